This is an optimization exercise on Yosys and OpenROAD, whose aim is small area, a short achievable clock period and few clock cycles, not a production implementation. In this exercise RTL edits were held to simulation tests only and were not proved equivalent to the original. Runs are listed by start time; runs that overlapped did not see each other's results, and the first one shown may already differ from the original design. Not every run is shown, and edits may drop behaviour that the tests do not exercise.

## design/flow/config.mk

```make
export PLATFORM = sky130hd
export DESIGN_NAME = tmon_fcodec
export DESIGN_NICKNAME = tmon_fcodec
export VERILOG_FILES = /design/flow/design.v
export SDC_FILE = /design/flow/constraint.sdc
export NUM_CORES = 4
export LEC_CHECK = 0
export CAP_MARGIN = 20
export CORE_MARGIN = 2
export CORE_UTILIZATION = 40
export SLEW_MARGIN = 20
export SYNTH_MEMORY_MAX_BITS = 4096
```

## design/flow/constraint.sdc

```tcl
create_clock -name core_clock -period 10.0 [get_ports {clk}]
set_input_delay 2.0000 -clock core_clock [delete_from_list [all_inputs] [get_ports {clk}]]
set_output_delay 2.0000 -clock core_clock [all_outputs]
set_load 0.01 [all_outputs]
```

## design/flow/design.v

```verilog
module tmon_fcodec (
    input  wire        clk,
    input  wire        rst,       
    input  wire        req,
    input  wire        we,
    input  wire [11:0] idx,
    input  wire [31:0] wdata,
    output wire        ready,
    output reg         rvalid,
    output reg  [31:0] rdata
);
  localparam integer BUF_BYTES = 261;
  localparam [3:0] OP_NOP     = 4'h0;
  localparam [3:0] OP_CRCINIT = 4'h1;
  localparam [3:0] OP_CRCBYTE = 4'h2;
  localparam [3:0] OP_CRCBUF  = 4'h3;
  localparam [3:0] OP_ENCODE  = 4'h4;
  localparam [3:0] OP_DECODE  = 4'h5;
  localparam [3:0] OP_RPACK   = 4'h6;
  localparam [3:0] OP_RUNPACK = 4'h7;
  localparam [3:0] E_NONE      = 4'h0;
  localparam [3:0] D_SHORT     = 4'h1;
  localparam [3:0] D_SENTINEL  = 4'h2;
  localparam [3:0] D_LENGTH    = 4'h3;
  localparam [3:0] D_CHECKSUM  = 4'h4;
  localparam [3:0] D_ADDRESS   = 4'h5;
  localparam [3:0] E_ADDRESS   = 4'h6;
  localparam [3:0] E_CAPACITY  = 4'h7;
  localparam [3:0] E_PLEN      = 4'h8;
  localparam [3:0] E_RANGE     = 4'h9;
  localparam [3:0] R_LENGTH    = 4'hA;
  localparam [3:0] ILLEGAL_OP  = 4'hB;
  localparam [2:0] S_IDLE    = 3'd0;
  localparam [2:0] S_CRCBUF  = 3'd1;
  localparam [2:0] S_ENCODE  = 3'd2;
  localparam [2:0] S_DECODE  = 3'd3;
  localparam [2:0] S_RPACK   = 3'd4;
  localparam [2:0] S_RUNPACK = 3'd5;
  function [15:0] crc_step;
    input [15:0] r_in;
    input [7:0]  b;
    integer k;
    reg [15:0] r;
    begin
      r = r_in ^ {8'h00, b};
      for (k = 0; k < 8; k = k + 1)
        r = r[0] ? ((r >> 1) ^ 16'hA001) : (r >> 1);
      crc_step = r;
    end
  endfunction
  reg        st_ok;
  reg [3:0]  st_err;
  reg [3:0]  st_lastop;
  reg [15:0] crc_acc;
  reg [7:0]  crc_din;
  reg [7:0]  f_addr;
  reg [7:0]  f_cmd;
  reg [8:0]  p_off;
  reg [8:0]  p_len;
  reg [15:0] in_len;
  reg [15:0] out_cap;
  reg [15:0] out_len;
  reg [7:0]  d_addr;
  reg [7:0]  d_cmd;
  reg [15:0] ch0, ch1, ch2, ch3;
  reg [7:0]  ibuf [0:BUF_BYTES-1];
  reg [7:0]  obuf [0:BUF_BYTES-1];
  reg [2:0]  state;
  reg [3:0]  cur_op;
  reg [8:0]  pos;        
  reg [8:0]  cnt;        
  reg [15:0] acc;        
  reg [7:0]  nlen;       
  reg [7:0]  rx_lo;      
  reg [63:0] unpk;       
  assign ready = (state == S_IDLE);
  wire acc_wr  = req && ready && we;
  wire acc_rd  = req && ready && !we;
  wire ctrl_wr = acc_wr && (idx == 12'h000);
  wire [3:0] op = wdata[3:0];
  reg  [8:0] eng_raddr;
  wire [8:0] ib_raddr = ready ? (idx[8:0]) : eng_raddr;
  wire [7:0] ib_rdata = ib_raddr < BUF_BYTES ? ibuf[ib_raddr] : 8'h00;
  wire [7:0] ib0 = ibuf[0];
  wire [7:0] ib1 = ibuf[1];
  wire [7:0] ib3 = ibuf[3];
  reg        ib_we;
  reg  [8:0] ib_waddr;
  reg  [7:0] ib_wdata;
  always @* begin
    ib_we    = 1'b0;
    ib_waddr = idx[8:0];
    ib_wdata = wdata[7:0];
    if (state == S_RPACK) begin
      ib_we    = 1'b1;
      ib_waddr = pos;
      case (pos[2:0])
        3'd0: ib_wdata = ch0[7:0];
        3'd1: ib_wdata = ch0[15:8];
        3'd2: ib_wdata = ch1[7:0];
        3'd3: ib_wdata = ch1[15:8];
        3'd4: ib_wdata = ch2[7:0];
        3'd5: ib_wdata = ch2[15:8];
        3'd6: ib_wdata = ch3[7:0];
        default: ib_wdata = ch3[15:8];
      endcase
    end else if (acc_wr && idx[11:9] == 3'b001 && idx[8:0] < BUF_BYTES) begin
      ib_we = 1'b1;
    end
  end
  always @(posedge clk)
    if (ib_we) ibuf[ib_waddr] <= ib_wdata;
  reg        ob_we;
  reg  [8:0] ob_waddr;
  reg  [7:0] ob_wdata;
  wire [7:0] ob_rdata = idx[8:0] < BUF_BYTES ? obuf[idx[8:0]] : 8'h00;
  always @(posedge clk)
    if (ob_we) obuf[ob_waddr] <= ob_wdata;
  wire [8:0] enc_n4 = {1'b0, nlen} + 9'd4;
  reg  [7:0] enc_byte;
  always @* begin
    if (pos == 9'd0)            enc_byte = 8'h01;
    else if (pos == 9'd1)       enc_byte = f_addr;
    else if (pos == 9'd2)       enc_byte = f_cmd;
    else if (pos == 9'd3)       enc_byte = nlen;
    else if (pos < enc_n4)      enc_byte = ib_rdata;
    else if (pos == enc_n4)     enc_byte = acc[7:0];
    else                        enc_byte = acc[15:8];
  end
  always @* begin
    ob_we    = (state == S_ENCODE);
    ob_waddr = pos;
    ob_wdata = enc_byte;
  end
  always @* begin
    case (state)
      S_CRCBUF:  eng_raddr = pos;
      S_ENCODE:  eng_raddr = p_off + pos - 9'd4;
      S_DECODE:  eng_raddr = pos;
      S_RUNPACK: eng_raddr = p_off + pos;
      default:   eng_raddr = 9'd0;
    endcase
  end
  wire [15:0] acc_step = crc_step(acc, (state == S_ENCODE) ? enc_byte : ib_rdata);
  wire [9:0]  off_plus_len = {1'b0, p_off} + {1'b0, p_len};
  wire [9:0]  off_plus_8   = {1'b0, p_off} + 10'd8;
  wire [16:0] need_cap     = {8'h00, p_len} + 17'd6;
  wire [16:0] dec_len      = {9'h000, ib3} + 17'd6;
  wire        addr_bad_f   = (f_addr == 8'd0) || (f_addr > 8'd247);
  wire        addr_bad_d   = (ib1 == 8'd0) || (ib1 > 8'd247);
  task finish;
    input [3:0] opv;
    input [3:0] code;
    begin
      st_lastop <= opv;
      st_err    <= code;
      st_ok     <= (code == E_NONE);
      state     <= S_IDLE;
    end
  endtask
  always @(posedge clk) begin
    if (rst) begin
      state     <= S_IDLE;
      st_ok     <= 1'b0;
      st_err    <= 4'h0;
      st_lastop <= 4'h0;
      crc_acc   <= 16'hFFFF;
      crc_din   <= 8'h00;
      f_addr    <= 8'h00;
      f_cmd     <= 8'h00;
      p_off     <= 9'h000;
      p_len     <= 9'h000;
      in_len    <= 16'h0000;
      out_cap   <= 16'h0000;
      out_len   <= 16'h0000;
      d_addr    <= 8'h00;
      d_cmd     <= 8'h00;
      ch0       <= 16'h0000;
      ch1       <= 16'h0000;
      ch2       <= 16'h0000;
      ch3       <= 16'h0000;
      cur_op    <= 4'h0;
      pos       <= 9'd0;
      cnt       <= 9'd0;
      acc       <= 16'hFFFF;
      nlen      <= 8'h00;
      rx_lo     <= 8'h00;
      unpk      <= 64'h0;
    end else begin
      case (state)
        S_IDLE: begin
          if (acc_wr) begin
            case (idx)
              12'h003: crc_din <= wdata[7:0];
              12'h004: f_addr  <= wdata[7:0];
              12'h005: f_cmd   <= wdata[7:0];
              12'h006: p_off   <= wdata[8:0];
              12'h007: p_len   <= wdata[8:0];
              12'h008: in_len  <= wdata[15:0];
              12'h009: out_cap <= wdata[15:0];
              12'h00D: ch0     <= wdata[15:0];
              12'h00E: ch1     <= wdata[15:0];
              12'h00F: ch2     <= wdata[15:0];
              12'h010: ch3     <= wdata[15:0];
              default: ;
            endcase
          end
          if (ctrl_wr) begin
            cur_op <= op;
            pos    <= 9'd0;
            acc    <= 16'hFFFF;
            case (op)
              OP_NOP: ;
              OP_CRCINIT: begin
                crc_acc <= 16'hFFFF;
                finish(op, E_NONE);
              end
              OP_CRCBYTE: begin
                crc_acc <= crc_step(crc_acc, crc_din);
                finish(op, E_NONE);
              end
              OP_CRCBUF: begin
                if (off_plus_len > BUF_BYTES) begin
                  finish(op, E_RANGE);
                end else if (p_len == 9'd0) begin
                  crc_acc <= 16'hFFFF;
                  finish(op, E_NONE);
                end else begin
                  pos   <= p_off;
                  cnt   <= p_len;
                  state <= S_CRCBUF;
                end
              end
              OP_ENCODE: begin
                if (addr_bad_f) begin
                  out_len <= 16'h0000;
                  finish(op, E_ADDRESS);
                end else if (p_len > 9'd255) begin
                  out_len <= 16'h0000;
                  finish(op, E_PLEN);
                end else if (off_plus_len > BUF_BYTES) begin
                  out_len <= 16'h0000;
                  finish(op, E_RANGE);
                end else if ({1'b0, out_cap} < need_cap) begin
                  out_len <= 16'h0000;
                  finish(op, E_CAPACITY);
                end else begin
                  nlen  <= p_len[7:0];
                  state <= S_ENCODE;
                end
              end
              OP_DECODE: begin
                if (in_len < 16'd6) begin
                  finish(op, D_SHORT);
                end else if (ib0 != 8'h01) begin
                  finish(op, D_SENTINEL);
                end else if (dec_len != {1'b0, in_len}) begin
                  finish(op, D_LENGTH);
                end else begin
                  nlen  <= ib3;
                  pos   <= 9'd1;
                  state <= S_DECODE;
                end
              end
              OP_RPACK: begin
                state <= S_RPACK;
              end
              OP_RUNPACK: begin
                if (p_len != 9'd8) begin
                  finish(op, R_LENGTH);
                end else if (off_plus_8 > BUF_BYTES) begin
                  finish(op, E_RANGE);
                end else begin
                  state <= S_RUNPACK;
                end
              end
              default: begin
                finish(op, ILLEGAL_OP);
              end
            endcase
          end
        end
        S_CRCBUF: begin
          acc <= acc_step;
          pos <= pos + 9'd1;
          cnt <= cnt - 9'd1;
          if (cnt == 9'd1) begin
            crc_acc <= acc_step;
            finish(cur_op, E_NONE);
          end
        end
        S_ENCODE: begin
          if (pos != 9'd0 && pos < enc_n4)
            acc <= acc_step;
          pos <= pos + 9'd1;
          if (pos == enc_n4 + 9'd1) begin
            out_len <= {7'h00, enc_n4} + 16'd2;
            finish(cur_op, E_NONE);
          end
        end
        S_DECODE: begin
          pos <= pos + 9'd1;
          if (pos < {1'b0, nlen} + 9'd4) begin
            acc <= acc_step;
          end else if (pos == {1'b0, nlen} + 9'd4) begin
            rx_lo <= ib_rdata;
          end else begin
            if ({ib_rdata, rx_lo} != acc) begin
              finish(cur_op, D_CHECKSUM);
            end else if (addr_bad_d) begin
              finish(cur_op, D_ADDRESS);
            end else begin
              d_addr <= ib1;
              d_cmd  <= ibuf[2];
              p_off  <= 9'd4;
              p_len  <= {1'b0, nlen};
              finish(cur_op, E_NONE);
            end
          end
        end
        S_RPACK: begin
          pos <= pos + 9'd1;
          if (pos == 9'd7) begin
            p_off <= 9'd0;
            p_len <= 9'd8;
            finish(cur_op, E_NONE);
          end
        end
        S_RUNPACK: begin
          pos  <= pos + 9'd1;
          unpk <= {ib_rdata, unpk[63:8]};
          if (pos == 9'd7) begin
            ch0 <= unpk[23:8];
            ch1 <= unpk[39:24];
            ch2 <= unpk[55:40];
            ch3 <= {ib_rdata, unpk[63:56]};
            finish(cur_op, E_NONE);
          end
        end
        default: state <= S_IDLE;
      endcase
    end
  end
  reg [31:0] rd_val;
  always @* begin
    rd_val = 32'h0;
    if (idx[11:9] == 3'b001)
      rd_val = {24'h0, ib_rdata};
    else if (idx[11:9] == 3'b010)
      rd_val = {24'h0, ob_rdata};
    else begin
      case (idx)
        12'h001: rd_val = {20'h0, st_lastop, st_err, 3'b000, st_ok};
        12'h002: rd_val = {16'h0, crc_acc};
        12'h003: rd_val = {24'h0, crc_din};
        12'h004: rd_val = {24'h0, f_addr};
        12'h005: rd_val = {24'h0, f_cmd};
        12'h006: rd_val = {23'h0, p_off};
        12'h007: rd_val = {23'h0, p_len};
        12'h008: rd_val = {16'h0, in_len};
        12'h009: rd_val = {16'h0, out_cap};
        12'h00A: rd_val = {16'h0, out_len};
        12'h00B: rd_val = {24'h0, d_addr};
        12'h00C: rd_val = {24'h0, d_cmd};
        12'h00D: rd_val = {16'h0, ch0};
        12'h00E: rd_val = {16'h0, ch1};
        12'h00F: rd_val = {16'h0, ch2};
        12'h010: rd_val = {16'h0, ch3};
        default: rd_val = 32'h0;
      endcase
    end
  end
  always @(posedge clk) begin
    if (rst) begin
      rvalid <= 1'b0;
      rdata  <= 32'h0;
    end else begin
      rvalid <= acc_rd;
      if (acc_rd)
        rdata <= rd_val;
    end
  end
endmodule
```

## design/flow/run.sh

```bash
#!/bin/bash
# synth_recipe.tcl (not shown) runs the flow's synth.tcl, then flattens the netlist and writes it again
# the make line also repeats each setting of config.mk as NAME=value (left out here)
make -C /OpenROAD-flow-scripts/flow DESIGN_CONFIG=/design/flow/config.mk WORK_HOME=/design/flow/orfs CLKGATE_MAP_FILE= SYNTH_SCRIPT=/design/flow/synth_recipe.tcl finish
```

==> summary.txt, run 1 <==
Drt
  – Total routed wirelength: ~520000 µm
  – Vias: roughly 100k
  – Drt first pass iters: 7
  – Via density: between 5 and 6
  – Wire length per cell: a little over 30 µm
  – DRC: 0
  – Iter 0 DRT Violations: between 10000 and 15000
  – ANT nets after route: 0

STA
  – Final Setup Violations: 0
  – Tmin final: 8.44 ns
  – Final Hold Fails: 0
  – Worst slew margin: between 15 and 20%
  – Fin Hold WS: approximately 0.46 ns
  – Clk_skew: 0.112 ns
  – Worst-Margin Slew: 1.25 ns
  – Final worst-path cycle share: 84.4%
  – RSZ-0062 raised after global routing: no
  – Max-slew violation count: 0
  – Max Freq: roughly 120 MHz

Final layout
  – Fin cells: ~17000
  – Layout Nets: between 10000 and 15000
  – P&R area growth vs syn: 12.3%
  – Share of layout cells above drive strength 1: slightly below 20%
  – Footprint of the multi-input gates: roughly 0.047 mm²
  – FILL cells: between 30000 and 40000
  – Sequential Area: 0.133 mm²

Floorplanning
  – Die width: 678 µm
  – Die area: 0.460 mm²
  – CORE AREA: between 0.4 and 0.5 mm²
  – # IOs: slightly above 80
  – Die H: between 600 and 700 µm
  – Initial core utilization: 40.2%
  – Core Rows: roughly 250

Clock tree
  – H-tree levels: 5
  – Root Buffer: clkbuf_16
  – Clock transition at the registers of the reported paths: around 0.06 ns
  – Post-CTS Resized: 0
  – Post-CTS setup buffers: 0
  – TritonCTS clock tree: built
  – Post-CTS Hold Buffers: 0
  – Max Root-Sink Buffers: 4
  – Num CTS Buffers: ~440
  – CTS Sinks: 4519
  – Skew-Pair Late Insertion Delay: slightly above 1 ns

Worst setup path
  – CP startpoint kind: register
  – Req. time, crit path: around 11 ns
  – CP delay by family, top: simple AND/OR/NAND/NOR gates
  – CP Cell Sequence: ha_1 -> inv_1 -> fa_1 -> xnor2_1 -> inv_1 -> ha_1 -> and2_1 -> o31a_1 -> o211a_4 -> nor2_4 -> buf_4 -> a22oi_1 -> and3_1 -> o311ai_0 -> buf_4 -> a2bb2oi_1 -> a31oi_1 -> xor2_1 -> nand4_2 -> nor4_4 -> nand4_4 -> mux2i_1 -> nor2_1
  – Crit-path slowest cell: nor2_4
  – CP Class: register to register
  – Setup crit end kind: register
  – Crit-path max cell delay: approximately 0.9 ns
  – Crit-path max FO: 16
  – Crit path DAT: ~9.3 ns
  – Crit. Startpoint: p_off[0]
  – Reg2reg start: p_off[0]
  – Buf/Inv on CP: 4

Global routing
  – First-pass GRT wire length: approximately 740000 µm
  – GRT Total Usage: around 22%
  – Initial antenna violation count: 20
  – Grt ovf: 0
  – Vias in the first global route: 99200
  – Largest net degree at the start of global routing: 220

Logic synthesis
  – Dominant synthesized flop cell: edfxtp_1
  – Adder-cell share of the synthesized area: 0.373%
  – EDFF count, synth: 4200
  – XOR/XNOR share of the synthesized area: 0.609%
  – Synthesized area: approximately 0.18 mm²
  – Mean Syn Cell Area: 17.7 µm²
  – Simple-Gate Fraction of Synth Area: between 5 and 6%
  – Post-synthesis sequential area ratio: approximately 73%
  – Multiplexer share of the synthesized area: 14.2%
  – Syn Inst Count: between 10000 and 15000
  – Flops & latches, synth: around 4500
  – Ys async rst share: 0%
  – YS warnings: 1
  – Post-synthesis compound-gate area fraction: ~4.3%
  – Yosys cell types: 118
  – Largest family of logic cells by synthesized area: multiplexers

Hold path
  – Hold Path Class: register to register
  – Hold path start: cur_op[3]

Placement
  – Post-DP HPWL: 320000 µm
  – Port Buf Inserts: 49
  – Placed instance count: around 16000
  – RePlAce Congestion: slightly above 0.9

Job
  – Max_cap viols: 0

Status
  – Status: finished clean
[Yosys cell counts, types with 9 or more instances]
master | count | area [µm²]
a221oi_1 | 26 | 228
nand2b_1 | 9 | 56.3
o21ai_0 | 98 | 490
ha_1 | 51 | 638
a21o_1 | 20 | 150
nor2b_1 | 16 | 100
and2_1 | 35 | 219
o22ai_1 | 34 | 213
buf_4 | 43 | 323
mux2_2 | 17 | 191
a22oi_1 | 158 | 1190
buf_2 | 108 | 541
nor3_1 | 71 | 355
xnor2_1 | 68 | 596
mux2i_1 | 187 | 1870
nand4_1 | 69 | 432
xor2_1 | 42 | 368
and3_1 | 45 | 282
a32o_1 | 14 | 140
nand2_1 | 1037 | 3890
mux4_2 | 1058 | 23800
nor4_1 | 25 | 156
a222oi_1 | 37 | 370
buf_1 | 117 | 439
a31oi_1 | 40 | 250
nand3_1 | 235 | 1180
nor3b_1 | 16 | 120
a32oi_1 | 65 | 569
clkbuf_1 | 366 | 1370
nand3b_1 | 16 | 120
dfxtp_1 | 319 | 6390
o211ai_1 | 34 | 255
a22o_1 | 20 | 175
inv_1 | 36 | 135
edfxtp_1 | 4200 | 126000
nor2_1 | 850 | 3190
a211oi_1 | 90 | 676
a311oi_1 | 29 | 254
buf_6 | 19 | 214
a21oi_1 | 310 | 1550
[cell type report]
type,instances,area share (%)
flip-flops and latches,4519,64.9
multi-input cells,5057,22.9
clock buffers,564,5.73
well taps,5976,3.66
repair buffers,354,1.67
clock inverters,249,1.09
inverters,37,0.0680
diodes,10,0.0123
[logic make-up after synthesis]
group,count (synthesis)
flip-flops,4519
AND/OR/NAND/NOR,2492
multiplexers,1262
AO/OA/AOI/OAI,1116
buffers and inverters,692
XOR/XNOR,118
adder cells (fa/ha/maj),53
other,1
[layout by cell type (no fill, tap or decap), types with 69 or more instances in the layout]
cell	Yosys	layout
o21ai_0	98	88
nor2_1	850	840
a21oi_1	310	307
clkinv_2	0	80
clkinv_1	1	101
mux2i_1	187	187
nand3_1	235	234
a211oi_1	90	89
clkbuf_16	0	446
mux4_2	1058	1058
nand2_1	1037	1018
nand4_1	69	69
edfxtp_1	4200	4200
dfxtp_1	319	319
buf_4	43	254
a22oi_1	158	158
clkbuf_1	366	109
[final timing paths]
path               endpoint  slack, ns  depth (start not counted)
hold reg to reg   cur_op[3]       0.46                          2
setup reg to reg   d_cmd[3]       1.56                         23
setup / recovery   d_cmd[3]       1.56                         23
hold / removal    cur_op[3]       0.46                          2
[through the flow]
stage | TNS [ns] | utilization (%) | worst slack, ns | cell area [µm²]
floorplan | -5097.13 | - | -4.21 | 182000
global placement | 0 | 42.0 | 1.21 | 190000
detailed placement | 0 | 42.0 | 1.41 | 190000
CTS | 0 | 45.1 | 1.73 | 204000
global route | 0 | 45.1 | 1.42 | 204000
finish | 0 | 45.1 | 1.56 | 204000
[sequential cells by signal (all words and copies together), names as in the netlist, 9 cells and up]
name	count
ch2	16
crc_acc	16
p_len	9
in_len	16
out_len	10
ch0	16
unpk	56
ch1	16
out_cap	16
cnt	9
p_off	9
obuf	2088
ch3	16
rdata	16
acc	16
ibuf	2112
pos	9
[layer usage]
| metal | part of all wire (%) | global-route usage, % |
|---|---|---|
| met1 | 39 | 30.1 |
| met2 | 47 | 35.4 |
| met3 | 8.9 | 3.75 |
| met4 | 4.5 | 8.96 |
| met5 | 0.017 | 0 |
[tightest hold or removal path: cells and delay by family, from the launching register on]
kind	cells	cell delay, ns
AO/OA/AOI/OAI	1	0.05
flip-flops	1	0.31
AND/OR/NAND/NOR	1	0.05
Testbench counts, summed over its fixed seeds: cycles 159,167.
Power of run 1 is not shown: the default activity estimate is doubtful for this run.
==> run 2: changes to the inputs <==
==> design/flow/design.v (replaced) <==
module tmon_fcodec (
    input  wire        clk,
    input  wire        rst,       
    input  wire        req,
    input  wire        we,
    input  wire [11:0] idx,
    input  wire [31:0] wdata,
    output wire        ready,
    output reg         rvalid,
    output reg  [31:0] rdata
);
  localparam integer NB = 261;
  localparam [3:0] OP_NOP     = 4'h0;
  localparam [3:0] OP_CRCINIT = 4'h1;
  localparam [3:0] OP_CRCBYTE = 4'h2;
  localparam [3:0] OP_CRCBUF  = 4'h3;
  localparam [3:0] OP_ENCODE  = 4'h4;
  localparam [3:0] OP_DECODE  = 4'h5;
  localparam [3:0] OP_RPACK   = 4'h6;
  localparam [3:0] OP_RUNPACK = 4'h7;
  localparam [3:0] E_NONE      = 4'h0;
  localparam [3:0] D_SHORT     = 4'h1;
  localparam [3:0] D_SENTINEL  = 4'h2;
  localparam [3:0] D_LENGTH    = 4'h3;
  localparam [3:0] D_CHECKSUM  = 4'h4;
  localparam [3:0] D_ADDRESS   = 4'h5;
  localparam [3:0] E_ADDRESS   = 4'h6;
  localparam [3:0] E_CAPACITY  = 4'h7;
  localparam [3:0] E_PLEN      = 4'h8;
  localparam [3:0] E_RANGE     = 4'h9;
  localparam [3:0] R_LENGTH    = 4'hA;
  localparam [3:0] ILLEGAL_OP  = 4'hB;
  localparam [2:0] M_CRCBUF = 3'd0;
  localparam [2:0] M_ENC    = 3'd1;
  localparam [2:0] M_DEC    = 3'd2;
  localparam [2:0] M_UNPK   = 3'd3;
  localparam [2:0] M_DRETRY = 3'd4;
  function [15:0] crc_b1;
    input [15:0] s;
    input [7:0] d;
    begin
      crc_b1[0] = ^(s & 16'h01FF) ^ ^(d & 8'hFF);
      crc_b1[1] = ^(s & 16'h0200) ^ ^(d & 8'h00);
      crc_b1[2] = ^(s & 16'h0400) ^ ^(d & 8'h00);
      crc_b1[3] = ^(s & 16'h0800) ^ ^(d & 8'h00);
      crc_b1[4] = ^(s & 16'h1000) ^ ^(d & 8'h00);
      crc_b1[5] = ^(s & 16'h2000) ^ ^(d & 8'h00);
      crc_b1[6] = ^(s & 16'h4001) ^ ^(d & 8'h01);
      crc_b1[7] = ^(s & 16'h8003) ^ ^(d & 8'h03);
      crc_b1[8] = ^(s & 16'h0006) ^ ^(d & 8'h06);
      crc_b1[9] = ^(s & 16'h000C) ^ ^(d & 8'h0C);
      crc_b1[10] = ^(s & 16'h0018) ^ ^(d & 8'h18);
      crc_b1[11] = ^(s & 16'h0030) ^ ^(d & 8'h30);
      crc_b1[12] = ^(s & 16'h0060) ^ ^(d & 8'h60);
      crc_b1[13] = ^(s & 16'h00C0) ^ ^(d & 8'hC0);
      crc_b1[14] = ^(s & 16'h007F) ^ ^(d & 8'h7F);
      crc_b1[15] = ^(s & 16'h00FF) ^ ^(d & 8'hFF);
    end
  endfunction
  function [15:0] crc_b8;
    input [15:0] s;
    input [63:0] d;
    begin
      crc_b8[0] = ^(s & 16'hFE1F) ^ ^(d & 64'hFFFBFFE7FFAFFE1F);
      crc_b8[1] = ^(s & 16'h0220) ^ ^(d & 64'h000C002800F00220);
      crc_b8[2] = ^(s & 16'h0440) ^ ^(d & 64'h0018005001E00440);
      crc_b8[3] = ^(s & 16'h0880) ^ ^(d & 64'h003000A003C00880);
      crc_b8[4] = ^(s & 16'h1100) ^ ^(d & 64'h0060014007801100);
      crc_b8[5] = ^(s & 16'h2200) ^ ^(d & 64'h00C002800F002200);
      crc_b8[6] = ^(s & 16'h4401) ^ ^(d & 64'h018005001E004401);
      crc_b8[7] = ^(s & 16'h8803) ^ ^(d & 64'h03000A003C008803);
      crc_b8[8] = ^(s & 16'h1006) ^ ^(d & 64'h0600140078011006);
      crc_b8[9] = ^(s & 16'h200C) ^ ^(d & 64'h0C002800F002200C);
      crc_b8[10] = ^(s & 16'h4019) ^ ^(d & 64'h18005001E0044019);
      crc_b8[11] = ^(s & 16'h8033) ^ ^(d & 64'h3000A003C0088033);
      crc_b8[12] = ^(s & 16'h0066) ^ ^(d & 64'h6001400780110066);
      crc_b8[13] = ^(s & 16'h00CC) ^ ^(d & 64'hC002800F002200CC);
      crc_b8[14] = ^(s & 16'hFF87) ^ ^(d & 64'h7FFEFFF9FFEBFF87);
      crc_b8[15] = ^(s & 16'hFF0F) ^ ^(d & 64'hFFFDFFF3FFD7FF0F);
    end
  endfunction
  function [15:0] crc_init_lz;
    input [2:0] k;
    begin
      case (k)
        3'd0: crc_init_lz = 16'hFFFF;
        3'd1: crc_init_lz = 16'hFE54;
        3'd2: crc_init_lz = 16'h1557;
        3'd3: crc_init_lz = 16'h1733;
        3'd4: crc_init_lz = 16'hF335;
        3'd5: crc_init_lz = 16'hF445;
        3'd6: crc_init_lz = 16'h044F;
        3'd7: crc_init_lz = 16'h0F0F;
        default: crc_init_lz = 16'hFFFF;
      endcase
    end
  endfunction
  reg        st_ok;
  reg [3:0]  st_err;
  reg [3:0]  st_lastop;
  reg [15:0] crc_acc;
  reg [7:0]  crc_din;
  reg [7:0]  f_addr;
  reg [7:0]  f_cmd;
  reg [8:0]  p_off;
  reg [8:0]  p_len;
  reg [15:0] in_len;
  reg [15:0] out_cap;
  reg [15:0] out_len;
  reg [7:0]  d_addr;
  reg [7:0]  d_cmd;
  reg [15:0] ch0, ch1, ch2, ch3;
  reg [8*NB-1:0] ibv;
  reg [8*NB-1:0] obv;
  reg        busy;
  reg [2:0]  e_mode;
  reg [8:0]  ea;         
  reg [5:0]  ea_hi1;     
  reg [8:0]  eo;         
  reg [5:0]  eo_hi1;     
  reg [2:0]  e_k0;       
  reg [1:0]  e_ck;       
  reg [5:0]  e_cnt;      
  reg        e_dv;       
  reg        e_cmp;      
  reg [15:0] eacc;
  reg [63:0] dreg;
  reg        ob_pend;    
  reg        wp_valid;
  reg [8:0]  wp_addr;
  reg [7:0]  wp_data;
  reg        brd;
  reg        brd_ob;
  reg [8:0]  brd_addr;
  reg        sn_valid;
  reg [8:0]  sn_pos;
  reg [15:0] sn_crc;
  reg [7:0]  sn_n;
  reg [15:0] sn_cap;
  reg [7:0]  sn_rxlo;
  reg [7:0]  sn_rxhi;
  assign ready = !busy;
  wire acc_wr  = req && ready && we;
  wire acc_rd  = req && ready && !we;
  wire ctrl_wr = acc_wr && (idx == 12'h000);
  wire [3:0] op = wdata[3:0];
  wire ib_win = (idx[11:9] == 3'b001);
  wire ob_win = (idx[11:9] == 3'b010);
  wire [63:0] bank_q;
  genvar gb, gr;
  generate
    for (gb = 0; gb < 8; gb = gb + 1) begin : g_bank
      localparam integer NR = (NB - gb + 7) / 8;
      wire [8*NR-1:0] vec;
      for (gr = 0; gr < NR; gr = gr + 1) begin : g_row
        assign vec[8*gr +: 8] = ibv[8*(8*gr+gb) +: 8];
      end
      wire [5:0] row = (gb < ea[2:0]) ? ea_hi1 : ea[8:3];
      assign bank_q[8*gb +: 8] = vec[8*row +: 8];
    end
  endgenerate
  wire [127:0] bank_q2 = {bank_q, bank_q};
  wire [63:0]  port_q  = bank_q2[8*ea[2:0] +: 64];    
  wire        m_enc = (e_mode == M_ENC);
  reg  [63:0] lane_d;
  reg  [7:0]  lane_m;    
  reg  [4:0]  pj, hj;
  integer j;
  always @* begin
    for (j = 0; j < 8; j = j + 1) begin
      pj = {e_ck, 3'b000} + j;
      hj = pj - {2'b00, e_k0};
      lane_m[j] = (pj < {2'b00, e_k0});
      if (lane_m[j])
        lane_d[8*j +: 8] = 8'h00;
      else if (m_enc && hj == 5'd0)
        lane_d[8*j +: 8] = f_addr;
      else if (m_enc && hj == 5'd1)
        lane_d[8*j +: 8] = f_cmd;
      else if (m_enc && hj == 5'd2)
        lane_d[8*j +: 8] = p_len[7:0];
      else
        lane_d[8*j +: 8] = dreg[8*j +: 8];
    end
  end
  wire [15:0] eacc_next = crc_b8(eacc, lane_d);
  wire        ob_wact = (busy && m_enc && e_dv) || ob_pend;
  wire [63:0] w_lane_d = ob_pend ? {48'h0, eacc} : lane_d;
  wire [7:0]  w_lane_v = ob_pend ? 8'b0000_0011 : ~lane_m;
  wire [2:0]  eo_rot   = 3'd0 - eo[2:0];
  wire [127:0] w_lane_d2 = {w_lane_d, w_lane_d};
  wire [15:0]  w_lane_v2 = {w_lane_v, w_lane_v};
  wire [63:0] obank_d = w_lane_d2[8*eo_rot +: 64];   
  wire [7:0]  obank_v = w_lane_v2[eo_rot +: 8];
  reg [47:0] orow;
  integer b;
  always @* begin
    for (b = 0; b < 8; b = b + 1)
      orow[6*b +: 6] = (b < eo[2:0]) ? eo_hi1 : eo[8:3];
  end
  integer i;
  always @(posedge clk) begin
    for (i = 1; i < NB; i = i + 1)
      if (ob_wact && obank_v[i % 8] && orow[6*(i % 8) +: 6] == (i / 8))
        obv[8*i +: 8] <= obank_d[8*(i % 8) +: 8];
  end
  wire pack_now = ctrl_wr && (op == OP_RPACK);
  wire [63:0] pack_d = {ch3, ch2, ch1, ch0};
  always @(posedge clk) begin
    for (i = 0; i < NB; i = i + 1) begin
      if (i < 8 && pack_now)
        ibv[8*i +: 8] <= pack_d[8*(i % 8) +: 8];
      else if (wp_valid && wp_addr == i)
        ibv[8*i +: 8] <= wp_data;
    end
  end
  wire [7:0]  ib0 = ibv[7:0];
  wire [7:0]  ib1 = ibv[15:8];
  wire [7:0]  ib2 = ibv[23:16];
  wire [7:0]  ib3 = ibv[31:24];
  wire [9:0]  off_plus_len = {1'b0, p_off} + {1'b0, p_len};
  wire        range_bad    = off_plus_len > NB;
  wire [9:0]  off_plus_8   = {1'b0, p_off} + 10'd8;
  wire        addr_bad_f   = (f_addr == 8'd0) || (f_addr > 8'd247);
  wire        cap_bad      = {1'b0, out_cap} < ({8'h00, p_len} + 17'd6);
  wire        dec_short    = in_len < 16'd6;
  wire        dec_sent     = ib0 != 8'h01;
  wire        dec_lenbad   = ({8'h00, ib3} + 16'd6) != in_len;
  wire        addr_bad_d   = (ib1 == 8'd0) || (ib1 > 8'd247);
  wire        sn_ready     = sn_valid && !wp_valid && ({1'b0, sn_pos} >= ({2'b00, sn_n} + 10'd5));
  wire        sn_crc_ok    = sn_cap == {sn_rxhi, sn_rxlo};
  wire [2:0]  cb_k0  = 3'd0 - p_len[2:0];
  wire [5:0]  cb_cnt = (p_len + 9'd7) >> 3;
  wire [8:0]  cb_ea  = p_off - {6'd0, cb_k0};
  wire [8:0]  en_len = {1'b0, p_len[7:0]} + 9'd3;
  wire [2:0]  en_k0  = 3'd0 - en_len[2:0];
  wire [5:0]  en_cnt = (en_len + 9'd7) >> 3;
  wire [8:0]  en_ea  = p_off - 9'd3 - {6'd0, en_k0};
  wire [8:0]  en_eo  = 9'd1 - {6'd0, en_k0};
  wire [8:0]  de_len = {1'b0, ib3} + 9'd3;
  wire [2:0]  de_k0  = 3'd0 - de_len[2:0];
  wire [5:0]  de_cnt = (de_len + 9'd7) >> 3;
  wire [8:0]  de_ea  = 9'd1 - {6'd0, de_k0};
  wire [15:0] crc_byte_next = crc_b1(crc_acc, crc_din);
  wire [15:0] sn_next       = crc_b1(sn_crc, wp_data);
  wire [15:0] sn_first      = crc_b1(16'hFFFF, wp_data);
  wire dec_acc   = ctrl_wr && (op == OP_DECODE);
  wire dec_go    = (dec_acc && !wp_valid) || (busy && e_mode == M_DRETRY);
  wire dec_defer = dec_acc && wp_valid;
  wire [7:0] ob_q = (brd_addr == 9'd0) ? 8'h01 : obv[8*brd_addr +: 8];
  reg [31:0] rd_val;
  always @* begin
    case (idx)
      12'h001: rd_val = {20'h0, st_lastop, st_err, 3'b000, st_ok};
      12'h002: rd_val = {16'h0, crc_acc};
      12'h003: rd_val = {24'h0, crc_din};
      12'h004: rd_val = {24'h0, f_addr};
      12'h005: rd_val = {24'h0, f_cmd};
      12'h006: rd_val = {23'h0, p_off};
      12'h007: rd_val = {23'h0, p_len};
      12'h008: rd_val = {16'h0, in_len};
      12'h009: rd_val = {16'h0, out_cap};
      12'h00A: rd_val = {16'h0, out_len};
      12'h00B: rd_val = {24'h0, d_addr};
      12'h00C: rd_val = {24'h0, d_cmd};
      12'h00D: rd_val = {16'h0, ch0};
      12'h00E: rd_val = {16'h0, ch1};
      12'h00F: rd_val = {16'h0, ch2};
      12'h010: rd_val = {16'h0, ch3};
      default: rd_val = 32'h0;
    endcase
  end
  task finish;
    input [3:0] opv;
    input [3:0] code;
    begin
      st_lastop <= opv;
      st_err    <= code;
      st_ok     <= (code == E_NONE);
    end
  endtask
  task start_engine;
    input [2:0]  mode;
    input [8:0]  a;
    input [2:0]  k0;
    input [5:0]  cnt;
    begin
      busy   <= 1'b1;
      e_mode <= mode;
      ea     <= a;
      ea_hi1 <= a[8:3] + 6'd1;
      e_k0   <= k0;
      e_cnt  <= cnt;
      e_ck   <= 2'd0;
      e_dv   <= 1'b0;
      e_cmp  <= 1'b0;
      eacc   <= crc_init_lz(k0);
    end
  endtask
  always @(posedge clk) begin
    dreg <= port_q;
    if (rst) begin
      st_ok     <= 1'b0;
      st_err    <= 4'h0;
      st_lastop <= 4'h0;
      crc_acc   <= 16'hFFFF;
      crc_din   <= 8'h00;
      f_addr    <= 8'h00;
      f_cmd     <= 8'h00;
      p_off     <= 9'h000;
      p_len     <= 9'h000;
      in_len    <= 16'h0000;
      out_cap   <= 16'h0000;
      out_len   <= 16'h0000;
      d_addr    <= 8'h00;
      d_cmd     <= 8'h00;
      ch0       <= 16'h0000;
      ch1       <= 16'h0000;
      ch2       <= 16'h0000;
      ch3       <= 16'h0000;
      busy      <= 1'b0;
      e_mode    <= M_CRCBUF;
      ea        <= 9'd0;
      ea_hi1    <= 6'd1;
      eo        <= 9'd0;
      eo_hi1    <= 6'd1;
      e_k0      <= 3'd0;
      e_ck      <= 2'd0;
      e_cnt     <= 6'd0;
      e_dv      <= 1'b0;
      e_cmp     <= 1'b0;
      eacc      <= 16'hFFFF;
      ob_pend   <= 1'b0;
      wp_valid  <= 1'b0;
      wp_addr   <= 9'd0;
      wp_data   <= 8'h00;
      brd       <= 1'b0;
      brd_ob    <= 1'b0;
      brd_addr  <= 9'd0;
      sn_valid  <= 1'b0;
      sn_pos    <= 9'd0;
      sn_crc    <= 16'hFFFF;
      sn_n      <= 8'h00;
      sn_cap    <= 16'h0000;
      sn_rxlo   <= 8'h00;
      sn_rxhi   <= 8'h00;
      rvalid    <= 1'b0;
      rdata     <= 32'h0;
    end else begin
      wp_valid <= acc_wr && ib_win && (idx[8:0] < NB);
      wp_addr  <= idx[8:0];
      wp_data  <= wdata[7:0];
      if (pack_now) begin
        sn_valid <= 1'b0;
      end else if (wp_valid) begin
        if (wp_addr == 9'd1) begin
          sn_valid <= 1'b1;
          sn_pos   <= 9'd1;
          sn_crc   <= sn_first;
        end else if (sn_valid && wp_addr == sn_pos + 9'd1) begin
          sn_pos <= wp_addr;
          sn_crc <= sn_next;
          if (wp_addr == 9'd3) begin
            sn_n <= wp_data;
            if (wp_data == 8'h00) sn_cap <= sn_next;
          end else if (wp_addr > 9'd3) begin
            if (wp_addr == {1'b0, sn_n} + 9'd3) sn_cap  <= sn_next;
            if (wp_addr == {1'b0, sn_n} + 9'd4) sn_rxlo <= wp_data;
            if (wp_addr == {1'b0, sn_n} + 9'd5) sn_rxhi <= wp_data;
          end
        end else if (sn_valid && wp_addr >= 9'd2 && wp_addr <= sn_pos) begin
          sn_valid <= 1'b0;
        end
      end
      if (ob_pend) ob_pend <= 1'b0;
      if (busy) begin
        ea[8:3] <= ea_hi1;
        ea_hi1  <= ea_hi1 + 6'd1;
        e_dv    <= 1'b1;
        case (e_mode)
          M_UNPK: begin
            ch0  <= port_q[15:0];
            ch1  <= port_q[31:16];
            ch2  <= port_q[47:32];
            ch3  <= port_q[63:48];
            busy <= 1'b0;
          end
          M_CRCBUF, M_ENC, M_DEC: begin
            if (e_cmp) begin
              busy  <= 1'b0;
              e_cmp <= 1'b0;
              if (dreg[15:0] != eacc) begin
                finish(OP_DECODE, D_CHECKSUM);
              end else if (addr_bad_d) begin
                finish(OP_DECODE, D_ADDRESS);
              end else begin
                d_addr <= ib1;
                d_cmd  <= ib2;
                p_off  <= 9'd4;
                p_len  <= {1'b0, ib3};
                finish(OP_DECODE, E_NONE);
              end
            end else if (e_dv) begin
              eacc  <= eacc_next;
              e_cnt <= e_cnt - 6'd1;
              if (e_ck != 2'd2) e_ck <= e_ck + 2'd1;
              if (m_enc) begin
                eo[8:3] <= eo_hi1;
                eo_hi1  <= eo_hi1 + 6'd1;
              end
              if (e_cnt == 6'd1) begin
                case (e_mode)
                  M_CRCBUF: begin
                    crc_acc <= eacc_next;
                    busy    <= 1'b0;
                  end
                  M_ENC: begin
                    ob_pend <= 1'b1;
                    busy    <= 1'b0;
                  end
                  default: e_cmp <= 1'b1;
                endcase
              end
            end
          end
          default: ;
        endcase
      end
      if (acc_wr) begin
        case (idx)
          12'h003: crc_din <= wdata[7:0];
          12'h004: f_addr  <= wdata[7:0];
          12'h005: f_cmd   <= wdata[7:0];
          12'h006: p_off   <= wdata[8:0];
          12'h007: p_len   <= wdata[8:0];
          12'h008: in_len  <= wdata[15:0];
          12'h009: out_cap <= wdata[15:0];
          12'h00D: ch0     <= wdata[15:0];
          12'h00E: ch1     <= wdata[15:0];
          12'h00F: ch2     <= wdata[15:0];
          12'h010: ch3     <= wdata[15:0];
          default: ;
        endcase
      end
      if (ctrl_wr) begin
        case (op)
          OP_NOP: ;
          OP_CRCINIT: begin
            crc_acc <= 16'hFFFF;
            finish(op, E_NONE);
          end
          OP_CRCBYTE: begin
            crc_acc <= crc_byte_next;
            finish(op, E_NONE);
          end
          OP_CRCBUF: begin
            if (range_bad) begin
              finish(op, E_RANGE);
            end else if (p_len == 9'd0) begin
              crc_acc <= 16'hFFFF;
              finish(op, E_NONE);
            end else begin
              finish(op, E_NONE);
              start_engine(M_CRCBUF, cb_ea, cb_k0, cb_cnt);
            end
          end
          OP_ENCODE: begin
            if (addr_bad_f) begin
              out_len <= 16'h0000;
              finish(op, E_ADDRESS);
            end else if (p_len > 9'd255) begin
              out_len <= 16'h0000;
              finish(op, E_PLEN);
            end else if (range_bad) begin
              out_len <= 16'h0000;
              finish(op, E_RANGE);
            end else if (cap_bad) begin
              out_len <= 16'h0000;
              finish(op, E_CAPACITY);
            end else begin
              out_len <= {7'h00, p_len} + 16'd6;
              finish(op, E_NONE);
              start_engine(M_ENC, en_ea, en_k0, en_cnt);
              eo     <= en_eo;
              eo_hi1 <= en_eo[8:3] + 6'd1;
            end
          end
          OP_DECODE: ;    
          OP_RPACK: begin
            p_off <= 9'd0;
            p_len <= 9'd8;
            finish(op, E_NONE);
          end
          OP_RUNPACK: begin
            if (p_len != 9'd8) begin
              finish(op, R_LENGTH);
            end else if (off_plus_8 > NB) begin
              finish(op, E_RANGE);
            end else begin
              finish(op, E_NONE);
              start_engine(M_UNPK, p_off, 3'd0, 6'd1);
            end
          end
          default: begin
            finish(op, ILLEGAL_OP);
          end
        endcase
      end
      if (dec_defer) begin
        busy   <= 1'b1;
        e_mode <= M_DRETRY;
      end
      if (dec_go) begin
        busy <= 1'b0;
        if (dec_short) begin
          finish(OP_DECODE, D_SHORT);
        end else if (dec_sent) begin
          finish(OP_DECODE, D_SENTINEL);
        end else if (dec_lenbad) begin
          finish(OP_DECODE, D_LENGTH);
        end else if (sn_ready) begin
          if (!sn_crc_ok) begin
            finish(OP_DECODE, D_CHECKSUM);
          end else if (addr_bad_d) begin
            finish(OP_DECODE, D_ADDRESS);
          end else begin
            d_addr <= ib1;
            d_cmd  <= ib2;
            p_off  <= 9'd4;
            p_len  <= {1'b0, ib3};
            finish(OP_DECODE, E_NONE);
          end
        end else begin
          start_engine(M_DEC, de_ea, de_k0, de_cnt);
        end
      end
      rvalid <= 1'b0;
      if (acc_rd) begin
        if (ib_win || ob_win) begin
          brd      <= 1'b1;
          brd_ob   <= ob_win;
          brd_addr <= idx[8:0];
          if (ib_win) begin
            ea     <= idx[8:0];
            ea_hi1 <= idx[8:3] + 6'd1;
          end
        end else begin
          rvalid <= 1'b1;
          rdata  <= rd_val;
        end
      end
      if (brd) begin
        brd    <= 1'b0;
        rvalid <= 1'b1;
        if (brd_addr >= NB)
          rdata <= 32'h0;
        else if (brd_ob)
          rdata <= {24'h0, ob_q};
        else
          rdata <= {24'h0, port_q[7:0]};
      end
    end
  end
endmodule
==> run 2 against run 1 <==
  * Still clean on timing, DRC and antenna
  * Register-to-register slack better by 1.6 ns
  * Worst hold slack better by 0.00082 ns
  * Utilization down 0.086 points
  * Via count up 23%
  * Sequential share of layout area down 4.7 points
  * Critical path depth down 8
  * Critical endpoint is now rdata[2]
==> summary.txt, run 2 <==
Clock tree
  – CTS Sinks: 4597
  – Post-CTS Resized: 0
  – Root Buffer: clkbuf_16
  – TritonCTS clock tree: built
  – H-tree levels: 5
  – Clock transition at the registers of the reported paths: 0.06 ns
  – Post-CTS setup buffers: 0
  – Skew-Pair Late Insertion Delay: 1.10 ns
  – Post-CTS Hold Buffers: 0
  – Num CTS Buffers: 453
  – Max Root-Sink Buffers: 4

STA
  – Tmin final: 6.80 ns
  – Setup TNS Final: 0 ns
  – Worst-Margin Slew: about 1.3 ns
  – Max-slew violation count: 0
  – Clk_skew: roughly 0.096 ns
  – Final Setup Violations: 0
  – Final worst-path cycle share: 68.0%
  – Final Hold Fails: 0
  – Max Freq: roughly 150 MHz
  – RSZ-0062 raised after global routing: no
  – Worst slew margin: approximately 15%

Final layout
  – Biggest register: ibv
  – Most common cell after layout, fill and taps aside: edfxtp_1
  – Commonest cells after routing, fill and taps aside: 4168 x edfxtp_1, 1623 x nand2_1, 1172 x nor2_1
  – P&R area growth vs syn: 12.2%
  – Layout Nets: 13100
  – Largest register FFs: roughly 2100
  – Share of layout cells above drive strength 1: between 10% and 20%
  – Largest regs: ibv: 2088 flops, obv: 2080 flops, dreg: 64 flops

Logic synthesis
  – EDFF count, synth: ~4200
  – Commonest cells post-synth: 4168 x edfxtp_1, 1633 x nand2_1, 1191 x nor2_1
  – Ys async rst share: 0%
  – Top post-synthesis cells by area: edfxtp_1 63%, mux4_2 12%, dfxtp_1 4.3%, nand2_1 3.1%, nor2_1 2.3%
  – Post-synthesis compound-gate area fraction: about 5.6%
  – YS warnings: 9
  – Largest family of logic cells by synthesized area: multiplexers
  – Flops & latches, synth: approximately 4600
  – Post-synthesis sequential area ratio: between 60 and 70%
  – Adder-cell share of the synthesized area: less than 1%
  – Synth top area share: 63.2%
  – Multiplexer share of the synthesized area: between 10 and 15%
  – XOR/XNOR share of the synthesized area: ~1.9%
  – Mean Syn Cell Area: approximately 15 µm²
  – Dominant cell type by area after synthesis: edfxtp_1
  – Synthesized area: 0.198 mm²
  – Dominant synthesized flop cell: edfxtp_1
  – Syn Inst Count: between 10000 and 15000
  – Yosys cell types: between 100 and 150
  – Most frequent cell after synthesis: edfxtp_1
  – Simple-Gate Fraction of Synth Area: about 7.9%

Placement
  – Port Buf Inserts: slightly below 50
  – RePlAce Congestion: between 0.9 and 1
  – Post-DP HPWL: between 400000 and 500000 µm

Worst setup path
  – Crit-path max cell delay: ~1 ns
  – CP Class: register to register
  – CP startpoint kind: register
  – Crit path DAT: 7.77 ns
  – Crit-path slowest cell: a2111oi_0
  – Crit path top cell by count: o21ai_0
  – Req. time, crit path: approximately 11 ns
  – R2R setup slack: approximately 3.2 ns
  – CP Cell Sequence: o211a_1 -> a21o_4 -> buf_4 -> nand2_1 -> and3_1 -> a311oi_1 -> nor3_1 -> a2111oi_0 -> a22o_1 -> o21ai_0 -> o31a_1 -> nand3_1 -> nor2b_1 -> o21ai_0 -> a211oi_1
  – Crit-path max FO: 67
  – Setup crit end kind: register

Floorplanning
  – Die H: roughly 710 µm
  – CORE AREA: a little under 0.5 mm²
  – # IOs: ~80
  – Die width: between 700 and 800 µm
  – Die area: 0.501 mm²
  – Core Rows: roughly 260
  – Initial core utilization: between 40% and 50%

Drt
  – DRC: 0
  – Wire length per cell: roughly 34 µm
  – Iter 0 DRT Violations: 20700
  – Drt first pass iters: 9
  – ANT nets after route: 0
  – Vias: around 120k
  – Total routed wirelength: 687000 µm
  – Via density: 6.21

Hold path
  – Hold Path Class: register to register

Global routing
  – Grt ovf: 0
  – GRT Total Usage: between 20% and 30%
  – Initial antenna violation count: 97
  – First-pass GRT wire length: 943000 µm
  – Vias in the first global route: around 120k
  – Largest net degree at the start of global routing: slightly above 200

Job
  – Max_cap viols: 0

Status
  – Status: finished clean
## run 2: cell types whose count changed in the layout (fill, tap and decap cells not counted), sizes merged, moves of 142 or more
cell	delta
a21oi	+202
mux2i	+142
nand2	+598
nor2	+340
o21ai	+214
xnor2	+173
## run 2: layer usage
layer,share of wire (%),GRT usage [%]
met4,5.9,13.6
met2,45,40.6
met3,12,6.66
met1,37,35.6
met5,0.039,0
## run 2: cells by family after synthesis
kind of cell / count (synthesis)
flip-flops: 4597
AND/OR/NAND/NOR: 3696
AO/OA/AOI/OAI: 1687
multiplexers: 1487
buffers and inverters: 928
XOR/XNOR: 397
adder cells (fa/ha/maj): 109
other: 1
## run 2: critical path, delay by kind of cell (launching register included)
kind            cells  cell delay (ns)
compound gates      9             3.75
simple gates        5             1.18
flops               1             0.97
buf+inv             1             0.72
## run 2: layout make-up
| type | instances | area [µm²] |
|---|---|---|
| Fill cell | 42900 | 271000 |
| Clock buffer | 564 | 12000 |
| Inverter | 108 | 405 |
| Sequential cell | 4597 | 134000 |
| Antenna cell | 69 | 173 |
| Multi-Input combinational cell | 7392 | 61600 |
| Timing Repair Buffer | 408 | 3440 |
| Clock inverter | 273 | 2730 |
| Tap cell | 6500 | 8130 |
## run 2: worst paths after layout
path	depth (start not counted)	start	to
max	15	ea_hi1[1]	rdata[2]
min	2	d_addr[2]	d_addr[2]
max reg2reg	15	ea_hi1[1]	rdata[2]
min reg2reg	2	d_addr[2]	d_addr[2]
## run 2: per-stage QoR
step,cells,hold WS [ns],util (%),setup slack [ns],area [µm²]
final,19900,0.456,45.0,3.20,222000
after global routing,19900,0.475,45.0,3.07,222000
after CTS,19800,0.454,45.0,3.33,222000
after detailed placement,19000,0.448,42.0,3.00,207000
after global placement,19000,0.448,42.0,3.13,207000
after floorplan,12900,0.431,-,4.03,198000
Testbench counts for the RTL of run 2, summed over its fixed seeds: cycles 67,526.
Power of run 2 is not shown: the default activity estimate is doubtful for this run.
==> run 3: changes to the inputs <==
--- a/design/flow/design.v
+++ b/design/flow/design.v
@@ -96,4 +96,12 @@
     end
   endfunction
+  function [47:0] rows_of;
+    input [8:0] a;
+    integer k;
+    begin
+      for (k = 0; k < 8; k = k + 1)
+        rows_of[6*k +: 6] = a[8:3] + ((k < a[2:0]) ? 6'd1 : 6'd0);
+    end
+  endfunction
   reg        st_ok;
   reg [3:0]  st_err;
@@ -115,8 +123,8 @@
   reg        busy;
   reg [2:0]  e_mode;
-  reg [8:0]  ea;         
-  reg [5:0]  ea_hi1;     
-  reg [8:0]  eo;         
-  reg [5:0]  eo_hi1;     
+  reg [47:0] brow;       
+  reg [2:0]  ea_lo;      
+  reg [47:0] orow;       
+  reg [2:0]  eo_lo;      
   reg [2:0]  e_k0;       
   reg [1:0]  e_ck;       
@@ -125,11 +133,10 @@
   reg        e_cmp;      
   reg [15:0] eacc;
-  reg [63:0] dreg;
+  reg [63:0] bq_r;       
   reg        ob_pend;    
   reg        wp_valid;
   reg [8:0]  wp_addr;
   reg [7:0]  wp_data;
-  reg        brd;
-  reg        brd_ob;
+  reg        brd_ib1, brd_ib2, brd_ob;
   reg [8:0]  brd_addr;
   reg        sn_valid;
@@ -141,6 +148,6 @@
   reg [7:0]  sn_rxhi;
   assign ready = !busy;
-  wire acc_wr  = req && ready && we;
-  wire acc_rd  = req && ready && !we;
+  wire acc_wr  = req && !busy && we;
+  wire acc_rd  = req && !busy && !we;
   wire ctrl_wr = acc_wr && (idx == 12'h000);
   wire [3:0] op = wdata[3:0];
@@ -156,10 +163,10 @@
         assign vec[8*gr +: 8] = ibv[8*(8*gr+gb) +: 8];
       end
-      wire [5:0] row = (gb < ea[2:0]) ? ea_hi1 : ea[8:3];
+      wire [5:0] row = brow[6*gb +: 6];
       assign bank_q[8*gb +: 8] = vec[8*row +: 8];
     end
   endgenerate
-  wire [127:0] bank_q2 = {bank_q, bank_q};
-  wire [63:0]  port_q  = bank_q2[8*ea[2:0] +: 64];    
+  wire [127:0] bq2     = {bq_r, bq_r};
+  wire [63:0]  lanes_q = bq2[8*ea_lo +: 64];    
   wire        m_enc = (e_mode == M_ENC);
   reg  [63:0] lane_d;
@@ -181,5 +188,5 @@
         lane_d[8*j +: 8] = p_len[7:0];
       else
-        lane_d[8*j +: 8] = dreg[8*j +: 8];
+        lane_d[8*j +: 8] = lanes_q[8*j +: 8];
     end
   end
@@ -188,15 +195,9 @@
   wire [63:0] w_lane_d = ob_pend ? {48'h0, eacc} : lane_d;
   wire [7:0]  w_lane_v = ob_pend ? 8'b0000_0011 : ~lane_m;
-  wire [2:0]  eo_rot   = 3'd0 - eo[2:0];
+  wire [2:0]  eo_rot   = 3'd0 - eo_lo;
   wire [127:0] w_lane_d2 = {w_lane_d, w_lane_d};
   wire [15:0]  w_lane_v2 = {w_lane_v, w_lane_v};
   wire [63:0] obank_d = w_lane_d2[8*eo_rot +: 64];   
   wire [7:0]  obank_v = w_lane_v2[eo_rot +: 8];
-  reg [47:0] orow;
-  integer b;
-  always @* begin
-    for (b = 0; b < 8; b = b + 1)
-      orow[6*b +: 6] = (b < eo[2:0]) ? eo_hi1 : eo[8:3];
-  end
   integer i;
   always @(posedge clk) begin
@@ -242,10 +243,46 @@
   wire [5:0]  de_cnt = (de_len + 9'd7) >> 3;
   wire [8:0]  de_ea  = 9'd1 - {6'd0, de_k0};
+  wire [3:0] cb_code  = range_bad ? E_RANGE : E_NONE;
+  wire       cb_run   = !range_bad && (p_len != 9'd0);
+  wire [3:0] en_code  = addr_bad_f ? E_ADDRESS :
+                        (p_len > 9'd255) ? E_PLEN :
+                        range_bad ? E_RANGE :
+                        cap_bad ? E_CAPACITY : E_NONE;
+  wire       en_run   = (en_code == E_NONE);
+  wire [3:0] dp_code  = dec_short ? D_SHORT :
+                        dec_sent ? D_SENTINEL :
+                        dec_lenbad ? D_LENGTH : E_NONE;
+  wire [3:0] df_code  = !sn_crc_ok ? D_CHECKSUM :
+                        addr_bad_d ? D_ADDRESS : E_NONE;
+  wire       de_run   = (dp_code == E_NONE) && !sn_ready;
+  wire [3:0] de_code  = (dp_code != E_NONE) ? dp_code : df_code;
+  wire       de_ok    = !de_run && (de_code == E_NONE);
+  wire [3:0] un_code  = (p_len != 9'd8) ? R_LENGTH :
+                        (off_plus_8 > NB) ? E_RANGE : E_NONE;
+  wire       un_run   = (un_code == E_NONE);
+  reg  [3:0] op_code;
+  always @* begin
+    case (op)
+      OP_NOP, OP_CRCINIT, OP_CRCBYTE, OP_RPACK: op_code = E_NONE;
+      OP_CRCBUF:  op_code = cb_code;
+      OP_ENCODE:  op_code = en_code;
+      OP_DECODE:  op_code = de_code;
+      OP_RUNPACK: op_code = un_code;
+      default:    op_code = ILLEGAL_OP;
+    endcase
+  end
+  wire [47:0] cb_rows = rows_of(cb_ea);
+  wire [47:0] en_rows = rows_of(en_ea);
+  wire [47:0] de_rows = rows_of(de_ea);
+  wire [47:0] un_rows = rows_of(p_off);
+  wire [47:0] eo_rows = rows_of(en_eo);
+  wire [47:0] hr_rows = rows_of(idx[8:0]);
   wire [15:0] crc_byte_next = crc_b1(crc_acc, crc_din);
   wire [15:0] sn_next       = crc_b1(sn_crc, wp_data);
   wire [15:0] sn_first      = crc_b1(16'hFFFF, wp_data);
+  wire dec_retry = busy && (e_mode == M_DRETRY);
   wire dec_acc   = ctrl_wr && (op == OP_DECODE);
-  wire dec_go    = (dec_acc && !wp_valid) || (busy && e_mode == M_DRETRY);
   wire dec_defer = dec_acc && wp_valid;
+  wire dec_go    = (dec_acc && !wp_valid) || dec_retry;
   wire [7:0] ob_q = (brd_addr == 9'd0) ? 8'h01 : obv[8*brd_addr +: 8];
   reg [31:0] rd_val;
@@ -271,4 +308,69 @@
     endcase
   end
+  integer k;
+  always @(posedge clk) begin
+    bq_r <= bank_q;
+    if (busy) begin
+      for (k = 0; k < 8; k = k + 1)
+        brow[6*k +: 6] <= brow[6*k +: 6] + 6'd1;
+      e_dv <= 1'b1;
+      if (e_dv && !e_cmp) begin
+        eacc  <= eacc_next;
+        e_cnt <= e_cnt - 6'd1;
+        if (e_ck != 2'd2) e_ck <= e_ck + 2'd1;
+        if (m_enc)
+          for (k = 0; k < 8; k = k + 1)
+            orow[6*k +: 6] <= orow[6*k +: 6] + 6'd1;
+      end
+    end
+    if (ctrl_wr && op == OP_CRCBUF) begin
+      e_mode <= M_CRCBUF;
+      brow   <= cb_rows;
+      ea_lo  <= cb_ea[2:0];
+      e_k0   <= cb_k0;
+      e_cnt  <= cb_cnt;
+      eacc   <= crc_init_lz(cb_k0);
+    end
+    if (ctrl_wr && op == OP_ENCODE) begin
+      e_mode <= M_ENC;
+      brow   <= en_rows;
+      ea_lo  <= en_ea[2:0];
+      e_k0   <= en_k0;
+      e_cnt  <= en_cnt;
+      eacc   <= crc_init_lz(en_k0);
+      orow   <= eo_rows;
+      eo_lo  <= en_eo[2:0];
+    end
+    if (ctrl_wr && op == OP_RUNPACK) begin
+      e_mode <= M_UNPK;
+      brow   <= un_rows;
+      ea_lo  <= p_off[2:0];
+    end
+    if (dec_defer)
+      e_mode <= M_DRETRY;
+    if (dec_go) begin
+      e_mode <= M_DEC;
+      brow   <= de_rows;
+      ea_lo  <= de_ea[2:0];
+      e_k0   <= de_k0;
+      e_cnt  <= de_cnt;
+      eacc   <= crc_init_lz(de_k0);
+    end
+    if (ctrl_wr || dec_go) begin
+      e_ck  <= 2'd0;
+      e_dv  <= 1'b0;
+      e_cmp <= 1'b0;
+    end
+    if (busy && e_dv && !e_cmp && e_cnt == 6'd1 && e_mode == M_DEC)
+      e_cmp <= 1'b1;
+    if (acc_rd && ib_win) begin
+      brow  <= hr_rows;
+      ea_lo <= idx[2:0];
+    end
+    brd_addr <= idx[8:0];
+    if (!acc_rd) brd_addr <= brd_addr;
+    wp_addr <= idx[8:0];
+    wp_data <= wdata[7:0];
+  end
   task finish;
     input [3:0] opv;
@@ -280,24 +382,5 @@
     end
   endtask
-  task start_engine;
-    input [2:0]  mode;
-    input [8:0]  a;
-    input [2:0]  k0;
-    input [5:0]  cnt;
-    begin
-      busy   <= 1'b1;
-      e_mode <= mode;
-      ea     <= a;
-      ea_hi1 <= a[8:3] + 6'd1;
-      e_k0   <= k0;
-      e_cnt  <= cnt;
-      e_ck   <= 2'd0;
-      e_dv   <= 1'b0;
-      e_cmp  <= 1'b0;
-      eacc   <= crc_init_lz(k0);
-    end
-  endtask
   always @(posedge clk) begin
-    dreg <= port_q;
     if (rst) begin
       st_ok     <= 1'b0;
@@ -320,22 +403,9 @@
       ch3       <= 16'h0000;
       busy      <= 1'b0;
-      e_mode    <= M_CRCBUF;
-      ea        <= 9'd0;
-      ea_hi1    <= 6'd1;
-      eo        <= 9'd0;
-      eo_hi1    <= 6'd1;
-      e_k0      <= 3'd0;
-      e_ck      <= 2'd0;
-      e_cnt     <= 6'd0;
-      e_dv      <= 1'b0;
-      e_cmp     <= 1'b0;
-      eacc      <= 16'hFFFF;
       ob_pend   <= 1'b0;
       wp_valid  <= 1'b0;
-      wp_addr   <= 9'd0;
-      wp_data   <= 8'h00;
-      brd       <= 1'b0;
+      brd_ib1   <= 1'b0;
+      brd_ib2   <= 1'b0;
       brd_ob    <= 1'b0;
-      brd_addr  <= 9'd0;
       sn_valid  <= 1'b0;
       sn_pos    <= 9'd0;
@@ -349,6 +419,4 @@
     end else begin
       wp_valid <= acc_wr && ib_win && (idx[8:0] < NB);
-      wp_addr  <= idx[8:0];
-      wp_data  <= wdata[7:0];
       if (pack_now) begin
         sn_valid <= 1'b0;
@@ -374,21 +442,29 @@
       end
       if (ob_pend) ob_pend <= 1'b0;
-      if (busy) begin
-        ea[8:3] <= ea_hi1;
-        ea_hi1  <= ea_hi1 + 6'd1;
-        e_dv    <= 1'b1;
+      if (busy && e_dv) begin
         case (e_mode)
           M_UNPK: begin
-            ch0  <= port_q[15:0];
-            ch1  <= port_q[31:16];
-            ch2  <= port_q[47:32];
-            ch3  <= port_q[63:48];
+            ch0  <= lanes_q[15:0];
+            ch1  <= lanes_q[31:16];
+            ch2  <= lanes_q[47:32];
+            ch3  <= lanes_q[63:48];
             busy <= 1'b0;
           end
-          M_CRCBUF, M_ENC, M_DEC: begin
+          M_CRCBUF: begin
+            if (e_cnt == 6'd1) begin
+              crc_acc <= eacc_next;
+              busy    <= 1'b0;
+            end
+          end
+          M_ENC: begin
+            if (e_cnt == 6'd1) begin
+              ob_pend <= 1'b1;
+              busy    <= 1'b0;
+            end
+          end
+          M_DEC: begin
             if (e_cmp) begin
-              busy  <= 1'b0;
-              e_cmp <= 1'b0;
-              if (dreg[15:0] != eacc) begin
+              busy <= 1'b0;
+              if (lanes_q[15:0] != eacc) begin
                 finish(OP_DECODE, D_CHECKSUM);
               end else if (addr_bad_d) begin
@@ -401,25 +477,4 @@
                 finish(OP_DECODE, E_NONE);
               end
-            end else if (e_dv) begin
-              eacc  <= eacc_next;
-              e_cnt <= e_cnt - 6'd1;
-              if (e_ck != 2'd2) e_ck <= e_ck + 2'd1;
-              if (m_enc) begin
-                eo[8:3] <= eo_hi1;
-                eo_hi1  <= eo_hi1 + 6'd1;
-              end
-              if (e_cnt == 6'd1) begin
-                case (e_mode)
-                  M_CRCBUF: begin
-                    crc_acc <= eacc_next;
-                    busy    <= 1'b0;
-                  end
-                  M_ENC: begin
-                    ob_pend <= 1'b1;
-                    busy    <= 1'b0;
-                  end
-                  default: e_cmp <= 1'b1;
-                endcase
-              end
             end
           end
@@ -443,120 +498,59 @@
         endcase
       end
-      if (ctrl_wr) begin
-        case (op)
-          OP_NOP: ;
-          OP_CRCINIT: begin
-            crc_acc <= 16'hFFFF;
-            finish(op, E_NONE);
-          end
-          OP_CRCBYTE: begin
-            crc_acc <= crc_byte_next;
-            finish(op, E_NONE);
-          end
-          OP_CRCBUF: begin
-            if (range_bad) begin
-              finish(op, E_RANGE);
-            end else if (p_len == 9'd0) begin
-              crc_acc <= 16'hFFFF;
-              finish(op, E_NONE);
-            end else begin
-              finish(op, E_NONE);
-              start_engine(M_CRCBUF, cb_ea, cb_k0, cb_cnt);
-            end
-          end
-          OP_ENCODE: begin
-            if (addr_bad_f) begin
-              out_len <= 16'h0000;
-              finish(op, E_ADDRESS);
-            end else if (p_len > 9'd255) begin
-              out_len <= 16'h0000;
-              finish(op, E_PLEN);
-            end else if (range_bad) begin
-              out_len <= 16'h0000;
-              finish(op, E_RANGE);
-            end else if (cap_bad) begin
-              out_len <= 16'h0000;
-              finish(op, E_CAPACITY);
-            end else begin
-              out_len <= {7'h00, p_len} + 16'd6;
-              finish(op, E_NONE);
-              start_engine(M_ENC, en_ea, en_k0, en_cnt);
-              eo     <= en_eo;
-              eo_hi1 <= en_eo[8:3] + 6'd1;
-            end
-          end
-          OP_DECODE: ;    
-          OP_RPACK: begin
-            p_off <= 9'd0;
-            p_len <= 9'd8;
-            finish(op, E_NONE);
-          end
-          OP_RUNPACK: begin
-            if (p_len != 9'd8) begin
-              finish(op, R_LENGTH);
-            end else if (off_plus_8 > NB) begin
-              finish(op, E_RANGE);
-            end else begin
-              finish(op, E_NONE);
-              start_engine(M_UNPK, p_off, 3'd0, 6'd1);
-            end
-          end
-          default: begin
-            finish(op, ILLEGAL_OP);
-          end
-        endcase
+      if (ctrl_wr && op != OP_NOP && !dec_defer)
+        finish(op, op_code);
+      if (ctrl_wr && op == OP_CRCINIT)
+        crc_acc <= 16'hFFFF;
+      if (ctrl_wr && op == OP_CRCBYTE)
+        crc_acc <= crc_byte_next;
+      if (ctrl_wr && op == OP_CRCBUF && !range_bad && p_len == 9'd0)
+        crc_acc <= 16'hFFFF;
+      if (ctrl_wr && op == OP_ENCODE)
+        out_len <= en_run ? ({7'h00, p_len} + 16'd6) : 16'h0000;
+      if (pack_now) begin
+        p_off <= 9'd0;
+        p_len <= 9'd8;
       end
-      if (dec_defer) begin
-        busy   <= 1'b1;
-        e_mode <= M_DRETRY;
-      end
-      if (dec_go) begin
-        busy <= 1'b0;
-        if (dec_short) begin
-          finish(OP_DECODE, D_SHORT);
-        end else if (dec_sent) begin
-          finish(OP_DECODE, D_SENTINEL);
-        end else if (dec_lenbad) begin
-          finish(OP_DECODE, D_LENGTH);
-        end else if (sn_ready) begin
-          if (!sn_crc_ok) begin
-            finish(OP_DECODE, D_CHECKSUM);
-          end else if (addr_bad_d) begin
-            finish(OP_DECODE, D_ADDRESS);
-          end else begin
-            d_addr <= ib1;
-            d_cmd  <= ib2;
-            p_off  <= 9'd4;
-            p_len  <= {1'b0, ib3};
-            finish(OP_DECODE, E_NONE);
-          end
-        end else begin
-          start_engine(M_DEC, de_ea, de_k0, de_cnt);
-        end
+      if (ctrl_wr && ((op == OP_CRCBUF && cb_run) || (op == OP_ENCODE && en_run) ||
+                      (op == OP_RUNPACK && un_run)))
+        busy <= 1'b1;
+      if (dec_defer)
+        busy <= 1'b1;
+      if (dec_retry) begin
+        busy <= de_run;
+        if (!de_run) finish(OP_DECODE, de_code);
+      end
+      if (dec_acc && !wp_valid)
+        busy <= de_run;
+      if (dec_go && de_ok) begin
+        d_addr <= ib1;
+        d_cmd  <= ib2;
+        p_off  <= 9'd4;
+        p_len  <= {1'b0, ib3};
       end
       rvalid <= 1'b0;
       if (acc_rd) begin
-        if (ib_win || ob_win) begin
-          brd      <= 1'b1;
-          brd_ob   <= ob_win;
-          brd_addr <= idx[8:0];
-          if (ib_win) begin
-            ea     <= idx[8:0];
-            ea_hi1 <= idx[8:3] + 6'd1;
-          end
-        end else begin
+        if (ib_win)
+          brd_ib1 <= 1'b1;
+        else if (ob_win)
+          brd_ob <= 1'b1;
+        else begin
           rvalid <= 1'b1;
           rdata  <= rd_val;
         end
       end
-      if (brd) begin
-        brd    <= 1'b0;
+      if (brd_ib1) begin
+        brd_ib1 <= 1'b0;
+        brd_ib2 <= 1'b1;
+      end
+      if (brd_ib2) begin
+        brd_ib2 <= 1'b0;
+        rvalid  <= 1'b1;
+        rdata   <= (brd_addr < NB) ? {24'h0, lanes_q[7:0]} : 32'h0;
+      end
+      if (brd_ob) begin
+        brd_ob <= 1'b0;
         rvalid <= 1'b1;
-        if (brd_addr >= NB)
-          rdata <= 32'h0;
-        else if (brd_ob)
-          rdata <= {24'h0, ob_q};
-        else
-          rdata <= {24'h0, port_q[7:0]};
+        rdata  <= (brd_addr < NB) ? {24'h0, ob_q} : 32'h0;
       end
     end
--- a/design/flow/config.mk
+++ b/design/flow/config.mk
@@ -6,7 +6,9 @@
 export NUM_CORES = 4
 export LEC_CHECK = 0
+export ABC_CLOCK_PERIOD_IN_PS = 4000
 export CAP_MARGIN = 20
 export CORE_MARGIN = 2
-export CORE_UTILIZATION = 40
+export CORE_UTILIZATION = 50
+export SETUP_SLACK_MARGIN = 5
 export SLEW_MARGIN = 20
 export SYNTH_MEMORY_MAX_BITS = 4096
==> run 3 against run 2 <==
  * Still clean
  * Routed wire length increased by 5.6%
  * Non-clock buffer count rose by 59
  * Synthesized area is 2.3% higher
  * Utilization increased by 12 points
  * Design area up 2.7%
  * Highest routed layer unchanged
==> summary.txt, run 3 <==
Logic synthesis
  – Post-synthesis compound-gate area fraction: under 10%
  – Most frequent cell after synthesis: edfxtp_1
  – Post-synthesis sequential area ratio: approximately two thirds
  – Dominant synthesized flop cell: edfxtp_1
  – EDFF count, synth: between 4000 and 5000
  – Ys async rst share: 0%
  – XOR/XNOR share of the synthesized area: about 2.4%
  – Simple-Gate Fraction of Synth Area: around 5.7%
  – Mean Syn Cell Area: around 16 µm²
  – Flops & latches, synth: ~4700
  – Syn Inst Count: 12600
  – Largest family of logic cells by synthesized area: multiplexers
  – Top post-synthesis cells by area: edfxtp_1 64%, mux4_2 13%, dfxtp_1 3.6%, mux2i_1 2.6%, nor2_1 2.4%
  – Dominant cell type by area after synthesis: edfxtp_1
  – Synthesized area: 0.203 mm²
  – Multiplexer share of the synthesized area: between 15 and 20%
  – Synth top area share: around 64%
  – Adder-cell share of the synthesized area: 1.33%
  – Yosys cell types: 122
  – YS warnings: 9
  – Commonest cells post-synth: 4304 x edfxtp_1, 1295 x nor2_1, 1141 x mux4_2

STA
  – Worst-Margin Slew: about 1.2 ns
  – Clk_skew: 0.0566 ns
  – Final Hold Fails: 0
  – Max-slew violation count: 0
  – Tmin final: 5.23 ns
  – Worst slew margin: 16.2%
  – Setup TNS Final: 0 ns
  – RSZ-0062 raised after global routing: yes
  – Final Setup Violations: 0
  – Final worst-path cycle share: between 50% and 60%
  – Max Freq: roughly 190 MHz

Drt
  – Via density: around 6.7
  – Total routed wirelength: around 720000 µm
  – Iter 0 DRT Violations: between 15000 and 20000
  – DRC: 0
  – Drt first pass iters: 8
  – ANT nets after route: 0
  – Vias: 124000
  – Wire length per cell: slightly below 40 µm

Global routing
  – GRT Total Usage: about a third
  – First-pass GRT wire length: around 990000 µm
  – Initial antenna violation count: 73
  – Vias in the first global route: approximately 120k
  – Largest net degree at the start of global routing: 159
  – Grt ovf: 0

Final layout
  – Layout Nets: 13000
  – P&R area growth vs syn: 12.6%
  – Largest regs: ibv: 2088 flops, obv: 2080 flops, bq_r: 64 flops
  – Most common cell after layout, fill and taps aside: edfxtp_1
  – Share of layout cells above drive strength 1: 20.9%
  – Commonest cells after routing, fill and taps aside: 4304 x edfxtp_1, 1141 x mux4_2, 1139 x nor2_1
  – Biggest register: ibv
  – Largest register FFs: around 2100

Clock tree
  – CTS Sinks: approximately 4700
  – TritonCTS clock tree: built
  – Root Buffer: clkbuf_16
  – H-tree levels: 5
  – Num CTS Buffers: between 400 and 500
  – Clock transition at the registers of the reported paths: 0.06 ns
  – Max Root-Sink Buffers: 4
  – Skew-Pair Late Insertion Delay: 1.06 ns

Worst setup path
  – CP Class: register to register
  – Crit-path max FO: 27
  – R2R setup slack: between 4 and 5 ns
  – Crit-path max cell delay: around 0.70 ns
  – CP Cell Sequence: or3b_1 -> buf_4 -> nor2_4 -> o211ai_1 -> buf_4 -> o31ai_1 -> a211oi_1 -> a211oi_2 -> xnor3_1 -> xnor2_1 -> xnor3_2 -> xnor3_1 -> nand3_1 -> nand2_1
  – Crit path DAT: roughly 6 ns
  – Req. time, crit path: approximately 11 ns
  – Setup crit end kind: register
  – Crit-path slowest cell: o31ai_1
  – CP startpoint kind: register

Floorplanning
  – Core Rows: roughly 230
  – Initial core utilization: 50.3%
  – # IOs: 82
  – CORE AREA: just over 0.4 mm²
  – Die area: between 0.4 and 0.5 mm²
  – Die H: 641 µm
  – Die width: ~640 µm

Job
  – Max_cap viols: 0

Placement
  – Post-DP HPWL: ~460000 µm
  – Port Buf Inserts: 49
  – RePlAce Congestion: 1.01

Status
  – Status: finished clean

Hold path
  – Hold Path Class: register to register
-- run 3: worst max-delay path, delay by kind of cell (launching register included) --
family / cells / cell delay, ns
xor gates and xnor gates: 4 / 1.47
buffers and inverters: 2 / 0.56
DFF: 1 / 0.57
AOI/OAI and AO/OA: 4 / 1.25
and+or+nand+nor: 4 / 1.06
-- run 3: repair_timing --
item                                    4_1_cts  5_1_grt
endpoints found under the setup margin     3974     2493
resized for setup                           285      124
setup buffers                                30       18
cloned                                        5        0
pin swaps                                    15        6
hold buffers                                  0        0
-- run 3: logic make-up (layout without fill, tap and decap cells) --
group	Yosys count	after routing
other	1	107
and+or+nand+nor	2739	2739
AOI/OAI and AO/OA	1719	1720
adders and majority gates	214	214
xor gates and xnor gates	533	533
DFF	4670	4670
muxes	1746	1746
buffers and inverters	941	1462
-- run 3: area by class of cell --
class	instances	area (µm²)
Sequential cell	4670	137000
Inverter	128	499
Fill cell	31200	175000
Tap cell	5405	6760
Antenna cell	91	228
Timing Repair Buffer	467	4310
Clock inverter	277	2770
Multi-Input combinational cell	6968	64600
Clock buffer	590	12500
-- run 3: path summary, 6_finish.rpt --
check	from	endpoint	depth (start not counted)
max reg2reg	e_mode[0]	eacc[14]	14
max	e_mode[0]	eacc[14]	14
min reg2reg	ibv[2066]	bq_r[18]	2
min	ibv[2066]	bq_r[18]	2
-- run 3: per-layer routing --
layer  track usage [%]  vias up  wire length (µm)
met4              23.0       20             55000
met3              6.99     1859             69500
met1              44.6    64200            261000
met5                 0        -               190
met2              55.0     7830            339000
li1                  -    49800                 -
-- run 3: per-stage QoR --
stage | cell area, µm² | cells | utilization, % | worst slack (ns) | hold WS [ns]
finish | 228000 | 18600 | 56.6 | 4.77 | 0.452
global route | 228000 | 18500 | 56.6 | 4.81 | 0.467
detailed placement | 211000 | 17600 | 52.3 | 2.93 | 0.435
floorplan | 203000 | 12600 | - | 4.67 | 0.391
global placement | 211000 | 17600 | 52.2 | 3.00 | 0.434
CTS | 227000 | 18500 | 56.4 | 4.97 | 0.453
Testbench counts for the RTL of run 3, summed over its fixed seeds: cycles 67,667.
Power of run 3 is not shown: the default activity estimate is doubtful for this run.
==> run 4: changes to the inputs <==
--- a/design/flow/design.v
+++ b/design/flow/design.v
@@ -104,4 +104,22 @@
     end
   endfunction
+  function [7:0] pay_lanes;
+    input [1:0] c;
+    input [2:0] k0;
+    integer q;
+    begin
+      for (q = 0; q < 8; q = q + 1)
+        pay_lanes[q] = ({c, 3'b000} + q) >= ({2'b00, k0} + 5'd3);
+    end
+  endfunction
+  function [7:0] rotl8;
+    input [7:0] v;
+    input [2:0] s;
+    reg [15:0] t;
+    begin
+      t = {v, v} << s;
+      rotl8 = t[15:8];
+    end
+  endfunction
   reg        st_ok;
   reg [3:0]  st_err;
@@ -126,5 +144,8 @@
   reg [2:0]  ea_lo;      
   reg [47:0] orow;       
-  reg [2:0]  eo_lo;      
+  reg [2:0]  rot_io;     
+  reg [7:0]  obw;        
+  reg [7:0]  ob_selo;    
+  reg [7:0]  ob_sehi;    
   reg [2:0]  e_k0;       
   reg [1:0]  e_ck;       
@@ -134,8 +155,8 @@
   reg [15:0] eacc;
   reg [63:0] bq_r;       
-  reg        ob_pend;    
   reg        wp_valid;
   reg [8:0]  wp_addr;
   reg [7:0]  wp_data;
+  reg        pk_pend;
   reg        brd_ib1, brd_ib2, brd_ob;
   reg [8:0]  brd_addr;
@@ -168,8 +189,8 @@
   endgenerate
   wire [127:0] bq2     = {bq_r, bq_r};
-  wire [63:0]  lanes_q = bq2[8*ea_lo +: 64];    
+  wire [63:0]  lanes_q = bq2[8*ea_lo +: 64];     
+  wire [63:0]  ob_pay  = bq2[8*rot_io +: 64];    
   wire        m_enc = (e_mode == M_ENC);
   reg  [63:0] lane_d;
-  reg  [7:0]  lane_m;    
   reg  [4:0]  pj, hj;
   integer j;
@@ -178,6 +199,5 @@
       pj = {e_ck, 3'b000} + j;
       hj = pj - {2'b00, e_k0};
-      lane_m[j] = (pj < {2'b00, e_k0});
-      if (lane_m[j])
+      if (pj < {2'b00, e_k0})
         lane_d[8*j +: 8] = 8'h00;
       else if (m_enc && hj == 5'd0)
@@ -192,23 +212,29 @@
   end
   wire [15:0] eacc_next = crc_b8(eacc, lane_d);
-  wire        ob_wact = (busy && m_enc && e_dv) || ob_pend;
-  wire [63:0] w_lane_d = ob_pend ? {48'h0, eacc} : lane_d;
-  wire [7:0]  w_lane_v = ob_pend ? 8'b0000_0011 : ~lane_m;
-  wire [2:0]  eo_rot   = 3'd0 - eo_lo;
-  wire [127:0] w_lane_d2 = {w_lane_d, w_lane_d};
-  wire [15:0]  w_lane_v2 = {w_lane_v, w_lane_v};
-  wire [63:0] obank_d = w_lane_d2[8*eo_rot +: 64];   
-  wire [7:0]  obank_v = w_lane_v2[eo_rot +: 8];
+  wire ob_hdr = busy && !e_dv && m_enc;
+  reg [63:0] obank_d;
+  integer b;
+  always @* begin
+    for (b = 0; b < 8; b = b + 1)
+      obank_d[8*b +: 8] = ob_selo[b] ? eacc[7:0] :
+                          ob_sehi[b] ? eacc[15:8] : ob_pay[8*b +: 8];
+  end
   integer i;
   always @(posedge clk) begin
-    for (i = 1; i < NB; i = i + 1)
-      if (ob_wact && obank_v[i % 8] && orow[6*(i % 8) +: 6] == (i / 8))
+    for (i = 1; i < NB; i = i + 1) begin
+      if (i == 1 && ob_hdr)
+        obv[8*i +: 8] <= f_addr;
+      else if (i == 2 && ob_hdr)
+        obv[8*i +: 8] <= f_cmd;
+      else if (i == 3 && ob_hdr)
+        obv[8*i +: 8] <= p_len[7:0];
+      else if (obw[i % 8] && orow[6*(i % 8) +: 6] == (i / 8))
         obv[8*i +: 8] <= obank_d[8*(i % 8) +: 8];
+    end
   end
-  wire pack_now = ctrl_wr && (op == OP_RPACK);
   wire [63:0] pack_d = {ch3, ch2, ch1, ch0};
   always @(posedge clk) begin
     for (i = 0; i < NB; i = i + 1) begin
-      if (i < 8 && pack_now)
+      if (i < 8 && pk_pend)
         ibv[8*i +: 8] <= pack_d[8*(i % 8) +: 8];
       else if (wp_valid && wp_addr == i)
@@ -229,6 +255,7 @@
   wire        dec_lenbad   = ({8'h00, ib3} + 16'd6) != in_len;
   wire        addr_bad_d   = (ib1 == 8'd0) || (ib1 > 8'd247);
-  wire        sn_ready     = sn_valid && !wp_valid && ({1'b0, sn_pos} >= ({2'b00, sn_n} + 10'd5));
+  wire        sn_ready     = sn_valid && ({1'b0, sn_pos} >= ({2'b00, sn_n} + 10'd5));
   wire        sn_crc_ok    = sn_cap == {sn_rxhi, sn_rxlo};
+  wire        ib_pend      = wp_valid || pk_pend;
   wire [2:0]  cb_k0  = 3'd0 - p_len[2:0];
   wire [5:0]  cb_cnt = (p_len + 9'd7) >> 3;
@@ -239,4 +266,5 @@
   wire [8:0]  en_ea  = p_off - 9'd3 - {6'd0, en_k0};
   wire [8:0]  en_eo  = 9'd1 - {6'd0, en_k0};
+  wire [8:0]  en_crc = {1'b0, p_len[7:0]} + 9'd4;
   wire [8:0]  de_len = {1'b0, ib3} + 9'd3;
   wire [2:0]  de_k0  = 3'd0 - de_len[2:0];
@@ -262,11 +290,13 @@
   wire       un_run   = (un_code == E_NONE);
   reg  [3:0] op_code;
+  reg        op_run;
   always @* begin
+    op_run = 1'b0;
     case (op)
       OP_NOP, OP_CRCINIT, OP_CRCBYTE, OP_RPACK: op_code = E_NONE;
-      OP_CRCBUF:  op_code = cb_code;
-      OP_ENCODE:  op_code = en_code;
-      OP_DECODE:  op_code = de_code;
-      OP_RUNPACK: op_code = un_code;
+      OP_CRCBUF:  begin op_code = cb_code; op_run = cb_run; end
+      OP_ENCODE:  begin op_code = en_code; op_run = en_run; end
+      OP_DECODE:  begin op_code = de_code; op_run = de_run || ib_pend; end
+      OP_RUNPACK: begin op_code = un_code; op_run = un_run; end
       default:    op_code = ILLEGAL_OP;
     endcase
@@ -278,12 +308,30 @@
   wire [47:0] eo_rows = rows_of(en_eo);
   wire [47:0] hr_rows = rows_of(idx[8:0]);
+  reg [47:0] req_rows;
+  reg [2:0]  req_lo;
+  reg [2:0]  req_mode;
+  always @* begin
+    case (op[2:0])
+      3'd3:    begin req_rows = cb_rows; req_lo = cb_ea[2:0]; req_mode = M_CRCBUF; end
+      3'd4:    begin req_rows = en_rows; req_lo = en_ea[2:0]; req_mode = M_ENC; end
+      3'd5:    begin req_rows = de_rows; req_lo = de_ea[2:0];
+                     req_mode = ib_pend ? M_DRETRY : M_DEC; end
+      default: begin req_rows = un_rows; req_lo = p_off[2:0]; req_mode = M_UNPK; end
+    endcase
+    if (!we) begin
+      req_rows = hr_rows;
+      req_lo   = idx[2:0];
+    end
+  end
   wire [15:0] crc_byte_next = crc_b1(crc_acc, crc_din);
   wire [15:0] sn_next       = crc_b1(sn_crc, wp_data);
   wire [15:0] sn_first      = crc_b1(16'hFFFF, wp_data);
   wire dec_retry = busy && (e_mode == M_DRETRY);
-  wire dec_acc   = ctrl_wr && (op == OP_DECODE);
-  wire dec_defer = dec_acc && wp_valid;
-  wire dec_go    = (dec_acc && !wp_valid) || dec_retry;
+  wire dec_now   = ctrl_wr && (op == OP_DECODE) && !ib_pend;
+  wire e_setup   = busy && !e_dv;
+  wire e_proc    = busy && e_dv && !e_cmp;
+  wire e_last    = (e_cnt == 6'd1);
   wire [7:0] ob_q = (brd_addr == 9'd0) ? 8'h01 : obv[8*brd_addr +: 8];
+  wire [7:0] ib_q = bq_r[8*brd_addr[2:0] +: 8];
   reg [31:0] rd_val;
   always @* begin
@@ -310,66 +358,58 @@
   integer k;
   always @(posedge clk) begin
-    bq_r <= bank_q;
-    if (busy) begin
+    bq_r    <= bank_q;
+    wp_addr <= idx[8:0];
+    wp_data <= wdata[7:0];
+    if (!(brd_ib1 || brd_ib2 || brd_ob))
+      brd_addr <= idx[8:0];
+    if (!busy) begin
+      brow   <= req_rows;
+      ea_lo  <= req_lo;
+      e_mode <= req_mode;
+      e_dv   <= 1'b0;
+      e_cmp  <= 1'b0;
+    end else begin
       for (k = 0; k < 8; k = k + 1)
         brow[6*k +: 6] <= brow[6*k +: 6] + 6'd1;
       e_dv <= 1'b1;
-      if (e_dv && !e_cmp) begin
-        eacc  <= eacc_next;
-        e_cnt <= e_cnt - 6'd1;
-        if (e_ck != 2'd2) e_ck <= e_ck + 2'd1;
-        if (m_enc)
-          for (k = 0; k < 8; k = k + 1)
-            orow[6*k +: 6] <= orow[6*k +: 6] + 6'd1;
-      end
-    end
-    if (ctrl_wr && op == OP_CRCBUF) begin
-      e_mode <= M_CRCBUF;
-      brow   <= cb_rows;
-      ea_lo  <= cb_ea[2:0];
-      e_k0   <= cb_k0;
-      e_cnt  <= cb_cnt;
-      eacc   <= crc_init_lz(cb_k0);
-    end
-    if (ctrl_wr && op == OP_ENCODE) begin
-      e_mode <= M_ENC;
-      brow   <= en_rows;
-      ea_lo  <= en_ea[2:0];
-      e_k0   <= en_k0;
-      e_cnt  <= en_cnt;
-      eacc   <= crc_init_lz(en_k0);
-      orow   <= eo_rows;
-      eo_lo  <= en_eo[2:0];
-    end
-    if (ctrl_wr && op == OP_RUNPACK) begin
-      e_mode <= M_UNPK;
-      brow   <= un_rows;
-      ea_lo  <= p_off[2:0];
-    end
-    if (dec_defer)
-      e_mode <= M_DRETRY;
-    if (dec_go) begin
-      e_mode <= M_DEC;
+    end
+    if (e_setup) begin
+      e_ck <= 2'd0;
+      case (e_mode)
+        M_ENC: begin
+          e_k0   <= en_k0;
+          e_cnt  <= en_cnt;
+          eacc   <= crc_init_lz(en_k0);
+          orow   <= eo_rows;
+          rot_io <= p_off[2:0] - 3'd4;
+        end
+        M_DEC: begin
+          e_k0  <= de_k0;
+          e_cnt <= de_cnt;
+          eacc  <= crc_init_lz(de_k0);
+        end
+        default: begin
+          e_k0  <= cb_k0;
+          e_cnt <= cb_cnt;
+          eacc  <= crc_init_lz(cb_k0);
+        end
+      endcase
+    end
+    if (e_proc && e_mode != M_UNPK) begin
+      eacc  <= eacc_next;
+      e_cnt <= e_cnt - 6'd1;
+      if (e_ck != 2'd2) e_ck <= e_ck + 2'd1;
+      if (m_enc)
+        for (k = 0; k < 8; k = k + 1)
+          orow[6*k +: 6] <= orow[6*k +: 6] + 6'd1;
+      if (e_last && e_mode == M_DEC)
+        e_cmp <= 1'b1;
+    end
+    if (dec_retry) begin
       brow   <= de_rows;
       ea_lo  <= de_ea[2:0];
-      e_k0   <= de_k0;
-      e_cnt  <= de_cnt;
-      eacc   <= crc_init_lz(de_k0);
-    end
-    if (ctrl_wr || dec_go) begin
-      e_ck  <= 2'd0;
-      e_dv  <= 1'b0;
-      e_cmp <= 1'b0;
-    end
-    if (busy && e_dv && !e_cmp && e_cnt == 6'd1 && e_mode == M_DEC)
-      e_cmp <= 1'b1;
-    if (acc_rd && ib_win) begin
-      brow  <= hr_rows;
-      ea_lo <= idx[2:0];
+      e_mode <= M_DEC;
+      e_dv   <= 1'b0;
     end
-    brd_addr <= idx[8:0];
-    if (!acc_rd) brd_addr <= brd_addr;
-    wp_addr <= idx[8:0];
-    wp_data <= wdata[7:0];
   end
   task finish;
@@ -403,43 +443,40 @@
       ch3       <= 16'h0000;
       busy      <= 1'b0;
-      ob_pend   <= 1'b0;
+      obw       <= 8'h00;
+      ob_selo   <= 8'h00;
+      ob_sehi   <= 8'h00;
       wp_valid  <= 1'b0;
+      pk_pend   <= 1'b0;
       brd_ib1   <= 1'b0;
       brd_ib2   <= 1'b0;
       brd_ob    <= 1'b0;
       sn_valid  <= 1'b0;
-      sn_pos    <= 9'd0;
-      sn_crc    <= 16'hFFFF;
-      sn_n      <= 8'h00;
-      sn_cap    <= 16'h0000;
-      sn_rxlo   <= 8'h00;
-      sn_rxhi   <= 8'h00;
       rvalid    <= 1'b0;
       rdata     <= 32'h0;
     end else begin
       wp_valid <= acc_wr && ib_win && (idx[8:0] < NB);
-      if (pack_now) begin
+      pk_pend  <= ctrl_wr && (op == OP_RPACK);
+      if (pk_pend) begin
         sn_valid <= 1'b0;
       end else if (wp_valid) begin
-        if (wp_addr == 9'd1) begin
+        if (wp_addr == 9'd1)
           sn_valid <= 1'b1;
-          sn_pos   <= 9'd1;
-          sn_crc   <= sn_first;
-        end else if (sn_valid && wp_addr == sn_pos + 9'd1) begin
-          sn_pos <= wp_addr;
-          sn_crc <= sn_next;
-          if (wp_addr == 9'd3) begin
-            sn_n <= wp_data;
-            if (wp_data == 8'h00) sn_cap <= sn_next;
-          end else if (wp_addr > 9'd3) begin
-            if (wp_addr == {1'b0, sn_n} + 9'd3) sn_cap  <= sn_next;
-            if (wp_addr == {1'b0, sn_n} + 9'd4) sn_rxlo <= wp_data;
-            if (wp_addr == {1'b0, sn_n} + 9'd5) sn_rxhi <= wp_data;
-          end
-        end else if (sn_valid && wp_addr >= 9'd2 && wp_addr <= sn_pos) begin
+        else if (wp_addr >= 9'd2 && wp_addr <= sn_pos)
           sn_valid <= 1'b0;
+      end
+      obw     <= 8'h00;
+      ob_selo <= 8'h00;
+      ob_sehi <= 8'h00;
+      if (busy && m_enc) begin
+        if (!e_dv)
+          obw <= rotl8(pay_lanes(2'd0, en_k0), 3'd1 - en_k0);
+        else if (!e_last)
+          obw <= rotl8(pay_lanes((e_ck == 2'd2) ? 2'd2 : e_ck + 2'd1, e_k0), 3'd1 - e_k0);
+        else begin
+          obw     <= rotl8(8'b0000_0011, en_crc[2:0]);
+          ob_selo <= rotl8(8'b0000_0001, en_crc[2:0]);
+          ob_sehi <= rotl8(8'b0000_0010, en_crc[2:0]);
         end
       end
-      if (ob_pend) ob_pend <= 1'b0;
       if (busy && e_dv) begin
         case (e_mode)
@@ -452,5 +489,5 @@
           end
           M_CRCBUF: begin
-            if (e_cnt == 6'd1) begin
+            if (e_last) begin
               crc_acc <= eacc_next;
               busy    <= 1'b0;
@@ -458,8 +495,5 @@
           end
           M_ENC: begin
-            if (e_cnt == 6'd1) begin
-              ob_pend <= 1'b1;
-              busy    <= 1'b0;
-            end
+            if (e_last) busy <= 1'b0;
           end
           M_DEC: begin
@@ -482,4 +516,14 @@
         endcase
       end
+      if (dec_retry) begin
+        busy <= de_run;
+        if (!de_run) finish(OP_DECODE, de_code);
+        if (de_ok) begin
+          d_addr <= ib1;
+          d_cmd  <= ib2;
+          p_off  <= 9'd4;
+          p_len  <= {1'b0, ib3};
+        end
+      end
       if (acc_wr) begin
         case (idx)
@@ -498,30 +542,21 @@
         endcase
       end
-      if (ctrl_wr && op != OP_NOP && !dec_defer)
-        finish(op, op_code);
-      if (ctrl_wr && op == OP_CRCINIT)
-        crc_acc <= 16'hFFFF;
-      if (ctrl_wr && op == OP_CRCBYTE)
-        crc_acc <= crc_byte_next;
-      if (ctrl_wr && op == OP_CRCBUF && !range_bad && p_len == 9'd0)
-        crc_acc <= 16'hFFFF;
-      if (ctrl_wr && op == OP_ENCODE)
-        out_len <= en_run ? ({7'h00, p_len} + 16'd6) : 16'h0000;
-      if (pack_now) begin
-        p_off <= 9'd0;
-        p_len <= 9'd8;
-      end
-      if (ctrl_wr && ((op == OP_CRCBUF && cb_run) || (op == OP_ENCODE && en_run) ||
-                      (op == OP_RUNPACK && un_run)))
-        busy <= 1'b1;
-      if (dec_defer)
-        busy <= 1'b1;
-      if (dec_retry) begin
-        busy <= de_run;
-        if (!de_run) finish(OP_DECODE, de_code);
+      if (ctrl_wr) begin
+        busy <= op_run;
+        if (op != OP_NOP && !(op == OP_DECODE && ib_pend))
+          finish(op, op_code);
+        case (op)
+          OP_CRCINIT: crc_acc <= 16'hFFFF;
+          OP_CRCBYTE: crc_acc <= crc_byte_next;
+          OP_CRCBUF:  if (!range_bad && p_len == 9'd0) crc_acc <= 16'hFFFF;
+          OP_ENCODE:  out_len <= en_run ? ({7'h00, p_len} + 16'd6) : 16'h0000;
+          OP_RPACK: begin
+            p_off <= 9'd0;
+            p_len <= 9'd8;
+          end
+          default: ;
+        endcase
       end
-      if (dec_acc && !wp_valid)
-        busy <= de_run;
-      if (dec_go && de_ok) begin
+      if (dec_now && de_ok) begin
         d_addr <= ib1;
         d_cmd  <= ib2;
@@ -547,5 +582,5 @@
         brd_ib2 <= 1'b0;
         rvalid  <= 1'b1;
-        rdata   <= (brd_addr < NB) ? {24'h0, lanes_q[7:0]} : 32'h0;
+        rdata   <= (brd_addr < NB) ? {24'h0, ib_q} : 32'h0;
       end
       if (brd_ob) begin
@@ -555,4 +590,23 @@
       end
     end
+  end
+  always @(posedge clk) begin
+    if (wp_valid) begin
+      if (wp_addr == 9'd1) begin
+        sn_pos <= 9'd1;
+        sn_crc <= sn_first;
+      end else if (wp_addr == sn_pos + 9'd1) begin
+        sn_pos <= wp_addr;
+        sn_crc <= sn_next;
+        if (wp_addr == 9'd3) begin
+          sn_n <= wp_data;
+          if (wp_data == 8'h00) sn_cap <= sn_next;
+        end else if (wp_addr > 9'd3) begin
+          if (wp_addr == {1'b0, sn_n} + 9'd3) sn_cap  <= sn_next;
+          if (wp_addr == {1'b0, sn_n} + 9'd4) sn_rxlo <= wp_data;
+          if (wp_addr == {1'b0, sn_n} + 9'd5) sn_rxhi <= wp_data;
+        end
+      end
+    end
   end
 endmodule
==> run 4 against run 3 <==
  * Worst hold slack got worse by 0.0057 ns
  * Fmax decreased by 2.2%
  * Die area increased by 1.2%
  * Synthesized area increased by 1.2%
  * Critical endpoint is now rdata[6]
  * Utilization decreased by 0.37 points
  * Routed wire length increased by 4.8%
  * Worst setup slack got worse by 0.12 ns
  * Cell count increased by 1.7%
  * Flip-flop and latch count increased by 16
  * Clock skew increased by 0.034 ns
  * Largest cell class unchanged
  * Synthesized cell count increased by 2.7%
==> summary.txt, run 4 <==
Worst setup path
  – Req. time, crit path: between 10 and 15 ns
  – Reg2reg start: brd_addr[2]
  – CP startpoint kind: register
  – Crit path top cell by count: a211oi_1
  – Setup crit end kind: register
  – R2R setup slack: 4.65 ns
  – Crit-path slowest cell: o32ai_2
  – Crit path DAT: 6.31 ns
  – Crit-path max cell delay: between 0.7 and 0.8 ns
  – Worst reg-to-reg path cell count: 12
  – RR Endpoint: rdata[6]
  – Crit-path max FO: 53
  – CP Class: register to register
  – CP Cell Sequence: buf_4 -> nand2_4 -> buf_6 -> o221ai_1 -> o22ai_1 -> nor3_1 -> a211oi_1 -> o21ai_0 -> a21oi_1 -> o32ai_2 -> a221oi_2 -> a211oi_1

Final layout
  – Most common cell after layout, fill and taps aside: edfxtp_1
  – Largest register FFs: between 2000 and 2500
  – Biggest register: ibv
  – Largest regs: ibv: 2088 flops, obv: 2080 flops, bq_r: 64 flops
  – Share of layout cells above drive strength 1: ~20%
  – P&R area growth vs syn: 12.2%
  – FILL cells: approximately 32000
  – Commonest cells after routing, fill and taps aside: 4281 x edfxtp_1, 1125 x mux4_2, 1055 x nor2_1
  – Layout Nets: 13300

Placement
  – Pre-CTS WS: between 2 and 3 ns
  – Port Buf Inserts: between 40 and 50
  – Post-DP HPWL: between 400000 and 500000 µm
  – RePlAce Congestion: approximately 1.0

Global routing
  – Vias in the first global route: approximately 120k
  – Largest net degree at the start of global routing: between 150 and 200
  – GRT Total Usage: 36.1%
  – Initial antenna violation count: 90
  – First-pass GRT wire length: about 1000000 µm
  – Grt ovf: 0

Logic synthesis
  – Yosys cell types: 114
  – Dominant synthesized flop cell: edfxtp_1
  – YS warnings: 9
  – Most frequent cell after synthesis: edfxtp_1
  – Synthesized area: slightly above 0.2 mm²
  – Post-synthesis sequential area ratio: between 60% and 70%
  – Synth top area share: between 60% and 70%
  – Top post-synthesis cells by area: edfxtp_1 63%, mux4_2 12%, dfxtp_1 4.0%, mux2i_1 2.9%, nor2_1 2.0%
  – Dominant cell type by area after synthesis: edfxtp_1
  – Mean Syn Cell Area: 15.9 µm²
  – Flops & latches, synth: approximately 4700
  – Syn Inst Count: 12900
  – Commonest cells post-synth: 4281 x edfxtp_1, 1125 x mux4_2, 1071 x nor2_1
  – Ys async rst share: 0%
  – EDFF count, synth: around 4300

Status
  – Status: finished clean

Clock tree
  – Max Root-Sink Buffers: 4
  – Skew-Pair Late Insertion Delay: 1.10 ns
  – CTS Sinks: 4686
  – Root Buffer: clkbuf_16
  – Post-CTS Hold Buffers: 0
  – Num CTS Buffers: ~470
  – H-tree levels: 5
  – TritonCTS clock tree: built
  – Clock transition at the registers of the reported paths: about 0.06 ns

Drt
  – Via density: a little under 7
  – Vias: 128000
  – Iter 0 DRT Violations: approximately 19000
  – DRC: 0
  – Wire length per cell: roughly 40 µm
  – ANT nets after route: 0
  – Drt first pass iters: 8
  – Total routed wirelength: roughly 760000 µm

STA
  – RSZ-0062 raised after global routing: yes
  – Max Freq: 187 MHz
  – Setup TNS Final: 0 ns
  – Final Setup Violations: 0
  – Clk_skew: around 0.09 ns
  – Max-slew violation count: 0
  – Final Hold Fails: 0
  – Worst slew margin: approximately 14%
  – Setup ws final: approximately 4.6 ns
  – Worst-Margin Slew: 1.29 ns
  – Tmin final: 5.35 ns
  – Final worst-path cycle share: between 50% and 60%

Floorplanning
  – CORE AREA: about 0.41 mm²
  – # IOs: a little over 80
  – Die area: 0.416 mm²
  – Core Rows: between 200 and 250
  – Die H: ~640 µm
  – Die width: around 640 µm
  – Initial core utilization: about half

Hold path
  – Worst Hold Path EP: sn_cap[2]
  – Hold path start: sn_crc[10]
  – Hold Path Class: register to register
  – Hold depth: 0

Job
  – Max_cap viols: 0
==> run 4: changes by cell type in the layout (fill, tap and decap cells not counted), sizes merged, moves of 43 or more <==
| cell | delta |
|---|---|
| mux2i | +67 |
| nor2 | -226 |
| a21oi | +112 |
| mux2 | +49 |
| nand2b | +43 |
| o21ai | +139 |
==> run 4: what timing repair did <==
action / 4_1_cts / 5_1_grt
resized for setup: 113 / 72
pin swaps: 4 / 11
setup endpoints to repair: 122 / 65
cloned: 2 / 2
setup buffers: 32 / 10
==> run 4: worst max-delay path by stage <==
stage           startpoint  cells after the start         end
6_report       brd_addr[2]                     12    rdata[6]
5_1_grt        brd_addr[2]                     12    rdata[2]
4_1_cts           ea_lo[1]                     13    eacc[14]
3_5_place_dp        idx[8]                      9  crc_acc[6]
3_3_place_gp        idx[6]                     10  crc_acc[7]
2_1_floorplan   wp_data[7]                      6   sn_crc[0]
==> run 4: per-layer routing <==
layer | vias up | global-route usage (%) | routed length (µm)
li1 | 51100 | - | -
met3 | 2009 | 7.73 | 75300
met5 | - | 0.0925 | 289
met1 | 66100 | 46.6 | 279000
met4 | 38 | 24.4 | 60700
met2 | 8496 | 55.2 | 345000
==> run 4: area by class of cell <==
| cell class | count | area [µm²] | share of cell area [%] |
|---|---|---|---|
| flip-flops and latches | 4686 | 137000 | 59.4 |
| well taps | 5451 | 6820 | 2.96 |
| repair buffers | 464 | 4040 | 1.76 |
| diodes | 68 | 170 | 0.0739 |
| multi-input cells | 7226 | 66300 | 28.8 |
| inverters | 132 | 541 | 0.235 |
| clock buffers | 560 | 12300 | 5.34 |
| clock inverters | 321 | 3310 | 1.44 |
==> run 4: critical path: cells and delay by family (launching register included) <==
kind            cells  cell delay, ns
compound gates      8            3.01
buf+inv             2            0.84
flops               1            0.61
simple gates        2            0.64
==> run 4: cells by family after synthesis <==
logic type / count (synthesis) / share of synthesized area (%)
buffers and inverters: 1009 / 2.01
multiplexers: 1846 / 16.0
adder cells (fa/ha/maj): 233 / 1.43
other: 1 / 0.00183
flip-flops: 4686 / 66.6
XOR/XNOR: 496 / 2.26
AO/OA/AOI/OAI: 2022 / 6.23
AND/OR/NAND/NOR: 2612 / 5.51
==> run 4: stage by stage <==
| step | instances | hold slack [ns] | util (%) | cell area, µm² |
|---|---|---|---|---|
| detailed placement | 17900 | 0.431 | 52.0 | 213000 |
| floorplan | 12900 | 0.415 | - | 205000 |
| CTS | 18800 | 0.448 | 56.1 | 229000 |
| finish | 18900 | 0.447 | 56.2 | 230000 |
| global route | 18900 | 0.461 | 56.2 | 230000 |
| global placement | 17900 | 0.440 | 52.0 | 213000 |
Testbench counts for the RTL of run 4, summed over its fixed seeds: cycles 67,667.
Power of run 4 is not shown: the default activity estimate is doubtful for this run.

-- static timing again, ports no longer ideal --
How much do the figures lean on ideal ports? The routed layouts below were timed once more, with nothing changed but the port constraints.
Step 1 (the two cells are an assumption about what drives the block):
set clk [get_ports {clk}]
set_driving_cell -lib_cell sky130_fd_sc_hd__clkbuf_16 $clk
set_driving_cell -lib_cell sky130_fd_sc_hd__buf_2 [delete_from_list [all_inputs] $clk]
Step 2 moves the port delays by t, midway between the first and last clock arrival at a register: inputs arrive t later, outputs are due t later. That takes back most of the time a late clock gives input paths.
Three values: ideal, step 1, step 2; two values: the first two.
| run | t, ns | setup slack, ns | latest minus earliest clock arrival (ns) | worst register clock-pin slew, ns | cell pins on the clock port's net |
|---|---|---|---|---|---|
| run 1 | 1.091 | 1.561 / 1.561 / 1.388 | 0.111 / 0.111 | 0.07 / 0.07 | 1 |
| run 2 | 1.171 | 3.197 / 3.197 / 2.823 | 0.095 / 0.096 | 0.07 / 0.07 | 1 |
| run 3 | 1.144 | 4.766 / 4.766 / 3.881 | 0.059 / 0.059 | 0.07 / 0.07 | 1 |
| run 4 | 1.176 | 4.646 / 4.646 / 4.008 | 0.094 / 0.094 | 0.08 / 0.08 | 1 |
After both steps every run listed still meets setup and hold. For run 3, which loses most, drivers alone change the setup slack by 0.000 ns; drivers and shift together by -0.885 ns.
